This design comes from an exercise in tuning for small area, a short achievable clock period and few clock cycles on the open sky130 flow, not from production work.
Only simulation tests tie the RTL to the original design; equivalence was not proved.
Runs are listed by start time; runs that overlapped did not see each other's results, and the first one shown may already differ from the original design.
Some runs may be left out. An edit can pass the tests and still lose a function that they never use.
The flow treats the clock pin as an ideal source, which a real chip does not have.

File: design.v
module tce (
  input  wire        clk,
  input  wire        rst,
  input  wire [4:0]  bus_addr,
  input  wire        bus_wr,
  input  wire        bus_rd,
  input  wire [31:0] bus_wdata,
  output reg  [31:0] bus_rdata,
  output wire        busy
);
  localparam [4:0] A_ID       = 5'd0,  A_CMD      = 5'd1,  A_STATUS   = 5'd2,
                   A_SEQ_IN   = 5'd3,  A_RES_M_LO = 5'd4,  A_RES_M_HI = 5'd5,
                   A_RES_E    = 5'd6,  A_TOL_M    = 5'd7,  A_OPT_CTL  = 5'd8,
                   A_TCR_V    = 5'd9,  A_R_STATE  = 5'd16, A_SPEC_OHM = 5'd17,
                   A_SPEC_TOL = 5'd18, A_SPEC_MIN = 5'd19, A_SPEC_MAX = 5'd20,
                   A_NORM_OUT = 5'd21, A_Q_OUT    = 5'd22;
  localparam [31:0] ID_VALUE = 32'h5453_0007;
  localparam E_CMD = 2, E_COUNT = 3, E_COLOR = 4, E_TOL = 5, E_TCR = 6,
             E_NOTREP = 7, E_MISSTOL = 8, E_NOLAYOUT = 9, E_BOUNDS = 10,
             E_NORES = 11, E_UNDEF = 12;
  reg [26:0] seq_in;
  reg [63:0] res_m;
  reg [15:0] res_e;
  reg [31:0] tol_m;
  reg [9:0]  opt_ctl;
  reg [31:0] tcr_v;
  reg        r_valid;
  reg [2:0]  r_count;
  reg [23:0] r_band;
  reg [31:0] norm_out;
  reg [31:0] q_out;
  reg        st_busy;
  reg        st_ok;
  reg [12:2] st_err;
  reg        st_busywr;
  reg [2:0]  st_errpos;
  reg [31:0] pend;           
  reg        [63:0] cm_res;
  reg signed [17:0] ce_res;
  reg        [31:0] cm_tol;
  reg signed [9:0]  ce_tol;
  assign busy = st_busy;
  function [15:0] cell_mask(input [2:0] pos, input [2:0] cnt);
    begin
      cell_mask = 16'h0000;
      case (cnt)
        3'd1: if (pos == 0) cell_mask = 16'h0001;
        3'd3: case (pos)
                3'd0: cell_mask = 16'h03FE;
                3'd1: cell_mask = 16'h03FF;
                3'd2: cell_mask = 16'h1FFF;
                default: cell_mask = 16'h0000;
              endcase
        3'd4: case (pos)
                3'd0: cell_mask = 16'h03FE;
                3'd1: cell_mask = 16'h03FF;
                3'd2: cell_mask = 16'h1FFF;
                3'd3: cell_mask = 16'h0DFE;
                default: cell_mask = 16'h0000;
              endcase
        3'd5: case (pos)
                3'd0: cell_mask = 16'h03FE;
                3'd1: cell_mask = 16'h03FF;
                3'd2: cell_mask = 16'h03FF;
                3'd3: cell_mask = 16'h1FFF;
                3'd4: cell_mask = 16'h0DFE;
                default: cell_mask = 16'h0000;
              endcase
        3'd6: case (pos)
                3'd0: cell_mask = 16'h03FE;
                3'd1: cell_mask = 16'h03FF;
                3'd2: cell_mask = 16'h03FF;
                3'd3: cell_mask = 16'h1FFF;
                3'd4: cell_mask = 16'h0DFE;
                3'd5: cell_mask = 16'h01FF;
                default: cell_mask = 16'h0000;
              endcase
        default: cell_mask = 16'h0000;
      endcase
    end
  endfunction
  function legal(input [3:0] s, input [2:0] pos, input [2:0] cnt);
    reg [15:0] m;
    begin
      m = cell_mask(pos, cnt);
      legal = m[s];
    end
  endfunction
  function [11:0] tol_bp_of(input [3:0] s);
    begin
      case (s)
        4'd1:  tol_bp_of = 12'd100;
        4'd2:  tol_bp_of = 12'd200;
        4'd3:  tol_bp_of = 12'd5;
        4'd4:  tol_bp_of = 12'd2;
        4'd5:  tol_bp_of = 12'd50;
        4'd6:  tol_bp_of = 12'd25;
        4'd7:  tol_bp_of = 12'd10;
        4'd8:  tol_bp_of = 12'd1;
        4'd10: tol_bp_of = 12'd500;
        4'd11: tol_bp_of = 12'd1000;
        default: tol_bp_of = 12'd0;
      endcase
    end
  endfunction
  function [7:0] tcr_of(input [3:0] s);
    begin
      case (s)
        4'd0: tcr_of = 8'd250;
        4'd1: tcr_of = 8'd100;
        4'd2: tcr_of = 8'd50;
        4'd3: tcr_of = 8'd15;
        4'd4: tcr_of = 8'd25;
        4'd5: tcr_of = 8'd20;
        4'd6: tcr_of = 8'd10;
        4'd7: tcr_of = 8'd5;
        4'd8: tcr_of = 8'd1;
        default: tcr_of = 8'd0;
      endcase
    end
  endfunction
  function [7:0] digexp_of(input [3:0] s);
    begin
      case (s)
        4'd10: digexp_of = 8'hFF;
        4'd11: digexp_of = 8'hFE;
        4'd12: digexp_of = 8'hFD;
        default: digexp_of = {4'd0, s};
      endcase
    end
  endfunction
  function [3:0] sym_of_exp(input signed [17:0] x);
    begin
      if (x >= 0) sym_of_exp = x[3:0];
      else if (x == -1) sym_of_exp = 4'd10;
      else if (x == -2) sym_of_exp = 4'd11;
      else sym_of_exp = 4'd12;
    end
  endfunction
  function [4:0] sym_of_tcr(input [31:0] p);
    begin
      case (p)
        32'd250: sym_of_tcr = {1'b1, 4'd0};
        32'd100: sym_of_tcr = {1'b1, 4'd1};
        32'd50:  sym_of_tcr = {1'b1, 4'd2};
        32'd15:  sym_of_tcr = {1'b1, 4'd3};
        32'd25:  sym_of_tcr = {1'b1, 4'd4};
        32'd20:  sym_of_tcr = {1'b1, 4'd5};
        32'd10:  sym_of_tcr = {1'b1, 4'd6};
        32'd5:   sym_of_tcr = {1'b1, 4'd7};
        32'd1:   sym_of_tcr = {1'b1, 4'd8};
        default: sym_of_tcr = {1'b0, 4'd0};
      endcase
    end
  endfunction
  function [4:0] sym_of_tol_bp(input [23:0] b);
    begin
      case (b)
        24'd1:    sym_of_tol_bp = {1'b1, 4'd8};
        24'd2:    sym_of_tol_bp = {1'b1, 4'd4};
        24'd5:    sym_of_tol_bp = {1'b1, 4'd3};
        24'd10:   sym_of_tol_bp = {1'b1, 4'd7};
        24'd25:   sym_of_tol_bp = {1'b1, 4'd6};
        24'd50:   sym_of_tol_bp = {1'b1, 4'd5};
        24'd100:  sym_of_tol_bp = {1'b1, 4'd1};
        24'd200:  sym_of_tol_bp = {1'b1, 4'd2};
        24'd500:  sym_of_tol_bp = {1'b1, 4'd10};
        24'd1000: sym_of_tol_bp = {1'b1, 4'd11};
        default:  sym_of_tol_bp = {1'b0, 4'd0};
      endcase
    end
  endfunction
  wire [3:0] b0 = r_band[3:0];
  wire [3:0] b1 = r_band[7:4];
  wire [3:0] b2 = r_band[11:8];
  wire [3:0] b3 = r_band[15:12];
  wire [3:0] b4 = r_band[19:16];
  wire [3:0] b5 = r_band[23:20];
  reg  [9:0]  ohm_m;
  reg  [7:0]  ohm_e;
  reg  [11:0] spec_tol_bp;
  reg         tcr_some;
  reg  [7:0]  tcr_ppm;
  always @* begin
    ohm_m       = 10'd0;
    ohm_e       = 8'd0;
    spec_tol_bp = 12'd2000;
    tcr_some    = 1'b0;
    tcr_ppm     = 8'd0;
    case (r_count)
      3'd3: begin
        ohm_m = 10 * b0 + b1;
        ohm_e = digexp_of(b2);
      end
      3'd4: begin
        ohm_m       = 10 * b0 + b1;
        ohm_e       = digexp_of(b2);
        spec_tol_bp = tol_bp_of(b3);
      end
      3'd5: begin
        ohm_m       = 100 * b0 + 10 * b1 + b2;
        ohm_e       = digexp_of(b3);
        spec_tol_bp = tol_bp_of(b4);
      end
      3'd6: begin
        ohm_m       = 100 * b0 + 10 * b1 + b2;
        ohm_e       = digexp_of(b3);
        spec_tol_bp = tol_bp_of(b4);
        tcr_some    = 1'b1;
        tcr_ppm     = tcr_of(b5);
      end
      default: ;
    endcase
  end
  wire [23:0] min_m  = ohm_m * (14'd10000 - spec_tol_bp);
  wire [23:0] max_m  = ohm_m * (14'd10000 + spec_tol_bp);
  wire [7:0]  bnd_e  = ohm_e - 8'd4;
  wire [31:0] r_state_v  = r_valid ? {1'b1, 4'd0, r_count, r_band} : 32'd0;
  wire [31:0] spec_ohm_v = r_valid ? {1'b1, 7'd0, ohm_e, 6'd0, ohm_m} : 32'd0;
  wire [31:0] spec_tol_v = r_valid ? {1'b1, 6'd0, tcr_some, tcr_ppm, 4'd0, spec_tol_bp} : 32'd0;
  wire [31:0] spec_min_v = r_valid ? {bnd_e, min_m} : 32'd0;
  wire [31:0] spec_max_v = r_valid ? {bnd_e, max_m} : 32'd0;
  wire [31:0] status_v = {13'd0, st_errpos, 2'd0, st_busywr, st_err, st_ok, st_busy};
  always @* begin
    case (bus_addr)
      A_ID:       bus_rdata = ID_VALUE;
      A_STATUS:   bus_rdata = status_v;
      A_SEQ_IN:   bus_rdata = {5'd0, seq_in};
      A_RES_M_LO: bus_rdata = res_m[31:0];
      A_RES_M_HI: bus_rdata = res_m[63:32];
      A_RES_E:    bus_rdata = {16'd0, res_e};
      A_TOL_M:    bus_rdata = tol_m;
      A_OPT_CTL:  bus_rdata = {22'd0, opt_ctl};
      A_TCR_V:    bus_rdata = tcr_v;
      A_R_STATE:  bus_rdata = r_state_v;
      A_SPEC_OHM: bus_rdata = spec_ohm_v;
      A_SPEC_TOL: bus_rdata = spec_tol_v;
      A_SPEC_MIN: bus_rdata = spec_min_v;
      A_SPEC_MAX: bus_rdata = spec_max_v;
      A_NORM_OUT: bus_rdata = norm_out;
      A_Q_OUT:    bus_rdata = q_out;
      default:    bus_rdata = 32'd0;
    endcase
  end
  wire [63:0] cm_res_div = cm_res / 64'd10;
  wire [3:0]  cm_res_rem = cm_res % 64'd10;
  wire [31:0] cm_tol_div = cm_tol / 32'd10;
  wire [3:0]  cm_tol_rem = cm_tol % 32'd10;
  wire res_step = (cm_res != 64'd0) && (cm_res_rem == 4'd0);
  wire tol_step = (cm_tol != 32'd0) && (cm_tol_rem == 4'd0);
  wire [7:0] op  = pend[7:0];
  wire [3:0] sym = pend[11:8];
  wire [2:0] pos = pend[14:12];
  wire [2:0] cnt = pend[18:16];
  reg cmd_legal;
  always @* begin
    case (op)
      8'h00, 8'h01, 8'h02, 8'h04, 8'h14, 8'h15:
        cmd_legal = (pend[31:8] == 24'd0);
      8'h03:
        cmd_legal = (pend[31:15] == 17'd0);
      8'h10, 8'h11, 8'h12, 8'h13:
        cmd_legal = (pend[31:12] == 20'd0);
      8'h16:
        cmd_legal = (pend[31:19] == 13'd0) && !pend[15];
      default:
        cmd_legal = 1'b0;
    endcase
  end
  reg        tol_def;
  reg [3:0]  tol_sym;
  reg signed [9:0] tol_p;
  reg [23:0] tol_b;
  always @* begin
    tol_def = 1'b0;
    tol_sym = 4'd0;
    tol_p   = ce_tol + 10'sd2;
    tol_b   = 24'd0;
    if (cm_tol != 32'd0 && tol_p >= 0 && tol_p <= 4 && cm_tol <= 32'd1000) begin
      case (tol_p[2:0])
        3'd0: tol_b = cm_tol[9:0];
        3'd1: tol_b = cm_tol[9:0] * 24'd10;
        3'd2: tol_b = cm_tol[9:0] * 24'd100;
        3'd3: tol_b = cm_tol[9:0] * 24'd1000;
        default: tol_b = cm_tol[9:0] * 24'd10000;
      endcase
      {tol_def, tol_sym} = sym_of_tol_bp(tol_b);
    end
  end
  wire [7:0] sym_de  = digexp_of(sym);
  wire [4:0] tcr_lu  = sym_of_tcr(tcr_v);
  wire       tcr_def = tcr_lu[4];
  wire [3:0] tcr_sym = tcr_lu[3:0];
  reg        n_ok;
  reg [1:0]  n_len;
  reg [3:0]  n_d0, n_d1, n_d2;
  reg signed [17:0] n_x;
  reg [9:0]  m10;
  reg        big;
  always @* begin
    n_ok  = 1'b0;
    n_len = 2'd0;
    n_d0  = 4'd0;
    n_d1  = 4'd0;
    n_d2  = 4'd0;
    n_x   = 18'sd0;
    m10   = cm_res[9:0];
    big   = 1'b0;
    if (cm_res == 64'd0) begin
      n_ok  = 1'b1;
      n_len = 2'd1;
    end else if (cm_res < 64'd1000) begin
      if (cm_res < 64'd10) begin
        big = (ce_res >= 11);
        n_d0 = m10[3:0];
        if (big) begin n_len = 2'd3; n_x = ce_res - 2; end
        else     begin n_len = 2'd2; n_x = ce_res - 1; end
      end else if (cm_res < 64'd100) begin
        big = (ce_res >= 10);
        n_d0 = m10 / 10;
        n_d1 = m10 % 10;
        if (big) begin n_len = 2'd3; n_x = ce_res - 1; end
        else     begin n_len = 2'd2; n_x = ce_res;     end
      end else begin
        n_d0  = m10 / 100;
        n_d1  = (m10 / 10) % 10;
        n_d2  = m10 % 10;
        n_len = 2'd3;
        n_x   = ce_res;
      end
      n_ok = (n_x >= -3) && (n_x <= 9);
    end
  end
  reg        x_ok;
  reg [12:2] x_err;
  reg [2:0]  x_pos;
  reg        x_wr_r;
  reg [2:0]  x_count;
  reg [23:0] x_band;
  reg        x_wr_norm;
  reg [31:0] x_norm;
  reg        x_wr_q;
  reg [31:0] x_q;
  reg [2:0]  c_len;
  reg [23:0] c_band;
  reg        c_fail;
  reg [2:0]  c_fpos;
  reg [4:0]  lut;
  reg        t_pres, c_pres;
  integer    i;
  always @* begin
    x_ok      = 1'b0;
    x_err     = 11'd0;
    x_pos     = 3'd0;
    x_wr_r    = 1'b0;
    x_count   = 3'd0;
    x_band    = 24'd0;
    x_wr_norm = 1'b0;
    x_norm    = 32'd0;
    x_wr_q    = 1'b0;
    x_q       = 32'd0;
    c_len     = 3'd0;
    c_band    = 24'd0;
    c_fail    = 1'b0;
    c_fpos    = 3'd0;
    lut       = 5'd0;
    t_pres    = opt_ctl[8];
    c_pres    = opt_ctl[9];
    if (!cmd_legal) begin
      x_err[E_CMD] = 1'b1;
    end else begin
      case (op)
        8'h00: x_ok = 1'b1;
        8'h01: begin
          c_len = seq_in[26:24];
          if (c_len != 3'd1 && c_len != 3'd3 && c_len != 3'd4 &&
              c_len != 3'd5 && c_len != 3'd6) begin
            x_err[E_COUNT] = 1'b1;
          end else begin
            for (i = 5; i >= 0; i = i - 1) begin
              if (i < c_len) begin
                c_band[4*i +: 4] = seq_in[4*i +: 4];
                if (!legal(seq_in[4*i +: 4], i[2:0], c_len)) begin
                  c_fail = 1'b1;
                  c_fpos = i[2:0];
                end
              end
            end
            if (c_fail) begin
              x_err[E_COLOR] = 1'b1;
              x_pos = c_fpos;
            end else begin
              x_ok    = 1'b1;
              x_wr_r  = 1'b1;
              x_count = c_len;
              x_band  = c_band;
            end
          end
        end
        8'h02: begin
          if (t_pres && !tol_def) x_err[E_TOL]    = 1'b1;
          if (c_pres && !tcr_def) x_err[E_TCR]    = 1'b1;
          if (!n_ok)              x_err[E_NOTREP] = 1'b1;
          if (x_err == 11'd0) begin
            case (n_len)
              2'd1: begin
                if (!t_pres && !c_pres) begin
                  x_count = 3'd1;
                  x_band  = 24'd0;
                end else x_err[E_NOLAYOUT] = 1'b1;
              end
              2'd2: begin
                if (!t_pres && !c_pres) begin
                  x_count = 3'd3;
                  x_band  = {12'd0, sym_of_exp(n_x), n_d1, n_d0};
                end else if (t_pres && !c_pres) begin
                  x_count = 3'd4;
                  x_band  = {8'd0, tol_sym, sym_of_exp(n_x), n_d1, n_d0};
                end else if (t_pres && c_pres) begin
                  if (n_x == -3) x_err[E_NOTREP] = 1'b1;
                  else begin
                    x_count = 3'd6;
                    x_band  = {tcr_sym, tol_sym, sym_of_exp(n_x - 1), 4'd0, n_d1, n_d0};
                  end
                end else x_err[E_NOLAYOUT] = 1'b1;
              end
              default: begin
                if (t_pres && !c_pres) begin
                  x_count = 3'd5;
                  x_band  = {4'd0, tol_sym, sym_of_exp(n_x), n_d2, n_d1, n_d0};
                end else if (t_pres && c_pres) begin
                  x_count = 3'd6;
                  x_band  = {tcr_sym, tol_sym, sym_of_exp(n_x), n_d2, n_d1, n_d0};
                end else if (!t_pres && !c_pres) x_err[E_MISSTOL] = 1'b1;
                else x_err[E_NOLAYOUT] = 1'b1;
              end
            endcase
            if (x_err == 11'd0) begin
              x_ok   = 1'b1;
              x_wr_r = 1'b1;
            end
          end
        end
        8'h03: begin
          if (!r_valid) x_err[E_NORES] = 1'b1;
          else if (pos >= r_count) x_err[E_BOUNDS] = 1'b1;
          else begin
            c_band = r_band;
            c_band[4*pos +: 4] = sym;
            for (i = 5; i >= 0; i = i - 1) begin
              if (i < r_count && !legal(c_band[4*i +: 4], i[2:0], r_count)) begin
                c_fail = 1'b1;
                c_fpos = i[2:0];
              end
            end
            if (c_fail) begin
              x_err[E_COLOR] = 1'b1;
              x_pos = c_fpos;
            end else begin
              x_ok    = 1'b1;
              x_wr_r  = 1'b1;
              x_count = r_count;
              x_band  = c_band;
            end
          end
        end
        8'h04: begin
          x_wr_norm = 1'b1;
          if (n_ok) begin
            x_ok   = 1'b1;
            x_norm = {1'b1, 7'd0, n_x[7:0], 2'd0, n_len, n_d2, n_d1, n_d0};
          end else begin
            x_err[E_NOTREP] = 1'b1;
          end
        end
        8'h10, 8'h11, 8'h12, 8'h13, 8'h14, 8'h15: begin
          x_wr_q = 1'b1;
          case (op)
            8'h10: lut = (sym <= 4'd9) ? {1'b1, sym} : 5'd0;
            8'h11: lut = (sym <= 4'd12) ? {1'b1, 4'd0} : 5'd0;
            8'h12: lut = (tol_bp_of(sym) != 12'd0) ? {1'b1, 4'd0} : 5'd0;
            8'h13: lut = (tcr_of(sym) != 8'd0) ? {1'b1, 4'd0} : 5'd0;
            8'h14: lut = {tol_def, tol_sym};
            default: lut = tcr_lu;
          endcase
          if (lut[4]) begin
            x_ok = 1'b1;
            case (op)
              8'h10: x_q = {1'b1, 27'd0, sym};
              8'h11: x_q = {1'b1, 15'd0, {8{sym_de[7]}}, sym_de};
              8'h12: x_q = {1'b1, 19'd0, tol_bp_of(sym)};
              8'h13: x_q = {1'b1, 23'd0, tcr_of(sym)};
              default: x_q = {1'b1, 27'd0, lut[3:0]};
            endcase
          end else begin
            x_err[E_UNDEF] = 1'b1;
          end
        end
        8'h16: begin
          x_ok   = 1'b1;
          x_wr_q = 1'b1;
          x_q    = {1'b1, 30'd0, legal(sym, pos, cnt)};
        end
        default: x_err[E_CMD] = 1'b1;
      endcase
    end
  end
  wire wr_op_reg = bus_wr && (bus_addr == A_CMD ||
                              (bus_addr >= A_SEQ_IN && bus_addr <= A_TCR_V));
  always @(posedge clk) begin
    if (rst) begin
      seq_in    <= 27'd0;
      res_m     <= 64'd0;
      res_e     <= 16'd0;
      tol_m     <= 32'd0;
      opt_ctl   <= 10'd0;
      tcr_v     <= 32'd0;
      r_valid   <= 1'b0;
      r_count   <= 3'd0;
      r_band    <= 24'd0;
      norm_out  <= 32'd0;
      q_out     <= 32'd0;
      st_busy   <= 1'b0;
      st_ok     <= 1'b0;
      st_err    <= 11'd0;
      st_busywr <= 1'b0;
      st_errpos <= 3'd0;
      pend      <= 32'd0;
      cm_res    <= 64'd0;
      ce_res    <= 18'sd0;
      cm_tol    <= 32'd0;
      ce_tol    <= 10'sd0;
    end else begin
      if (bus_wr && bus_addr == A_STATUS && bus_wdata[13])
        st_busywr <= 1'b0;
      if (wr_op_reg && st_busy)
        st_busywr <= 1'b1;
      if (bus_wr && !st_busy) begin
        case (bus_addr)
          A_CMD: begin
            pend      <= bus_wdata;
            st_busy   <= 1'b1;
            st_ok     <= 1'b0;
            st_err    <= 11'd0;
            st_errpos <= 3'd0;
            cm_res <= (bus_wdata == 32'h2 || bus_wdata == 32'h4) ? res_m : 64'd0;
            ce_res <= {{2{res_e[15]}}, res_e};
            cm_tol <= ((bus_wdata == 32'h2 && opt_ctl[8]) || bus_wdata == 32'h14) ? tol_m : 32'd0;
            ce_tol <= {{2{opt_ctl[7]}}, opt_ctl[7:0]};
          end
          A_SEQ_IN:   seq_in      <= bus_wdata[26:0];
          A_RES_M_LO: res_m[31:0]  <= bus_wdata;
          A_RES_M_HI: res_m[63:32] <= bus_wdata;
          A_RES_E:    res_e       <= bus_wdata[15:0];
          A_TOL_M:    tol_m       <= bus_wdata;
          A_OPT_CTL:  opt_ctl     <= bus_wdata[9:0];
          A_TCR_V:    tcr_v       <= bus_wdata;
          default: ;
        endcase
      end
      if (st_busy) begin
        if (res_step || tol_step) begin
          if (res_step) begin
            cm_res <= cm_res_div;
            ce_res <= ce_res + 18'sd1;
          end
          if (tol_step) begin
            cm_tol <= cm_tol_div;
            ce_tol <= ce_tol + 10'sd1;
          end
        end else begin
          st_busy   <= 1'b0;
          st_ok     <= x_ok;
          st_err    <= x_err;
          st_errpos <= x_pos;
          if (x_wr_r) begin
            r_valid <= 1'b1;
            r_count <= x_count;
            r_band  <= x_band;
          end
          if (x_wr_norm) norm_out <= x_norm;
          if (x_wr_q)    q_out    <= x_q;
        end
      end
    end
  end
endmodule
File: run.sh
#!/bin/bash
# synth_recipe.tcl (not shown) runs the flow's synth.tcl, then flattens the netlist and writes it again
# the make line also repeats each setting of config.mk as NAME=value (left out here)
make -C /OpenROAD-flow-scripts/flow DESIGN_CONFIG=/design/flow/config.mk WORK_HOME=/design/flow/orfs CLKGATE_MAP_FILE= SYNTH_SCRIPT=/design/flow/synth_recipe.tcl finish
File: config.mk
export PLATFORM = sky130hd
export DESIGN_NAME = tce
export DESIGN_NICKNAME = tce
export VERILOG_FILES = /design/flow/design.v
export SDC_FILE = /design/flow/constraint.sdc
export NUM_CORES = 4
export LEC_CHECK = 0
export CAP_MARGIN = 20
export CORE_MARGIN = 2
export CORE_UTILIZATION = 40
export SLEW_MARGIN = 20
File: constraint.sdc
create_clock -name core_clock -period 32.0 [get_ports {clk}]
set_input_delay 6.4000 -clock core_clock [delete_from_list [all_inputs] [get_ports {clk}]]
set_output_delay 6.4000 -clock core_clock [all_outputs]
set_load 0.01 [all_outputs]
==> results of run 1 <==
[area by class of cell]
class,instances,area (um^2),area share
flip-flops and latches,463,9270,0.153
clock buffers,66,1470,0.0241
well taps,1876,2350,0.0386
inverters,507,1900,0.0313
clock inverters,32,389,0.00641
repair buffers,244,2100,0.0345
multi-input cells,6279,43200,0.712
diodes,7,17.5,0.000288
[synth_stat cells (all sizes together) (81+ instances only)]
cell and instances:
a22oi 152, nand2 1097, nor2 711, xnor2 170, nand3 205, inv 489
buf 98, fa 231, a21oi 688, a211oi 85, nor3 211, clkbuf 475
o21ai 422, ha 355, mux2i 137, nand4 82, a31oi 81, nor4 103
dfxtp 463
[sequential cells by signal, indices dropped and copies added, names as in the netlist, 3 cells and up, named ones only]
| signal | flops |
|---|---|
| ce_res | 18 |
| ce_tol | 10 |
| cm_res | 64 |
| cm_tol | 32 |
| norm_out | 23 |
| opt_ctl | 10 |
| pend | 32 |
| q_out | 12 |
| r_band | 24 |
| r_count | 3 |
| res_e | 16 |
| res_m | 64 |
| seq_in | 27 |
| st_err | 11 |
| st_errpos | 3 |
| tcr_v | 32 |
| tol_m | 32 |
[stage by stage]
stage	hold WS [ns]	setup WS (ns)	instances	instance area, um^2	utilization
6_report	0.450	1.74	9474	60700	0.435
5_1_grt	0.470	0.0698	9469	60700	0.435
4_1_cts	0.455	0.485	9455	60400	0.433
3_5_place_dp	0.447	0.669	9357	58600	0.419
3_3_place_gp	0.437	0.904	9354	58600	0.419
2_1_floorplan	0.431	8.29	7822	56400	-
[logic make-up (layout without fill, tap and decap cells)]
logic type | count (synthesis) | count (layout)
and+or+nand+nor | 2861 | 2861
AOI/OAI and AO/OA | 2396 | 2396
buffers and inverters | 1080 | 849
adders and majority gates | 600 | 600
DFF | 463 | 463
xor gates and xnor gates | 239 | 239
muxes | 181 | 181
other | 2 | 9
[critical path, delay by kind of cell (launching register included)]
family	cells	cell delay [ns]
adders and majority gates	1	0.19
AOI/OAI and AO/OA	44	16.46
buffers and inverters	5	0.95
muxes	5	1.88
DFF	1	0.76
and+or+nand+nor	32	9.87
[layer usage]
| metal | vias to the layer above | part of all wire | track usage |
|---|---|---|---|
| met4 | 8 | 0.043 | 0.117 |
| met2 | 2829 | 0.43 | 0.456 |
| met3 | 439 | 0.094 | 0.0543 |
| met1 | 29100 | 0.43 | 0.420 |
| met5 | - | 0.00020 | 0 |
| li1 | 27800 | - | - |
[repair_timing]
action	CTS	global route
setup buffers	0	10
resized for setup	0	32
setup endpoints to repair	0	189
[path summary, 6_finish.rpt]
kind,from,end,slack (ns)
max,cm_res[61],register,1.74
min,pend[22],pend[22],0.45
max reg2reg,cm_res[61],register,1.74
min reg2reg,pend[22],pend[22],0.45
==> reports/summary.txt, run 1 <==
Simple-gate share of the synthesized area -> 0.234
Total track usage -> 0.300
Clock transition at the registers of the reported paths -> 0.06 ns
EDFF count, synth -> 0
CP Launch Type -> register
Sink Count -> 463
Outcome -> timing/DRC/antenna clean
Worst-case clock skew -> 0.0406 ns
Synth top area share -> 0.164
Final setup viols -> 0
CP Max Fanout -> 29
Syn Nets -> 8449
WL final -> 227000 um
Initial Utilization -> 0.404
HP Class -> register to register
CTS max path bufs -> 3
Core ar. -> 0.140 mm^2
Main combinational cell family by area after synthesis -> compound AO/OA/AOI/OAI gates
Routability congestion estimate -> 1.05
Post-DP HPWL -> 170000 um
Hold_buf cts -> 0
CTS tree -> done
Top Ports -> 74
DRT Pass-1 Iters -> 9
Mean post-synth cell area -> 7.21 um^2
Final Hold Viols -> 0
Std cell rows -> 137
Min Tclk post-route -> 30.26 ns
Die X -> 380 um
Fmax -> 0.0330 GHz
Die area -> 0.144 mm^2
Critical path class -> register to register
Share of cells above drive strength 1 -> 0.0660
Vias per cell -> 6.34
GR Overflow Total -> 0
Synth Flop Type -> dfxtp_1
Slowest library cell on the worst path -> dfxtp_1
WHS Path Cells -> 2
DR vias -> 60100
Root buf cell -> clkbuf_16
Mux contribution to synthesized area -> 0.0334
Adder-cell share of the synthesized area -> 0.163
Final net count -> 8175
ANT nets after route -> 0
Post-Synthesis Cells -> 7822
Top post-synthesis cells by area -> dfxtp_1 16%, fa_1 8.2%, ha_1 7.9%, nand2_1 7.3%, a21oi_1 6.1%
Critical Path Max Stage Delay -> 0.76 ns
CP Data Required Time -> 32.59 ns
First-pass GRT wire length -> 342000 um
CTS Buf Count -> 53
Xor/xnor share of the synthesized area -> 0.0372
Synth Register Bits -> 463
Worst-Margin Slew -> 1.25 ns
Die Span Y -> 380 um
Vias in the first global route -> 54900
Final Max Tran Viols -> 0
Async SR Flop Fraction -> 0
Post-Syn Area -> 0.0564 mm^2
Worst EP arrival -> 30.85 ns
Wire length per cell -> 23.9 um
Area Overhead vs Synth -> 7.67%
Compound-Gate Fraction of Synth Area -> 0.292
Commonest non-fill, non-tap cell in the layout -> nand2_1
Initial DRC count -> 6671
CP Capture Type -> register
Worst-skew pair later-pin latency -> 0.68 ns
DRC -> 0
Most frequent cells in the layout -> 1092 x nand2_1, 692 x nor2_1, 684 x a21oi_1
Rel. slew slack -> 0.159
Largest area contributor in the netlist -> dfxtp_1
Worst Reg2Reg Path Length in Cells -> 87
IO buf count -> 72
Yosys Warn Count -> 1
Initial antenna violation count -> 12
Largest net degree at the start of global routing -> 194
Fillers -> 14400
Period utilization -> 0.946
Sequential share of the synthesized area -> 0.164
Unrepaired setup endpoints after global routing -> no
Yosys cell types -> 135
H-tree levels -> 2
TNS Setup -> 0 ns
Max-Cap Viols -> 0
Testbench counts, summed over its fixed seeds: cycles 190,300.
Power of run 1 is not shown: the default activity estimate is doubtful for this run.
==> inputs of run 2 (changes only) <==
==> design.v (replaced) <==
module tce (
  input  wire        clk,
  input  wire        rst,
  input  wire [4:0]  bus_addr,
  input  wire        bus_wr,
  input  wire        bus_rd,
  input  wire [31:0] bus_wdata,
  output reg  [31:0] bus_rdata,
  output wire        busy
);
  localparam [4:0] A_ID       = 5'd0,  A_CMD      = 5'd1,  A_STATUS   = 5'd2,
                   A_SEQ_IN   = 5'd3,  A_RES_M_LO = 5'd4,  A_RES_M_HI = 5'd5,
                   A_RES_E    = 5'd6,  A_TOL_M    = 5'd7,  A_OPT_CTL  = 5'd8,
                   A_TCR_V    = 5'd9,  A_R_STATE  = 5'd16, A_SPEC_OHM = 5'd17,
                   A_SPEC_TOL = 5'd18, A_SPEC_MIN = 5'd19, A_SPEC_MAX = 5'd20,
                   A_NORM_OUT = 5'd21, A_Q_OUT    = 5'd22;
  localparam [31:0] ID_VALUE = 32'h5453_0007;
  localparam E_CMD = 2, E_COUNT = 3, E_COLOR = 4, E_TOL = 5, E_TCR = 6,
             E_NOTREP = 7, E_MISSTOL = 8, E_NOLAYOUT = 9, E_BOUNDS = 10,
             E_NORES = 11, E_UNDEF = 12;
  localparam [3:0] C_NOP = 4'd0, C_CON = 4'd1, C_DET = 4'd2, C_WC = 4'd3,
                   C_NORM = 4'd4, C_ILL = 4'd15;    
  reg [26:0] seq_in;
  reg [63:0] res_m;
  reg [15:0] res_e;
  reg [31:0] tol_m;
  reg [9:0]  opt_ctl;
  reg [31:0] tcr_v;
  reg        r_valid;
  reg [2:0]  r_count;
  reg [23:0] r_band;
  reg [9:0]  r_ohm;          
  reg [19:0] r_p;            
  reg [20:0] r_t;
  reg        nr_v;           
  reg [7:0]  nr_x;
  reg [1:0]  nr_len;
  reg [11:0] nr_dig;
  reg        qr_v;           
  reg        qr_neg;
  reg [9:0]  qr_lo;
  reg        st_busy;
  reg        st_ok;
  reg [12:2] st_err;
  reg        st_busywr;
  reg [2:0]  st_errpos;
  reg [3:0]  pend_op;
  reg [3:0]  pend_sym;
  reg [2:0]  pend_pos;
  reg [2:0]  pend_cnt;
  reg [63:0] cm;             
  reg [4:0]  ck;
  assign busy = st_busy;
  function [15:0] cell_mask(input [2:0] pos, input [2:0] cnt);
    begin
      cell_mask = 16'h0000;
      case (cnt)
        3'd1: if (pos == 0) cell_mask = 16'h0001;
        3'd3: case (pos)
                3'd0: cell_mask = 16'h03FE;
                3'd1: cell_mask = 16'h03FF;
                3'd2: cell_mask = 16'h1FFF;
                default: cell_mask = 16'h0000;
              endcase
        3'd4: case (pos)
                3'd0: cell_mask = 16'h03FE;
                3'd1: cell_mask = 16'h03FF;
                3'd2: cell_mask = 16'h1FFF;
                3'd3: cell_mask = 16'h0DFE;
                default: cell_mask = 16'h0000;
              endcase
        3'd5: case (pos)
                3'd0: cell_mask = 16'h03FE;
                3'd1: cell_mask = 16'h03FF;
                3'd2: cell_mask = 16'h03FF;
                3'd3: cell_mask = 16'h1FFF;
                3'd4: cell_mask = 16'h0DFE;
                default: cell_mask = 16'h0000;
              endcase
        3'd6: case (pos)
                3'd0: cell_mask = 16'h03FE;
                3'd1: cell_mask = 16'h03FF;
                3'd2: cell_mask = 16'h03FF;
                3'd3: cell_mask = 16'h1FFF;
                3'd4: cell_mask = 16'h0DFE;
                3'd5: cell_mask = 16'h01FF;
                default: cell_mask = 16'h0000;
              endcase
        default: cell_mask = 16'h0000;
      endcase
    end
  endfunction
  function legal(input [3:0] s, input [2:0] pos, input [2:0] cnt);
    reg [15:0] m;
    begin
      m = cell_mask(pos, cnt);
      legal = m[s];
    end
  endfunction
  function [11:0] tol_bp_of(input [3:0] s);
    begin
      case (s)
        4'd1:  tol_bp_of = 12'd100;
        4'd2:  tol_bp_of = 12'd200;
        4'd3:  tol_bp_of = 12'd5;
        4'd4:  tol_bp_of = 12'd2;
        4'd5:  tol_bp_of = 12'd50;
        4'd6:  tol_bp_of = 12'd25;
        4'd7:  tol_bp_of = 12'd10;
        4'd8:  tol_bp_of = 12'd1;
        4'd10: tol_bp_of = 12'd500;
        4'd11: tol_bp_of = 12'd1000;
        default: tol_bp_of = 12'd0;
      endcase
    end
  endfunction
  function [7:0] tcr_of(input [3:0] s);
    begin
      case (s)
        4'd0: tcr_of = 8'd250;
        4'd1: tcr_of = 8'd100;
        4'd2: tcr_of = 8'd50;
        4'd3: tcr_of = 8'd15;
        4'd4: tcr_of = 8'd25;
        4'd5: tcr_of = 8'd20;
        4'd6: tcr_of = 8'd10;
        4'd7: tcr_of = 8'd5;
        4'd8: tcr_of = 8'd1;
        default: tcr_of = 8'd0;
      endcase
    end
  endfunction
  function [7:0] digexp_of(input [3:0] s);
    begin
      case (s)
        4'd10: digexp_of = 8'hFF;
        4'd11: digexp_of = 8'hFE;
        4'd12: digexp_of = 8'hFD;
        default: digexp_of = {4'd0, s};
      endcase
    end
  endfunction
  function [3:0] sym_of_exp(input [4:0] x);
    begin
      if (!x[4]) sym_of_exp = x[3:0];
      else if (x == 5'h1F) sym_of_exp = 4'd10;
      else if (x == 5'h1E) sym_of_exp = 4'd11;
      else sym_of_exp = 4'd12;
    end
  endfunction
  function [4:0] sym_of_tcr(input [31:0] p);
    begin
      case (p)
        32'd250: sym_of_tcr = {1'b1, 4'd0};
        32'd100: sym_of_tcr = {1'b1, 4'd1};
        32'd50:  sym_of_tcr = {1'b1, 4'd2};
        32'd15:  sym_of_tcr = {1'b1, 4'd3};
        32'd25:  sym_of_tcr = {1'b1, 4'd4};
        32'd20:  sym_of_tcr = {1'b1, 4'd5};
        32'd10:  sym_of_tcr = {1'b1, 4'd6};
        32'd5:   sym_of_tcr = {1'b1, 4'd7};
        32'd1:   sym_of_tcr = {1'b1, 4'd8};
        default: sym_of_tcr = {1'b0, 4'd0};
      endcase
    end
  endfunction
  wire [3:0] b0 = r_band[3:0];
  wire [3:0] b1 = r_band[7:4];
  wire [3:0] b2 = r_band[11:8];
  wire [3:0] b3 = r_band[15:12];
  wire [3:0] b4 = r_band[19:16];
  wire [3:0] b5 = r_band[23:20];
  reg  [7:0]  ohm_e;
  reg  [11:0] spec_tol_bp;
  reg         tcr_some;
  reg  [7:0]  tcr_ppm;
  always @* begin
    ohm_e       = 8'd0;
    spec_tol_bp = 12'd2000;
    tcr_some    = 1'b0;
    tcr_ppm     = 8'd0;
    case (r_count)
      3'd3: ohm_e = digexp_of(b2);
      3'd4: begin
        ohm_e       = digexp_of(b2);
        spec_tol_bp = tol_bp_of(b3);
      end
      3'd5: begin
        ohm_e       = digexp_of(b3);
        spec_tol_bp = tol_bp_of(b4);
      end
      3'd6: begin
        ohm_e       = digexp_of(b3);
        spec_tol_bp = tol_bp_of(b4);
        tcr_some    = 1'b1;
        tcr_ppm     = tcr_of(b5);
      end
      default: ;
    endcase
  end
  wire [7:0]  bnd_e  = ohm_e - 8'd4;
  wire [23:0] r_min  = {r_p, 4'd0} - {3'd0, r_t};
  wire [23:0] r_max  = {r_p, 4'd0} + {3'd0, r_t};
  wire [31:0] r_state_v  = r_valid ? {1'b1, 4'd0, r_count, r_band} : 32'd0;
  wire [31:0] spec_ohm_v = r_valid ? {1'b1, 7'd0, ohm_e, 6'd0, r_ohm} : 32'd0;
  wire [31:0] spec_tol_v = r_valid ? {1'b1, 6'd0, tcr_some, tcr_ppm, 4'd0, spec_tol_bp} : 32'd0;
  wire [31:0] spec_min_v = r_valid ? {bnd_e, r_min} : 32'd0;
  wire [31:0] spec_max_v = r_valid ? {bnd_e, r_max} : 32'd0;
  wire [31:0] status_v = {13'd0, st_errpos, 2'd0, st_busywr, st_err, st_ok, st_busy};
  always @* begin
    case (bus_addr)
      A_ID:       bus_rdata = ID_VALUE;
      A_STATUS:   bus_rdata = status_v;
      A_SEQ_IN:   bus_rdata = {5'd0, seq_in};
      A_RES_M_LO: bus_rdata = res_m[31:0];
      A_RES_M_HI: bus_rdata = res_m[63:32];
      A_RES_E:    bus_rdata = {16'd0, res_e};
      A_TOL_M:    bus_rdata = tol_m;
      A_OPT_CTL:  bus_rdata = {22'd0, opt_ctl};
      A_TCR_V:    bus_rdata = tcr_v;
      A_R_STATE:  bus_rdata = r_state_v;
      A_SPEC_OHM: bus_rdata = spec_ohm_v;
      A_SPEC_TOL: bus_rdata = spec_tol_v;
      A_SPEC_MIN: bus_rdata = spec_min_v;
      A_SPEC_MAX: bus_rdata = spec_max_v;
      A_NORM_OUT: bus_rdata = nr_v ? {1'b1, 7'd0, nr_x, 2'd0, nr_len, nr_dig} : 32'd0;
      A_Q_OUT:    bus_rdata = qr_v ? {1'b1, 15'd0, {6{qr_neg}}, qr_lo} : 32'd0;
      default:    bus_rdata = 32'd0;
    endcase
  end
  wire [62:0] cx = cm[63:1];
  reg  [63:0] cq;
  reg  [4:0]  cc, cn;
  integer     j;
  always @* begin
    cc = 5'b00001;
    for (j = 0; j < 63; j = j + 1) begin
      cq[j] = cx[j] ^ (cc[1] | cc[3]);
      cn[0] = cx[j] ? cc[1] : cc[0];
      cn[1] = cx[j] ? cc[3] : cc[2];
      cn[2] = cx[j] ? cc[0] : cc[4];
      cn[3] = cx[j] ? cc[2] : cc[1];
      cn[4] = cx[j] ? cc[4] : cc[3];
      cc = cn;
    end
    cq[63] = 1'b0;
  end
  wire c_step = !cm[0] && cc[0] && (cm != 64'd0);
  wire [9:0]  c10   = cm[9:0];
  wire        c_hi0 = (cm[63:10] == 54'd0);
  wire        c_z   = c_hi0 && (c10 == 10'd0);
  wire        c_l10 = c_hi0 && (c10 < 10'd10);
  wire        c_l100 = c_hi0 && (c10 < 10'd100);
  wire        c_l1000 = c_hi0 && (c10 < 10'd1000);
  reg [11:0] bcd;
  integer    d;
  always @* begin
    bcd = 12'd0;
    for (d = 9; d >= 0; d = d - 1) begin
      if (bcd[3:0]  >= 4'd5) bcd[3:0]  = bcd[3:0]  + 4'd3;
      if (bcd[7:4]  >= 4'd5) bcd[7:4]  = bcd[7:4]  + 4'd3;
      if (bcd[11:8] >= 4'd5) bcd[11:8] = bcd[11:8] + 4'd3;
      bcd = {bcd[10:0], c10[d]};
    end
  end
  wire [3:0] dh = bcd[11:8], dt = bcd[7:4], du = bcd[3:0];
  wire signed [17:0] ce = {{2{res_e[15]}}, res_e} + {13'd0, ck};
  reg        n_ok;
  reg [1:0]  n_len;
  reg [3:0]  n_d0, n_d1, n_d2;
  reg signed [17:0] n_x;
  always @* begin
    n_ok  = 1'b0;
    n_len = 2'd0;
    n_d0  = 4'd0;
    n_d1  = 4'd0;
    n_d2  = 4'd0;
    n_x   = 18'sd0;
    if (c_z) begin
      n_ok  = 1'b1;
      n_len = 2'd1;
    end else if (c_l1000) begin
      if (c_l10) begin
        n_d0 = du;
        if (ce >= 11) begin n_len = 2'd3; n_x = ce - 2; end
        else          begin n_len = 2'd2; n_x = ce - 1; end
      end else if (c_l100) begin
        n_d0 = dt;
        n_d1 = du;
        if (ce >= 10) begin n_len = 2'd3; n_x = ce - 1; end
        else          begin n_len = 2'd2; n_x = ce;     end
      end else begin
        n_d0  = dh;
        n_d1  = dt;
        n_d2  = du;
        n_len = 2'd3;
        n_x   = ce;
      end
      n_ok = (n_x >= -3) && (n_x <= 9);
    end
  end
  reg        t_m;
  reg [1:0]  t_a;       
  reg [3:0]  t_k;
  reg [31:0] t_p10;
  integer    tk;
  always @* begin
    t_m = 1'b0;
    t_a = 2'd0;
    t_k = 4'd0;
    t_p10 = 32'd1;
    for (tk = 0; tk < 10; tk = tk + 1) begin
      if (tol_m == t_p10)            begin t_m = 1'b1; t_a = 2'd0; t_k = tk; end
      if (tol_m == t_p10 * 2)        begin t_m = 1'b1; t_a = 2'd1; t_k = tk; end
      if (tk < 9 && tol_m == t_p10 * 5)  begin t_m = 1'b1; t_a = 2'd2; t_k = tk; end
      if (tk < 9 && tol_m == t_p10 * 25) begin t_m = 1'b1; t_a = 2'd3; t_k = tk; end
      t_p10 = t_p10 * 10;
    end
  end
  wire [9:0] t_p = {{2{opt_ctl[7]}}, opt_ctl[7:0]} + {6'd0, t_k} + 10'd2;
  reg       tol_def;
  reg [3:0] tol_sym;
  always @* begin
    tol_def = 1'b0;
    tol_sym = 4'd0;
    if (t_m && t_p[9:2] == 8'd0) begin
      case ({t_a, t_p[1:0]})
        4'b00_00: begin tol_def = 1'b1; tol_sym = 4'd8;  end   
        4'b00_01: begin tol_def = 1'b1; tol_sym = 4'd7;  end   
        4'b00_10: begin tol_def = 1'b1; tol_sym = 4'd1;  end   
        4'b00_11: begin tol_def = 1'b1; tol_sym = 4'd11; end   
        4'b01_00: begin tol_def = 1'b1; tol_sym = 4'd4;  end   
        4'b01_10: begin tol_def = 1'b1; tol_sym = 4'd2;  end   
        4'b10_00: begin tol_def = 1'b1; tol_sym = 4'd3;  end   
        4'b10_01: begin tol_def = 1'b1; tol_sym = 4'd5;  end   
        4'b10_10: begin tol_def = 1'b1; tol_sym = 4'd10; end   
        4'b11_00: begin tol_def = 1'b1; tol_sym = 4'd6;  end   
        default: ;
      endcase
    end
  end
  wire [4:0] tcr_lu  = sym_of_tcr(tcr_v);
  wire       tcr_def = tcr_lu[4];
  wire [3:0] tcr_sym = tcr_lu[3:0];
  wire [3:0] sym = pend_sym;
  wire [2:0] pos = pend_pos;
  wire [7:0] sym_de = digexp_of(sym);
  reg        x_ok;
  reg [12:2] x_err;
  reg [2:0]  x_pos;
  reg        x_wr_r;
  reg [2:0]  x_count;
  reg [23:0] x_band;
  reg        x_wr_norm;
  reg        x_wr_q;
  reg        x_q_neg;
  reg [9:0]  x_q_lo;
  reg [2:0]  c_len;
  reg [23:0] c_band;
  reg        c_fail;
  reg [2:0]  c_fpos;
  reg        t_pres, p_pres;
  integer    i;
  always @* begin
    x_ok      = 1'b0;
    x_err     = 11'd0;
    x_pos     = 3'd0;
    x_wr_r    = 1'b0;
    x_count   = 3'd0;
    x_band    = 24'd0;
    x_wr_norm = 1'b0;
    x_wr_q    = 1'b0;
    x_q_neg   = 1'b0;
    x_q_lo    = 10'd0;
    c_len     = 3'd0;
    c_band    = 24'd0;
    c_fail    = 1'b0;
    c_fpos    = 3'd0;
    t_pres    = opt_ctl[8];
    p_pres    = opt_ctl[9];
    case (pend_op)
      C_NOP: x_ok = 1'b1;
      C_CON: begin
        c_len = seq_in[26:24];
        if (c_len != 3'd1 && c_len != 3'd3 && c_len != 3'd4 &&
            c_len != 3'd5 && c_len != 3'd6) begin
          x_err[E_COUNT] = 1'b1;
        end else begin
          for (i = 5; i >= 0; i = i - 1) begin
            if (i < c_len) begin
              c_band[4*i +: 4] = seq_in[4*i +: 4];
              if (!legal(seq_in[4*i +: 4], i[2:0], c_len)) begin
                c_fail = 1'b1;
                c_fpos = i[2:0];
              end
            end
          end
          if (c_fail) begin
            x_err[E_COLOR] = 1'b1;
            x_pos = c_fpos;
          end else begin
            x_ok    = 1'b1;
            x_wr_r  = 1'b1;
            x_count = c_len;
            x_band  = c_band;
          end
        end
      end
      C_DET: begin
        if (t_pres && !tol_def) x_err[E_TOL]    = 1'b1;
        if (p_pres && !tcr_def) x_err[E_TCR]    = 1'b1;
        if (!n_ok)              x_err[E_NOTREP] = 1'b1;
        if (x_err == 11'd0) begin
          case (n_len)
            2'd1: begin
              if (!t_pres && !p_pres) begin
                x_count = 3'd1;
                x_band  = 24'd0;
              end else x_err[E_NOLAYOUT] = 1'b1;
            end
            2'd2: begin
              if (!t_pres && !p_pres) begin
                x_count = 3'd3;
                x_band  = {12'd0, sym_of_exp(n_x[4:0]), n_d1, n_d0};
              end else if (t_pres && !p_pres) begin
                x_count = 3'd4;
                x_band  = {8'd0, tol_sym, sym_of_exp(n_x[4:0]), n_d1, n_d0};
              end else if (t_pres && p_pres) begin
                if (n_x == -3) x_err[E_NOTREP] = 1'b1;
                else begin
                  x_count = 3'd6;
                  x_band  = {tcr_sym, tol_sym, sym_of_exp(n_x[4:0] - 5'd1), 4'd0, n_d1, n_d0};
                end
              end else x_err[E_NOLAYOUT] = 1'b1;
            end
            default: begin
              if (t_pres && !p_pres) begin
                x_count = 3'd5;
                x_band  = {4'd0, tol_sym, sym_of_exp(n_x[4:0]), n_d2, n_d1, n_d0};
              end else if (t_pres && p_pres) begin
                x_count = 3'd6;
                x_band  = {tcr_sym, tol_sym, sym_of_exp(n_x[4:0]), n_d2, n_d1, n_d0};
              end else if (!t_pres && !p_pres) x_err[E_MISSTOL] = 1'b1;
              else x_err[E_NOLAYOUT] = 1'b1;
            end
          endcase
          if (x_err == 11'd0) begin
            x_ok   = 1'b1;
            x_wr_r = 1'b1;
          end
        end
      end
      C_WC: begin
        if (!r_valid) x_err[E_NORES] = 1'b1;
        else if (pos >= r_count) x_err[E_BOUNDS] = 1'b1;
        else if (!legal(sym, pos, r_count)) begin
          x_err[E_COLOR] = 1'b1;
          x_pos = pos;
        end else begin
          c_band = r_band;
          c_band[4*pos +: 4] = sym;
          x_ok    = 1'b1;
          x_wr_r  = 1'b1;
          x_count = r_count;
          x_band  = c_band;
        end
      end
      C_NORM: begin
        x_wr_norm = 1'b1;
        if (n_ok) x_ok = 1'b1;
        else x_err[E_NOTREP] = 1'b1;
      end
      4'd8: begin    
        x_wr_q = 1'b1;
        if (sym <= 4'd9) begin x_ok = 1'b1; x_q_lo = {6'd0, sym}; end
        else x_err[E_UNDEF] = 1'b1;
      end
      4'd9: begin    
        x_wr_q = 1'b1;
        if (sym <= 4'd12) begin
          x_ok = 1'b1; x_q_neg = sym_de[7]; x_q_lo = {{2{sym_de[7]}}, sym_de};
        end else x_err[E_UNDEF] = 1'b1;
      end
      4'd10: begin   
        x_wr_q = 1'b1;
        if (tol_bp_of(sym) != 12'd0) begin x_ok = 1'b1; x_q_lo = tol_bp_of(sym); end
        else x_err[E_UNDEF] = 1'b1;
      end
      4'd11: begin   
        x_wr_q = 1'b1;
        if (tcr_of(sym) != 8'd0) begin x_ok = 1'b1; x_q_lo = {2'd0, tcr_of(sym)}; end
        else x_err[E_UNDEF] = 1'b1;
      end
      4'd12: begin   
        x_wr_q = 1'b1;
        if (tol_def) begin x_ok = 1'b1; x_q_lo = {6'd0, tol_sym}; end
        else x_err[E_UNDEF] = 1'b1;
      end
      4'd13: begin   
        x_wr_q = 1'b1;
        if (tcr_def) begin x_ok = 1'b1; x_q_lo = {6'd0, tcr_sym}; end
        else x_err[E_UNDEF] = 1'b1;
      end
      4'd14: begin   
        x_wr_q = 1'b1;
        x_ok   = 1'b1;
        x_q_lo = {9'd0, legal(sym, pos, pend_cnt)};
      end
      default: x_err[E_CMD] = 1'b1;
    endcase
  end
  reg  [23:0] nb;
  reg  [2:0]  ncnt;
  always @* begin
    if (pend_op == C_CON) begin
      nb   = seq_in[23:0];
      ncnt = seq_in[26:24];
    end else begin
      nb   = r_band;
      nb[4*pos +: 4] = sym;
      ncnt = r_count;
    end
  end
  function [9:0] ohm_of(input [11:0] d, input [2:0] cnt);
    begin
      case (cnt)
        3'd3, 3'd4: ohm_of = 10 * d[3:0] + d[7:4];
        3'd5, 3'd6: ohm_of = 100 * d[3:0] + 10 * d[7:4] + d[11:8];
        default:    ohm_of = 10'd0;
      endcase
    end
  endfunction
  wire       det3  = (n_len == 2'd3) || (opt_ctl[8] && opt_ctl[9]);
  wire [9:0] c_x10  = {c10[6:0], 3'd0} + {c10[8:0], 1'b0};
  wire [9:0] c_x100 = {c10[3:0], 6'd0} + {c10[4:0], 5'd0} + {c10[7:0], 2'd0};
  reg  [9:0] det_ohm;
  always @* begin
    if (c_z)         det_ohm = 10'd0;
    else if (c_l10)  det_ohm = det3 ? c_x100 : c_x10;
    else if (c_l100) det_ohm = det3 ? c_x10 : c10;
    else             det_ohm = c10;
  end
  wire [9:0] n_ohm  = (pend_op == C_DET) ? det_ohm : ohm_of(nb[11:0], ncnt);
  wire [3:0] n_tsym = (pend_op == C_DET) ? tol_sym : ((ncnt == 3'd4) ? nb[15:12] : nb[19:16]);
  wire       n_tnone = (pend_op == C_DET) ? !opt_ctl[8] : (ncnt == 3'd3);
  reg [2:0] tp;
  reg [1:0] tq;
  always @* begin
    if (n_tnone) {tp, tq} = {3'd4, 2'd3};
    else case (n_tsym)
      4'd8:  {tp, tq} = {3'd0, 2'd0};    
      4'd4:  {tp, tq} = {3'd1, 2'd0};    
      4'd3:  {tp, tq} = {3'd0, 2'd1};    
      4'd7:  {tp, tq} = {3'd1, 2'd1};    
      4'd6:  {tp, tq} = {3'd0, 2'd2};    
      4'd5:  {tp, tq} = {3'd1, 2'd2};    
      4'd1:  {tp, tq} = {3'd2, 2'd2};    
      4'd2:  {tp, tq} = {3'd3, 2'd2};    
      4'd10: {tp, tq} = {3'd2, 2'd3};    
      default: {tp, tq} = {3'd3, 2'd3};  
    endcase
  end
  function [19:0] times5(input [19:0] x);
    reg [19:0] y;
    reg        cy;
    integer    b;
    begin
      y  = x << 2;
      cy = 1'b0;
      for (b = 0; b < 20; b = b + 1) begin
        times5[b] = x[b] ^ y[b] ^ cy;
        cy = (x[b] & y[b]) | (cy & (x[b] ^ y[b]));
      end
    end
  endfunction
  wire [19:0] a1 = times5({10'd0, n_ohm});
  wire [19:0] a2 = times5(a1);
  wire [19:0] a3 = times5(a2);
  wire [19:0] a4 = times5(a3);
  reg  [16:0] t5;
  always @* begin
    case (tq)
      2'd0: t5 = {7'd0, n_ohm};
      2'd1: t5 = a1[16:0];
      2'd2: t5 = a2[16:0];
      default: t5 = a3[16:0];
    endcase
  end
  wire [20:0] n_t = {4'd0, t5} << tp;
  wire [31:0] w = bus_wdata;
  reg  [3:0]  w_op;
  always @* begin
    case (w[7:0])
      8'h00: w_op = (w[31:8]  == 24'd0) ? C_NOP  : C_ILL;
      8'h01: w_op = (w[31:8]  == 24'd0) ? C_CON  : C_ILL;
      8'h02: w_op = (w[31:8]  == 24'd0) ? C_DET  : C_ILL;
      8'h03: w_op = (w[31:15] == 17'd0) ? C_WC   : C_ILL;
      8'h04: w_op = (w[31:8]  == 24'd0) ? C_NORM : C_ILL;
      8'h10, 8'h11, 8'h12, 8'h13:
             w_op = (w[31:12] == 20'd0) ? {1'b1, w[2:0]} : C_ILL;
      8'h14, 8'h15:
             w_op = (w[31:8]  == 24'd0) ? {1'b1, w[2:0]} : C_ILL;
      8'h16: w_op = (w[31:19] == 13'd0 && !w[15]) ? 4'd14 : C_ILL;
      default: w_op = C_ILL;
    endcase
  end
  wire wr_op_reg = bus_wr && (bus_addr == A_CMD ||
                              (bus_addr >= A_SEQ_IN && bus_addr <= A_TCR_V));
  wire idle_wr   = bus_wr && !st_busy;
  wire res_cmd   = (pend_op == C_DET) || (pend_op == C_NORM);
  wire commit    = st_busy && !(res_cmd && c_step);
  wire [31:0] wz  = rst ? 32'd0 : bus_wdata;
  wire [15:0] wdec = 16'd1 << bus_addr[3:0];
  wire        wv  = idle_wr && !bus_addr[4];
  always @(posedge clk) begin
    if (rst | (wv & wdec[A_SEQ_IN]))   seq_in       <= wz[26:0];
    if (rst | (wv & wdec[A_RES_M_LO])) res_m[31:0]  <= wz;
    if (rst | (wv & wdec[A_RES_M_HI])) res_m[63:32] <= wz;
    if (rst | (wv & wdec[A_RES_E]))    res_e        <= wz[15:0];
    if (rst | (wv & wdec[A_TOL_M]))    tol_m        <= wz;
    if (rst | (wv & wdec[A_OPT_CTL]))  opt_ctl      <= wz[9:0];
    if (rst | (wv & wdec[A_TCR_V]))    tcr_v        <= wz;
    if (rst | (wv & wdec[A_RES_M_LO])) begin
      cm <= {rst ? 32'd0 : res_m[63:32], wz};
      ck <= 5'd0;
    end else if (wv & wdec[A_RES_M_HI]) begin
      cm <= {bus_wdata, res_m[31:0]};
      ck <= 5'd0;
    end else if (c_step) begin
      cm <= cq;
      ck <= ck + 5'd1;
    end
    if (wv & wdec[A_CMD]) begin
      pend_op  <= w_op;
      pend_sym <= w[11:8];
      pend_pos <= w[14:12];
      pend_cnt <= w[18:16];
    end
    if (rst) begin
      st_busy   <= 1'b0;
      st_ok     <= 1'b0;
      st_err    <= 11'd0;
      st_errpos <= 3'd0;
    end else if (wv & wdec[A_CMD]) begin
      st_busy   <= 1'b1;
      st_ok     <= 1'b0;
      st_err    <= 11'd0;
      st_errpos <= 3'd0;
    end else if (commit) begin
      st_busy   <= 1'b0;
      st_ok     <= x_ok;
      st_err    <= x_err;
      st_errpos <= x_pos;
    end
    if (rst)
      st_busywr <= 1'b0;
    else if (wr_op_reg && st_busy)
      st_busywr <= 1'b1;
    else if (bus_wr && bus_addr == A_STATUS && bus_wdata[13])
      st_busywr <= 1'b0;
    if (rst)
      r_valid <= 1'b0;
    else if (commit && x_wr_r)
      r_valid <= 1'b1;
    if (commit && x_wr_r) begin
      r_count <= x_count;
      r_band  <= x_band;
      r_ohm   <= n_ohm;
      r_p     <= a4;
      r_t     <= n_t;
    end
    if (rst)
      nr_v <= 1'b0;
    else if (commit && x_wr_norm)
      nr_v <= n_ok;
    if (commit && x_wr_norm) begin
      nr_x   <= n_x[7:0];
      nr_len <= n_len;
      nr_dig <= {n_d2, n_d1, n_d0};
    end
    if (rst)
      qr_v <= 1'b0;
    else if (commit && x_wr_q)
      qr_v <= x_ok;
    if (commit && x_wr_q) begin
      qr_neg <= x_q_neg;
      qr_lo  <= x_q_lo;
    end
  end
endmodule
--- a/config.mk
+++ b/config.mk
@@ -5,6 +5,7 @@
 export SDC_FILE = /design/flow/constraint.sdc
 export NUM_CORES = 4
 export LEC_CHECK = 0
+export ABC_AREA = 1
 export CAP_MARGIN = 20
 export CORE_MARGIN = 2
 export CORE_UTILIZATION = 40
==> run 2 against run 1 <==
Compared with the run above:
- cell area down 33%
- wire length down 32%
- global-route usage increased by 1.4 points
- clock skew is 0.0014 ns higher
- worst hold slack better by 0.024 ns
- non-clock buffer count down 119
- highest routed layer unchanged
==> reports/summary.txt, run 2 <==
Yosys Warn Count -> 1 (unchanged)
CTS Buf Count -> 48 (-9.4%)
Vias in the first global route -> 34200 (-38%)
First-pass GRT wire length -> 223000 um (-35%)
Commonest non-fill, non-tap cell in the layout -> nand2_1
Most frequent cells after synthesis -> 757 x nand2_1, 733 x inv_1, 722 x nand3_1, 479 x nor2_1, 368 x edfxtp_1
Post-Syn Area -> 0.0371 mm^2 (-34%)
Die X -> 309 um (-19%)
Most frequent cells in the layout -> 756 x nand2_1, 733 x inv_1, 722 x nand3_1
Initial antenna violation count -> 6 (-6)
Initial Utilization -> 0.405 (+0.000822)
Worst-case clock skew -> 0.0419 ns (+0.00139 ns)
HP Class -> register to register
Final Max Tran Viols -> 0 (unchanged)
Std cell rows -> 111 (-19%)
Top post-synthesis cells by area -> edfxtp_1 30%, nand3_1 9.7%, nand2_1 7.7%, inv_1 7.4%, ha_1 6.4%
Outcome -> timing/DRC/antenna clean
Top Ports -> 74 (unchanged)
CP Data Required Time -> 25.60 ns (-6.99 ns)
Post-Synthesis Cells -> 4905 (-37%)
Sequential share of the synthesized area -> 0.336 (+0.171)
Slowest library cell on the worst path -> o311ai_0
DRT Pass-1 Iters -> 6 (-3)
Final net count -> 5260 (-36%)
CP Launch Type -> input port
Syn Nets -> 5199 (-38%)
Area Overhead vs Synth -> 10.0%
Unrepaired setup endpoints after global routing -> no
CP Capture Type -> output port
Synth Register Bits -> 439 (-5.2%)
Hold_buf cts -> 0 (unchanged)
Critical Path Max Stage Delay -> 1.12 ns (+0.36 ns)
Largest area contributor in the netlist -> edfxtp_1
Area of the multi-input gates -> 0.0212 mm^2 (-51%)
ANT cells -> 0 (-7)
TNS Setup -> 0 ns (unchanged)
GR Overflow Total -> 0 (unchanged)
Routability congestion estimate -> 1.07 (+1.4%)
Final Util -> 0.445 (+0.0103)
Die area -> 0.0953 mm^2 (-34%)
DRC -> 0 (unchanged)
EDFF count, synth -> 368 (+368)
Max-Cap Viols -> 0 (unchanged)
Wire length per cell -> 24.6 um (+2.9%)
Worst-Margin Slew -> 1.29 ns (+0.0338 ns)
FF+latch area -> 0.0125 mm^2 (+34%)
Clock transition at the registers of the reported paths -> 0.06 ns (about the same)
CP Max Fanout -> 12 (-59%)
WL final -> 154000 um (-32%)
Setup Buffers After CTS -> 0 (unchanged)
Final Hold Viols -> 0 (unchanged)
Async SR Flop Fraction -> 0 (unchanged)
Total track usage -> 0.315 (+0.0145)
IO buf count -> 72 (unchanged)
Share of cells above drive strength 1 -> 0.0527 (-0.0133)
Worst EP arrival -> 11.10 ns (-19.75 ns)
ANT nets after route -> 0 (unchanged)
Top-count cell post-synth -> nand2_1
Mean post-synth cell area -> 7.57 um^2 (+5.0%)
Critical path class -> input port to output port
Root buf cell -> clkbuf_16
DR vias -> 37800 (-37%)
CP Cell Sequence -> clkdlybuf4s50_1 > inv_1 > nor2_1 > inv_1 > nand2_1 > inv_1 > o311ai_0 > clkdlybuf4s50_1
Initial DRC count -> 4993 (-25%)
Rel. slew slack -> 0.131 (-0.0274)
Period utilization -> 0.547 (-0.399)
Sink Count -> 439 (-5.2%)
Final setup viols -> 0 (unchanged)
Worst-skew pair later-pin latency -> 0.62 ns (-0.06 ns)
Fmax -> 0.0571 GHz (+73%)
Post-CTS sizing -> 0 (unchanged)
CP most frequent cell -> inv_1
Vias per cell -> 6.05 (-4.7%)
Core ar. -> 0.0918 mm^2 (-34%)
Post-DP HPWL -> 125000 um (-27%)
Die Span Y -> 309 um (-19%)
Fillers -> 9380 (-35%)
Synth Flop Type -> edfxtp_1
CTS max path bufs -> 3 (unchanged)
Largest net degree at the start of global routing -> 65 (-66%)
Yosys cell types -> 71 (-47%)
Synth top area share -> 0.298 (+0.133)
CTS tree -> done
Min Tclk post-route -> 17.50 ns (-12.75 ns)
H-tree levels -> 2 (unchanged)
## run 2: changes by cell type in the layout (fill, tap and decap cells not counted), sizes merged, moves of 134 or more
cell,delta
nand3,+587
a21oi,-504
dfxtp,-392
edfxtp,+368
nand2,-317
inv,+249
nor2,-228
fa,-168
ha,-165
o21ai,-150
xnor2,-150
mux2i,-134
## run 2: kinds of logic (layout without fill, tap and decap cells)
group / count (synthesis) / in the layout / share of synthesized area
adders and majority gates: 253 / 253 / 0.0980
DFF: 439 / 439 / 0.336
and+or+nand+nor: 2327 / 2327 / 0.289
buffers and inverters: 876 / 977 / 0.0959
muxes: 3 / 3 / 0.000808
xor gates and xnor gates: 105 / 105 / 0.0248
AOI/OAI and AO/OA: 902 / 902 / 0.155
## run 2: worst paths after layout
| kind | startpoint | end | slack (ns) | cells past startpoint |
|---|---|---|---|---|
| max | bus_addr[4] | bus_rdata[24] | 14.50 | 8 |
| min | st_err[10] | st_err[10] | 0.47 | 2 |
| max reg2reg | res_e[0] | r_p[19] | 16.59 | 51 |
| min reg2reg | st_err[10] | st_err[10] | 0.47 | 2 |
## run 2: final cells by class
type | count | area share
well taps | 1243 | 0.0381
multi-input cells | 3590 | 0.518
flip-flops and latches | 439 | 0.305
repair buffers | 125 | 0.0277
inverters | 762 | 0.0700
clock inverters | 23 | 0.00833
clock buffers | 67 | 0.0324
## run 2: per-stage QoR
stage | instance area (um^2) | hold slack, ns | std cells | worst slack [ns]
after floorplan | 37100 | 0.443 | 4905 | 17.36
after global placement | 39100 | 0.461 | 6158 | 14.41
after detailed placement | 39100 | 0.461 | 6158 | 14.45
after CTS | 40800 | 0.473 | 6248 | 14.42
after global routing | 40900 | 0.496 | 6249 | 14.49
final | 40900 | 0.474 | 6249 | 14.50
## run 2: critical path, delay by kind of cell
| kind | cells | cell delay, ns |
|---|---|---|
| AND/OR/NAND/NOR | 2 | 0.95 |
| AO/OA/AOI/OAI | 1 | 1.12 |
| buffers and inverters | 5 | 2.60 |
## run 2: layer usage
layer | GRT usage | vias up | share of wire
met5 | 0 | - | 0.000091
met4 | 0.142 | 2 | 0.053
met3 | 0.0573 | 342 | 0.098
met2 | 0.464 | 2065 | 0.42
met1 | 0.448 | 18100 | 0.43
li1 | - | 17300 | -
Testbench counts for the RTL of run 2, summed over its fixed seeds: cycles 171,953.
Power of run 2 is not shown: the default activity estimate is doubtful for this run.
==> inputs of run 3 (changes only) <==
--- a/config.mk
+++ b/config.mk
@@ -8,5 +8,5 @@
 export ABC_AREA = 1
 export CAP_MARGIN = 20
 export CORE_MARGIN = 2
-export CORE_UTILIZATION = 40
+export CORE_UTILIZATION = 65
 export SLEW_MARGIN = 20
==> run 3 against run 2 <==
Compared with the run above:
- area after synthesis did not move
- sequential share of layout area rose by 0.59 points
- synthesized cell count did not move
- count of clock-buffer cells in the layout fell by 9
- die area fell by 38%
- flip-flop and latch count did not move
- clock skew fell by 0.018 ns
- register-to-register slack got worse by 0.53 ns
- utilization rose by 26 points
- first-iteration DRC count rose by 42%
- non-clock buffer count fell by 9
- critical path type unchanged
- critical path depth rose by 5
==> reports/summary.txt, run 3 <==
Outcome -> timing/DRC/antenna clean
TNS Setup -> 0 ns (unchanged)
H-tree levels -> 2 (unchanged)
DRT Pass-1 Iters -> 10 (+4)
CP Data Required Time -> 25.60 ns (about the same)
CTS tree -> done
CP Launch Type -> input port
Share of cells above drive strength 1 -> 0.0517 (-0.00109)
Core ar. -> 0.0565 mm^2 (-38%)
Worst-case clock skew -> 0.0238 ns (-0.0181 ns)
GR Overflow Total -> 0 (unchanged)
Worst-Margin Slew -> 1.27 ns (-0.0197 ns)
Top Ports -> 74 (unchanged)
Setup Buffers After CTS -> 0 (unchanged)
Syn Nets -> 5199 (unchanged)
Commonest non-fill, non-tap cell in the layout -> nand2_1
Synth top area share -> 0.298 (unchanged)
Die Span Y -> 243 um (-21%)
Worst flop-to-flop path endpoint -> r_p[18]
Critical path class -> input port to output port
Sequential share of the synthesized area -> 0.336 (unchanged)
Vias in the first global route -> 36200 (+5.9%)
Max-Cap Viols -> 0 (unchanged)
Yosys cell types -> 71 (unchanged)
Total track usage -> 0.496 (+0.181)
Unrepaired setup endpoints after global routing -> no
Post-Syn Area -> 0.0371 mm^2 (unchanged)
Mean post-synth cell area -> 7.57 um^2 (unchanged)
Worst Reg2Reg Path Length in Cells -> 53 (+3.9%)
Post-Synthesis Cells -> 4905 (unchanged)
Sink Count -> 439 (unchanged)
Top post-synthesis cells by area -> edfxtp_1 30%, nand3_1 9.7%, nand2_1 7.7%, inv_1 7.4%, ha_1 6.4%
Final net count -> 5250 (-0.19%)
Post-DP HPWL -> 118000 um (-5.6%)
Die X -> 243 um (-21%)
Hold_buf cts -> 0 (unchanged)
CP Capture Type -> output port
Final setup viols -> 0 (unchanged)
Critical R2R Launch -> res_e[2]
HP Start -> st_err[12]
Routability congestion estimate -> 1.12 (+5.1%)
Initial Utilization -> 0.657 (+0.253)
Fillers -> 4466 (-52%)
Post-CTS sizing -> 0 (unchanged)
Period utilization -> 0.546 (-0.00117)
WL final -> 150000 um (-2.3%)
Most frequent cells in the layout -> 756 x nand2_1, 732 x inv_1, 722 x nand3_1
Std cell rows -> 87 (-22%)
End of the worst hold path -> st_err[12]
CTS Buf Count -> 47 (-2.1%)
DR vias -> 39700 (+5.0%)
Clock transition at the registers of the reported paths -> 0.06 ns (about the same)
Async SR Flop Fraction -> 0 (unchanged)
Min Tclk post-route -> 17.47 ns (-0.0376 ns)
Initial antenna violation count -> 9 (+3)
Worst slack at placement -> 14.99 ns (+0.542 ns)
EDFF count, synth -> 368 (unchanged)
CP Max Fanout -> 19 (+7)
Fmax -> 0.0573 GHz (+0.22%)
Root buf cell -> clkbuf_16
ANT nets after route -> 0 (unchanged)
First-pass GRT wire length -> 220000 um (-0.99%)
Area Overhead vs Synth -> 7.91%
Final Hold Viols -> 0 (unchanged)
HP Class -> register to register
Vias per cell -> 6.89 (+14%)
Die area -> 0.0591 mm^2 (-38%)
DRC -> 0 (unchanged)
Final Max Tran Viols -> 0 (unchanged)
Synth Register Bits -> 439 (unchanged)
Largest area contributor in the netlist -> edfxtp_1
Top-count cell post-synth -> nand2_1
Synth Flop Type -> edfxtp_1
WHS Path Cells -> 2 (unchanged)
R2R Setup Slk -> 16.06 ns (-0.53 ns)
Initial DRC count -> 7079 (+42%)
Worst EP arrival -> 11.07 ns (-0.03 ns)
Yosys Warn Count -> 1 (unchanged)
Rel. slew slack -> 0.146 (+0.0151)
Final worst slack -> 14.53 ns (+0.0376 ns)
Final Util -> 0.709 (+0.264)
CTS max path bufs -> 3 (unchanged)
Most frequent cells after synthesis -> 757 x nand2_1, 733 x inv_1, 722 x nand3_1, 479 x nor2_1, 368 x edfxtp_1
IO buf count -> 72 (unchanged)
Largest net degree at the start of global routing -> 79 (+22%)
Wire length per cell -> 26.1 um (+6.1%)
Worst-skew pair later-pin latency -> 0.63 ns (about the same)
==> run 3: worst max-delay path by stage <==
stage	endpoint	startpoint
final	bus_rdata[20]	bus_addr[2]
after global routing	bus_rdata[20]	bus_addr[2]
after CTS	bus_rdata[20]	bus_addr[2]
after detailed placement	bus_rdata[20]	bus_addr[2]
after global placement	bus_rdata[20]	bus_addr[2]
after floorplan	bus_rdata[13]	bus_addr[2]
==> run 3: worst max-delay path, cell delays in order <==
cell and delay (ns):
clkdlybuf4s50_1 0.46, nor2_1 0.21, inv_1 0.08, nor3_1 0.13
inv_1 0.14, nor2_1 0.89, clkinv_1 1.05, o211ai_1 0.67
a21oi_1 0.10, nand3_1 0.13, a21oi_1 0.08, o221ai_1 0.14
clkdlybuf4s50_1 0.57
==> run 3: per-layer routing <==
metal / share of wire / track usage
met4: 0.078 / 0.305
met5: 0.00051 / 0
met1: 0.35 / 0.644
met3: 0.17 / 0.181
met2: 0.40 / 0.703
==> run 3: layout make-up <==
class | instances | area (um^2) | area share
multi-input cells | 3590 | 21200 | 0.528
inverters | 762 | 2860 | 0.0714
repair buffers | 116 | 1050 | 0.0261
clock inverters | 30 | 320 | 0.00799
diodes | 3 | 7.51 | 0.000187
well taps | 756 | 946 | 0.0236
clock buffers | 58 | 1280 | 0.0318
flip-flops and latches | 439 | 12500 | 0.311
==> run 3: kinds of logic (layout without fill, tap and decap cells) <==
| logic type | count (synthesis) | in the layout | share of synthesized area |
|---|---|---|---|
| simple gates | 2327 | 2327 | 0.289 |
| compound gates | 902 | 902 | 0.155 |
| buf+inv | 876 | 966 | 0.0959 |
| flops | 439 | 439 | 0.336 |
| fa+ha+maj | 253 | 253 | 0.0980 |
| xor+xnor | 105 | 105 | 0.0248 |
| mux | 3 | 3 | 0.000808 |
| other cells | 0 | 3 | 0 |
==> run 3: stage by stage <==
stage	hold slack, ns	cells	instance area, um^2
floorplan	0.443	4905	37100
global placement	0.460	5663	38500
detailed placement	0.458	5663	38500
CTS	0.467	5751	40100
global route	0.498	5751	40100
finish	0.473	5754	40100
Power of run 3 is not shown: the default activity estimate is doubtful for this run.
==> inputs of run 4 (changes only) <==
==> flow/run.sh (new file) <==
#!/bin/bash
# Standard ORFS layout, with one extra step after CTS: the port buffers are
# resized and the resizer repairs setup against a tighter target, so the
# achieved clock period is short. Each tool's output goes to its own log.
set -euo pipefail
bash standard.sh cts > std_to_cts.log 2>&1
export RESULTS="$PWD/orfs/results/${FLOW_PLATFORM}/tce/base"
openroad -no_init -exit flow/tune.tcl > tune.log 2>&1
bash standard.sh > std_finish.log 2>&1
test -f out/final.def
==> flow/tune.tcl (new file) <==
# Post-CTS timing tune: replace the delay cells ORFS puts on the ports with
# plain buffers, then repair setup with a margin, then legalise.
set plat $::env(FLOW_HOME)/platforms/$::env(FLOW_PLATFORM)
read_liberty $plat/lib/sky130_fd_sc_hd__tt_025C_1v80.lib
read_db $::env(RESULTS)/4_cts.odb
read_sdc $::env(RESULTS)/4_cts.sdc
source $plat/setRC.tcl
set_dont_use [list sky130_fd_sc_hd__probe_p_8 sky130_fd_sc_hd__probec_p_8 \
  sky130_fd_sc_hd__lpflow_* sky130_fd_sc_hd__clkdlybuf4s*]
estimate_parasitics -placement
report_worst_slack
report_design_area
set n 0
foreach inst [get_cells -filter "ref_name =~ sky130_fd_sc_hd__clkdlybuf4s*"] {
  set nm [get_full_name $inst]
  if {[string match input* $nm] || [string match output* $nm]} {
    replace_cell $inst sky130_fd_sc_hd__buf_2
    incr n
  }
}
puts "port buffers replaced: $n"
estimate_parasitics -placement
repair_design -slew_margin 20 -cap_margin 20
repair_timing -setup -setup_margin 18 -skip_pin_swap
detailed_placement
check_placement
estimate_parasitics -placement
report_worst_slack
report_design_area
write_db $::env(RESULTS)/4_cts.odb
==> standard.sh (new file) <==
#!/bin/bash
# synth_recipe.tcl (not shown) runs the flow's synth.tcl, then flattens the netlist and writes it again
# the make line also repeats each setting of config.mk as NAME=value (left out here)
make -C /OpenROAD-flow-scripts/flow DESIGN_CONFIG=/design/flow/config.mk WORK_HOME=/design/flow/orfs CLKGATE_MAP_FILE= SYNTH_SCRIPT=/design/flow/synth_recipe.tcl "${@:-finish}"
removed: run.sh
==> run 4 against run 3 <==
Compared with the run above:
- register-to-register slack improved by 1.4 ns
- non-clock buffer count increased by 103
- sequential share of layout area fell by 1.1 points
- worst hold slack worse by 0.0025 ns
- setup slack improved by 2.3 ns
- still clean
- critical endpoint is now bus_rdata[23]
- critical path type unchanged
==> reports/summary.txt, run 4 <==
Hold_buf cts -> 0 (unchanged)
DRC -> 0 (unchanged)
Initial antenna violation count -> 9 (unchanged)
CTS max path bufs -> 3 (unchanged)
Max-Cap Viols -> 0 (unchanged)
Total track usage -> 0.512 (+0.0159)
H-tree levels -> 2 (unchanged)
Final setup viols -> 0 (unchanged)
Most frequent cells in the layout -> 745 x nand2_1, 718 x nand3_1, 711 x inv_1
Critical path class -> input port to output port
Top-count cell post-synth -> nand2_1
First-pass GRT wire length -> 227000 um (+3.2%)
GR Overflow Total -> 0 (unchanged)
Die X -> 243 um (unchanged)
Clock transition at the registers of the reported paths -> 0.06 ns (about the same)
Die area -> 0.0591 mm^2 (unchanged)
DR vias -> 40700 (+2.6%)
Final Hold Viols -> 0 (unchanged)
Final net count -> 5354 (+2.0%)
Syn Nets -> 5199 (unchanged)
Unrepaired setup endpoints after global routing -> no
Top Ports -> 74 (unchanged)
R2R Setup Slk -> 17.44 ns (+1.38 ns)
WHS Path Cells -> 2 (unchanged)
HP Class -> register to register
Wire length per cell -> 26.5 um (+1.6%)
Synth top area share -> 0.298 (unchanged)
Critical R2R Launch -> res_e[0]
Core ar. -> 0.0565 mm^2 (unchanged)
Yosys cell types -> 71 (unchanged)
CTS Buf Count -> 47 (unchanged)
Largest net degree at the start of global routing -> 79 (unchanged)
Synth Register Bits -> 439 (unchanged)
Min Tclk post-route -> 15.19 ns (-2.27 ns)
Fmax -> 0.0658 GHz (+15%)
Sink Count -> 439 (unchanged)
Largest area contributor in the netlist -> edfxtp_1
Worst slack at placement -> 14.99 ns (unchanged)
Area Overhead vs Synth -> 11.8%
CP Data Required Time -> 25.60 ns (about the same)
ANT nets after route -> 0 (unchanged)
HP Start -> st_err[12]
Post-CTS sizing -> 0 (unchanged)
Outcome -> timing/DRC/antenna clean
CP Max Fanout -> 11 (-8)
Final worst slack -> 16.81 ns (+2.27 ns)
Worst EP arrival -> 8.79 ns (-2.28 ns)
Die Span Y -> 243 um (unchanged)
Period utilization -> 0.475 (-0.0710)
Most frequent cells after synthesis -> 757 x nand2_1, 733 x inv_1, 722 x nand3_1, 479 x nor2_1, 368 x edfxtp_1
Top post-synthesis cells by area -> edfxtp_1 30%, nand3_1 9.7%, nand2_1 7.7%, inv_1 7.4%, ha_1 6.4%
Mean post-synth cell area -> 7.57 um^2 (unchanged)
Vias in the first global route -> 37200 (+2.8%)
WL final -> 156000 um (+3.5%)
Worst-Margin Slew -> 1.25 ns (-0.0184 ns)
Sequential share of the synthesized area -> 0.336 (unchanged)
Setup Buffers After CTS -> 0 (unchanged)
CP Launch Type -> input port
CP Capture Type -> output port
Post-DP HPWL -> 118000 um (unchanged)
EDFF count, synth -> 368 (unchanged)
Worst flop-to-flop path endpoint -> r_p[19]
Post-Synthesis Cells -> 4905 (unchanged)
Root buf cell -> clkbuf_16
TNS Setup -> 0 ns (unchanged)
Synth Flop Type -> edfxtp_1
DRT Pass-1 Iters -> 19 (+9)
IO buf count -> 72 (unchanged)
End of the worst hold path -> st_err[12]
Worst-case clock skew -> 0.0211 ns (-0.00277 ns)
Initial DRC count -> 7562 (+6.8%)
CTS tree -> done
Yosys Warn Count -> 1 (unchanged)
Routability congestion estimate -> 1.12 (unchanged)
Vias per cell -> 6.94 (+0.68%)
Initial Utilization -> 0.657 (unchanged)
Worst-skew pair later-pin latency -> 0.63 ns (about the same)
Final Util -> 0.735 (+0.0258)
Final Max Tran Viols -> 0 (unchanged)
Commonest non-fill, non-tap cell in the layout -> nand2_1
Rel. slew slack -> 0.164 (+0.0181)
Async SR Flop Fraction -> 0 (unchanged)
Std cell rows -> 87 (unchanged)
Share of cells above drive strength 1 -> 0.105 (+0.0537)
Worst Reg2Reg Path Length in Cells -> 54 (+1.9%)
Fillers -> 4260 (-4.6%)
Post-Syn Area -> 0.0371 mm^2 (unchanged)
run 4: cell counts after synthesis:
Identical to the previous run, type by type.
run 4: worst max-delay path by stage:
stage	startpoint	end	slack [ns]	cells after the start
after CTS	bus_addr[2]	bus_rdata[20]	14.98	13
after floorplan	bus_addr[2]	bus_rdata[13]	17.36	9
after global placement	bus_addr[2]	bus_rdata[20]	14.97	13
after detailed placement	bus_addr[2]	bus_rdata[20]	14.99	13
final	bus_addr[0]	bus_rdata[23]	16.81	14
after global routing	ck[0]	r_p[19]	16.81	56
run 4: per-stage QoR:
step	hold slack, ns	area [um^2]	instances
after global routing	0.498	41500	5855
final	0.471	41500	5863
after CTS	0.467	40100	5751
after detailed placement	0.458	38500	5663
after global placement	0.460	38500	5663
after floorplan	0.443	37100	4905
run 4: layer usage:
metal / GRT usage / vias up / share of wire
met5: 0.0106 / - / 0.00078
met4: 0.322 / 10 / 0.083
met2: 0.729 / 3804 / 0.40
met3: 0.201 / 882 / 0.17
li1: - / 17500 / -
met1: 0.648 / 18500 / 0.34
run 4: cell type report:
class	instances	area (um^2)	share of cell area
clock inverter	30	320	0.00771
sequential	439	12500	0.300
antenna	8	20.0	0.000482
timing repair buffer	219	1510	0.0364
tap	756	946	0.0228
multi-input combinational	3590	22000	0.530
timing repair inverter	1	7.51	0.000181
inverter	762	2950	0.0709
clock buffer	58	1280	0.0307
run 4: kinds of logic after synthesis:
kind of cell,synth area share
AOI/OAI and AO/OA,0.155
xor gates and xnor gates,0.0248
adders and majority gates,0.0980
buffers and inverters,0.0959
DFF,0.336
muxes,0.000808
and+or+nand+nor,0.289
run 4: worst max-delay path, cell delays in order:
cell and delay, ns:
buf_12 0.11, inv_8 0.05, buf_2 0.10, nor3_2 0.04
inv_2 0.14, nor2_4 0.06, clkinvlp_4 0.09, buf_12 0.15
o21ai_0 0.11, a221oi_1 0.34, nand4_1 0.53, a21oi_2 0.34
o2111ai_1 0.16, buf_2 0.17
Power of run 4 is not shown: the default activity estimate is doubtful for this run.
==> inputs of run 5 (changes only) <==
==> flow/run.sh (replaced) <==
#!/bin/bash
# Standard ORFS layout, tuned for a short achieved clock period:
#  - every repair_timing in the standard stages (CTS, global route) aims at a
#    setup slack of 17.5 ns against the 32 ns clock, i.e. a ~14.5 ns period;
#  - after CTS the delay cells ORFS puts on the ports are replaced by plain
#    buffers and setup is repaired again (flow/tune.tcl).
# Each tool's output goes to its own log in this folder.
set -euo pipefail
export SETUP_SLACK_MARGIN=17.5
bash standard.sh cts > std_to_cts.log 2>&1
export RESULTS="$PWD/orfs/results/${FLOW_PLATFORM}/tce/base"
openroad -no_init -exit flow/tune.tcl > tune.log 2>&1
bash standard.sh > std_finish.log 2>&1
test -f out/final.def
--- a/flow/tune.tcl
+++ b/flow/tune.tcl
@@ -21,7 +21,7 @@
 puts "port buffers replaced: $n"
 estimate_parasitics -placement
 repair_design -slew_margin 20 -cap_margin 20
-repair_timing -setup -setup_margin 18 -skip_pin_swap
+repair_timing -setup -setup_margin 17.5 -skip_pin_swap
 detailed_placement
 check_placement
 estimate_parasitics -placement
--- a/config.mk
+++ b/config.mk
@@ -8,5 +8,5 @@
 export ABC_AREA = 1
 export CAP_MARGIN = 20
 export CORE_MARGIN = 2
-export CORE_UTILIZATION = 65
+export CORE_UTILIZATION = 55
 export SLEW_MARGIN = 20
==> run 5 against run 4 <==
Compared with the run above:
- wire length up 2.0%
- fmax up 1.6%
- count of clock-buffer cells in the layout grew 4
- non-clock buffer count up 71
- flip-flop and latch count is the same
- still clean
- critical endpoint is now bus_rdata[13]
==> reports/summary.txt, run 5 <==
Clock transition at the registers of the reported paths -> 0.07 ns (about the same)
Worst-Margin Slew -> 1.36 ns (+0.112 ns)
CTS tree -> done
Fmax -> 0.0669 GHz (+1.6%)
Yosys cell types -> 71 (unchanged)
Post-Syn Area -> 0.0371 mm^2 (unchanged)
H-tree levels -> 2 (unchanged)
Worst EP arrival -> 8.56 ns (-0.23 ns)
Worst-case clock skew -> 0.0291 ns (+0.00807 ns)
Min Tclk post-route -> 14.96 ns (-0.236 ns)
Final Max Tran Viols -> 0 (unchanged)
Sequential share of the synthesized area -> 0.336 (unchanged)
Share of cells above drive strength 1 -> 0.134 (+0.0287)
Total track usage -> 0.441 (-0.0711)
HP Class -> register to register
Rel. slew slack -> 0.0896 (-0.0749)
CTS max path bufs -> 3 (unchanged)
Async SR Flop Fraction -> 0 (unchanged)
Largest area contributor in the netlist -> edfxtp_1
Synth Flop Type -> edfxtp_1
TNS Setup -> 0 ns (unchanged)
Unrepaired setup endpoints after global routing -> yes
Vias per cell -> 6.56 (-5.6%)
Synth Register Bits -> 439 (unchanged)
IO buf count -> 72 (unchanged)
Hold_buf cts -> 0 (unchanged)
Top post-synthesis cells by area -> edfxtp_1 30%, nand3_1 9.7%, nand2_1 7.7%, inv_1 7.4%, ha_1 6.4%
Cell Count, Final, Fillers Out -> 6050 (+3.2%)
Slowest library cell on the worst path -> a211oi_4
Commonest non-fill, non-tap cell in the layout -> nand2_1
Routability congestion estimate -> 1.11 (-1.4%)
First-pass GRT wire length -> 229000 um (+0.49%)
Most frequent cells in the layout -> 735 x nand2_1, 709 x inv_1, 709 x nand3_1
Top-count cell post-synth -> nand2_1
Wire length per cell -> 26.2 um (-1.2%)
Max-Cap Viols -> 0 (unchanged)
Critical Path Max Stage Delay -> 0.56 ns (+0.03 ns)
ANT nets after route -> 0 (unchanged)
Post-Synthesis Cells -> 4905 (unchanged)
CP Launch Type -> input port
Initial antenna violation count -> 12 (+3)
Placed cell count -> 5785 (+2.2%)
Root buf cell -> clkbuf_16
CTS Buf Count -> 48 (+2.1%)
CP Capture Type -> output port
WL final -> 159000 um (+2.0%)
Period utilization -> 0.467 (-0.00737)
Vias in the first global route -> 35600 (-4.3%)
Syn Nets -> 5199 (unchanged)
Sink Count -> 439 (unchanged)
Yosys Warn Count -> 1 (unchanged)
Most frequent cells after synthesis -> 757 x nand2_1, 733 x inv_1, 722 x nand3_1, 479 x nor2_1, 368 x edfxtp_1
Synth top area share -> 0.298 (unchanged)
Worst-skew pair later-pin latency -> 0.64 ns (about the same)
DRT Pass-1 Iters -> 12 (-7)
EDFF count, synth -> 368 (unchanged)
CP Max Fanout -> 8 (-3)
DR vias -> 39700 (-2.5%)
Critical path class -> input port to output port
Initial DRC count -> 6245 (-17%)
GR Overflow Total -> 0 (unchanged)
Die Span Y -> 264 um (+8.6%)
Final Util -> 0.644 (-0.0910)
DRC -> 0 (unchanged)
Final net count -> 5427 (+1.4%)
CP Cell Sequence -> buf_12 > inv_2 > nand2_2 > inv_4 > nand2_4 > nor2_1 > buf_6 > clkinv_8 > o22ai_4 > a221oi_4 > nand3_2 > a211oi_4 > o311ai_1 > buf_2
Final setup viols -> 0 (unchanged)
Initial Utilization -> 0.554 (-0.103)
Top Ports -> 74 (unchanged)
Core ar. -> 0.0670 mm^2 (+19%)
Mean post-synth cell area -> 7.57 um^2 (unchanged)
Largest net degree at the start of global routing -> 79 (unchanged)
Final Hold Viols -> 0 (unchanged)
CP Data Required Time -> 25.60 ns (about the same)
Area Overhead vs Synth -> 16.3%
Die area -> 0.0696 mm^2 (+18%)
Outcome -> timing/DRC/antenna clean
Die X -> 264 um (+8.6%)
Std cell rows -> 95 (+9.2%)
Post-DP HPWL -> 121000 um (+2.5%)
## run 5: cell counts after synthesis
Identical to the previous run, type by type.
## run 5: kinds of logic (layout without fill, tap and decap cells)
group | after synthesis | after routing | share of synthesized area
AOI/OAI and AO/OA | 902 | 902 | 0.155
and+or+nand+nor | 2327 | 2328 | 0.289
DFF | 439 | 439 | 0.336
xor gates and xnor gates | 105 | 105 | 0.0248
muxes | 3 | 3 | 0.000808
buffers and inverters | 876 | 1142 | 0.0959
other | 0 | 5 | 0
adders and majority gates | 253 | 253 | 0.0980
## run 5: cell type report
cell class              instances  area [um^2]
repair buffers                290         2360
clock inverters                27          243
fillers                      5921        23800
repair inverters                1         16.3
multi-input cells            3591        22700
clock buffers                  62         1300
well taps                     873         1090
diodes                          5         12.5
flip-flops and latches        439        12500
inverters                     762         2990
## run 5: repair_timing
item / in CTS / in global routing
endpoints found under the setup margin: 36 / 36
resized for setup: 425 / 99
pin swaps: 67 / 66
endpoints found under the hold margin: 0 / 0
setup buffers: 99 / 34
cloned: 4 / 0
## run 5: through the flow
step / setup slack (ns) / cell area (um^2) / hold slack (ns)
CTS: 17.21 / 42300 / 0.488
detailed placement: 15.02 / 38700 / 0.473
global placement: 14.93 / 38700 / 0.462
floorplan: 17.48 / 37100 / 0.443
global route: 17.05 / 43200 / 0.517
finish: 17.04 / 43200 / 0.491
## run 5: per-layer routing
layer	track usage	up-vias	share of wire	wire length [um]
met4	0.271	2	0.080	12600
met5	0	-	0.000082	13
met2	0.622	2888	0.40	63500
li1	-	17700	-	-
met3	0.129	675	0.14	21900
met1	0.595	18400	0.38	60600
## run 5: critical path, delay by kind of cell
| family | cells | cell delay (ns) |
|---|---|---|
| AOI/OAI and AO/OA | 4 | 1.11 |
| and+or+nand+nor | 4 | 0.40 |
| buffers and inverters | 6 | 0.61 |
## run 5: worst paths after layout
check,to,cells past startpoint,startpoint,slack (ns)
min,st_err[12],2,st_err[12],0.49
max reg2reg,r_p[18],40,pend_pos[0],17.93
max,bus_rdata[13],14,bus_addr[3],17.04
min reg2reg,st_err[12],2,st_err[12],0.49
Power of run 5 is not shown: the default activity estimate is doubtful for this run.
==> inputs of run 6 (changes only) <==
==> flow/run.sh (replaced) <==
#!/bin/bash
# Standard ORFS layout, tuned for a short achieved clock period:
#  - after CTS the delay cells ORFS puts on the ports are replaced by plain
#    buffers and setup is repaired against a ~14 ns target (flow/tune.tcl);
#  - the global-route stage's repair_timing then aims at a setup slack of
#    17.5 ns against the 32 ns clock, using global-route parasitics.
# Each tool's output goes to its own log in this folder.
set -euo pipefail
bash standard.sh cts > std_to_cts.log 2>&1
export RESULTS="$PWD/orfs/results/${FLOW_PLATFORM}/tce/base"
openroad -no_init -exit flow/tune.tcl > tune.log 2>&1
SETUP_SLACK_MARGIN=17.5 bash standard.sh > std_finish.log 2>&1
test -f out/final.def
--- a/flow/tune.tcl
+++ b/flow/tune.tcl
@@ -21,7 +21,7 @@
 puts "port buffers replaced: $n"
 estimate_parasitics -placement
 repair_design -slew_margin 20 -cap_margin 20
-repair_timing -setup -setup_margin 17.5 -skip_pin_swap
+repair_timing -setup -setup_margin 18 -skip_pin_swap
 detailed_placement
 check_placement
 estimate_parasitics -placement
==> run 6 against run 5 <==
Compared with the run above:
- register-to-register slack improved by 0.14 ns
- highest routed layer unchanged
- still clean on timing, DRC and antenna
- final cell count fell by 0.93%
- largest cell class unchanged
- cell area is 2.1% lower
- via count decreased by 1.8%
- global-route usage decreased by 0.69 points
- non-clock buffer count decreased by 51
- fmax rose by 0.88%
- sequential share of layout area increased by 0.61 points
- critical path depth is 2 higher
==> reports/summary.txt, run 6 <==
ANT nets after route -> 0 (unchanged)
Final worst slack -> 17.17 ns (+0.130 ns)
H-tree levels -> 2 (unchanged)
Syn Nets -> 5199 (unchanged)
DR vias -> 39000 (-1.8%)
CTS Buf Count -> 48 (unchanged)
Largest net degree at the start of global routing -> 76 (-3.8%)
Initial antenna violation count -> 5 (-7)
Most frequent cells after synthesis -> 757 x nand2_1, 733 x inv_1, 722 x nand3_1, 479 x nor2_1, 368 x edfxtp_1
Final net count -> 5375 (-0.96%)
Critical path class -> input port to output port
IO buf count -> 72 (unchanged)
Share of cells above drive strength 1 -> 0.119 (-0.0154)
Worst slack at placement -> 15.07 ns (+0.0481 ns)
Vias per cell -> 6.50 (-0.84%)
Final Hold Viols -> 0 (unchanged)
Sink Count -> 439 (unchanged)
Die area -> 0.0696 mm^2 (unchanged)
Commonest non-fill, non-tap cell in the layout -> nand2_1
Async SR Flop Fraction -> 0 (unchanged)
HP Class -> register to register
CTS tree -> done
Largest area contributor in the netlist -> edfxtp_1
Die Span Y -> 264 um (unchanged)
Slowest library cell on the worst path -> a221oi_2
CP Cell Sequence -> buf_12 > inv_6 > nor2_2 > inv_2 > nor2_4 > inv_2 > nor2_4 > buf_12 > clkinvlp_4 > buf_6 > nor2_2 > a221oi_2 > o2111ai_1 > a221oi_2 > nand2_1 > buf_2
DRT Pass-1 Iters -> 7 (-5)
Post-Syn Area -> 0.0371 mm^2 (unchanged)
Area of the multi-input gates -> 0.0225 mm^2 (-1.1%)
FF+latch area -> 0.0125 mm^2 (about the same)
Unrepaired setup endpoints after global routing -> yes
Root buf cell -> clkbuf_16
Area Overhead vs Synth -> 13.9%
Die X -> 264 um (unchanged)
CP Launch Type -> input port
Top-count cell post-synth -> nand2_1
Yosys Warn Count -> 1 (unchanged)
Top post-synthesis cells by area -> edfxtp_1 30%, nand3_1 9.7%, nand2_1 7.7%, inv_1 7.4%, ha_1 6.4%
Worst EP arrival -> 8.43 ns (-0.13 ns)
Mean post-synth cell area -> 7.57 um^2 (unchanged)
Synth top area share -> 0.298 (unchanged)
Wire length per cell -> 25.8 um (-1.5%)
Fmax -> 0.0674 GHz (+0.88%)
First-pass GRT wire length -> 225000 um (-1.4%)
Worst Setup SP -> bus_addr[0]
Most frequent cells in the layout -> 744 x nand2_1, 712 x inv_1, 712 x nand3_1
R2R Setup Slk -> 18.07 ns (+0.14 ns)
Worst-Margin Slew -> 1.32 ns (-0.0448 ns)
Buf+Inv Stages, Crit Path -> 8 (+2)
CP Capture Type -> output port
Synth Register Bits -> 439 (unchanged)
Post-DP HPWL -> 121000 um (about the same)
Min Tclk post-route -> 14.83 ns (-0.130 ns)
Final setup viols -> 0 (unchanged)
Core ar. -> 0.0670 mm^2 (unchanged)
Total track usage -> 0.434 (-0.00687)
CP Max Fanout -> 8 (unchanged)
Critical R2R Launch -> pend_pos[0]
Hold_buf cts -> 0 (unchanged)
Placed cell count -> 5779 (-0.10%)
Routability congestion estimate -> 1.06 (-3.9%)
EDFF count, synth -> 368 (unchanged)
Max-Cap Viols -> 0 (unchanged)
Top Ports -> 74 (unchanged)
Sequential share of the synthesized area -> 0.336 (unchanged)
WL final -> 155000 um (-2.4%)
Initial DRC count -> 5863 (-6.1%)
Worst-skew pair later-pin latency -> 0.63 ns (about the same)
DRC -> 0 (unchanged)
Clock transition at the registers of the reported paths -> 0.06 ns (about the same)
CTS max path bufs -> 3 (unchanged)
Synth Flop Type -> edfxtp_1
CP delay by family, top -> buffers and inverters
Critical Path Max Stage Delay -> 0.39 ns (-0.17 ns)
Period utilization -> 0.463 (-0.00407)
Std cell rows -> 95 (unchanged)
Fillers -> 5971 (+0.84%)
Final Util -> 0.631 (-0.0133)
CP Data Required Time -> 25.60 ns (about the same)
Rel. slew slack -> 0.120 (+0.0300)
Cell Count, Final, Fillers Out -> 5994 (-0.93%)
Post-Synthesis Cells -> 4905 (unchanged)
Worst-case clock skew -> 0.0257 ns (-0.00341 ns)
TNS Setup -> 0 ns (unchanged)
Final Max Tran Viols -> 0 (unchanged)
Initial Utilization -> 0.554 (unchanged)
Vias in the first global route -> 35300 (-0.92%)
Yosys cell types -> 71 (unchanged)
HP Start -> ck[0]
GR Overflow Total -> 0 (unchanged)
Outcome -> timing/DRC/antenna clean
==> run 6: cell counts after synthesis <==
Identical to the previous run, type by type.
==> run 6: cells by family (layout without fill, tap and decap cells) <==
family	count (synthesis)	after routing	synth area share
multiplexers	3	3	0.000808
AO/OA/AOI/OAI	902	902	0.155
flip-flops	439	439	0.336
buffers and inverters	876	1089	0.0959
AND/OR/NAND/NOR	2327	2327	0.289
adder cells (fa/ha/maj)	253	253	0.0980
XOR/XNOR	105	105	0.0248
other	0	3	0
==> run 6: layout make-up <==
| cell class | instances | area share |
|---|---|---|
| sequential | 439 | 0.295 |
| clock inverter | 21 | 0.00550 |
| antenna | 3 | 0.000177 |
| tap | 873 | 0.0258 |
| timing repair inverter | 1 | 0.000148 |
| multi-input combinational | 3590 | 0.531 |
| timing repair buffer | 239 | 0.0404 |
| clock buffer | 66 | 0.0324 |
| inverter | 762 | 0.0697 |
==> run 6: repair_timing <==
item,CTS,global route
setup buffers,0,21
resized for setup,0,80
setup endpoints to repair,0,35
hold endpoints to repair,0,0
==> run 6: through the flow <==
| stage | hold WS (ns) | area (um^2) |
|---|---|---|
| 3_3_place_gp | 0.454 | 38600 |
| 3_5_place_dp | 0.466 | 38600 |
| 2_1_floorplan | 0.443 | 37100 |
| 4_1_cts | 0.477 | 40200 |
| 5_1_grt | 0.486 | 42300 |
| 6_report | 0.476 | 42300 |
==> run 6: final timing paths <==
path	endpoint	depth (start not counted)
setup reg to reg	r_p[18]	40
setup / recovery	bus_rdata[0]	16
hold reg to reg	ck[0]	1
hold / removal	ck[0]	1
==> run 6: metal layers <==
layer	vias up	global-route usage	part of all wire
li1	17500	-	-
met1	18200	0.588	0.39
met2	2633	0.628	0.41
met3	539	0.119	0.13
met4	8	0.238	0.070
met5	-	0.0111	0.00096
Power of run 6 is not shown: the default activity estimate is doubtful for this run.
==> inputs of run 7 (changes only) <==
==> flow/run.sh (replaced) <==
#!/bin/bash
# Standard ORFS layout, tuned for a short achieved clock period:
#  - after CTS the delay cells ORFS puts on the ports are replaced by plain
#    buffers and setup is repaired against a ~15 ns target (flow/tune.tcl);
#  - the global-route stage's repair_timing then aims at a setup slack of
#    17 ns against the 32 ns clock, using global-route parasitics.
# Each tool's output goes to its own log in this folder.
set -euo pipefail
bash standard.sh cts > std_to_cts.log 2>&1
export RESULTS="$PWD/orfs/results/${FLOW_PLATFORM}/tce/base"
openroad -no_init -exit flow/tune.tcl > tune.log 2>&1
SETUP_SLACK_MARGIN=17 bash standard.sh > std_finish.log 2>&1
test -f out/final.def
--- a/flow/tune.tcl
+++ b/flow/tune.tcl
@@ -21,7 +21,7 @@
 puts "port buffers replaced: $n"
 estimate_parasitics -placement
 repair_design -slew_margin 20 -cap_margin 20
-repair_timing -setup -setup_margin 18 -skip_pin_swap
+repair_timing -setup -setup_margin 17 -skip_pin_swap
 detailed_placement
 check_placement
 estimate_parasitics -placement
==> run 7 against run 6 <==
Compared with the run above:
- fmax decreased by 2.1%
- final cell count is 0.93% lower
- setup slack worse by 0.32 ns
- cell area decreased by 3.3%
- synthesized cell count is the same
- flip-flop and latch count did not move
- highest routed layer unchanged
==> reports/summary.txt, run 7 <==
DR vias -> 38600 (-0.99%)
Worst-skew pair later-pin latency -> 0.62 ns (about the same)
Syn Nets -> 5199 (unchanged)
IO buf count -> 72 (unchanged)
Hold_buf cts -> 0 (unchanged)
Worst-Margin Slew -> 1.35 ns (+0.0320 ns)
Mean post-synth cell area -> 7.57 um^2 (unchanged)
Final setup viols -> 0 (unchanged)
Routability congestion estimate -> 1.06 (unchanged)
Min Tclk post-route -> 15.15 ns (+0.319 ns)
Die area -> 0.0696 mm^2 (unchanged)
CTS tree -> done
Outcome -> timing/DRC/antenna clean
Slowest library cell on the worst path -> nand4_1
Initial Utilization -> 0.554 (unchanged)
Top-count cell post-synth -> nand2_1
WL final -> 152000 um (-1.8%)
Root buf cell -> clkbuf_16
Commonest non-fill, non-tap cell in the layout -> nand2_1
CTS max path bufs -> 3 (unchanged)
Post-DP HPWL -> 121000 um (unchanged)
CP Launch Type -> input port
EDFF count, synth -> 368 (unchanged)
Initial DRC count -> 5709 (-2.6%)
Die X -> 264 um (unchanged)
Core ar. -> 0.0670 mm^2 (unchanged)
CP Max Fanout -> 8 (unchanged)
ANT nets after route -> 0 (unchanged)
Unrepaired setup endpoints after global routing -> yes
Vias in the first global route -> 34600 (-2.1%)
Critical path class -> input port to output port
Synth top area share -> 0.298 (unchanged)
Wire length per cell -> 25.6 um (-0.85%)
Vias per cell -> 6.50 (about the same)
CP Cell Sequence -> buf_2 > inv_1 > nand2_1 > inv_2 > nand3_2 > nor2_1 > buf_6 > clkinvlp_4 > buf_4 > buf_1 > buf_1 > o21ai_2 > a221oi_1 > nand4_1 > buf_2
CTS Buf Count -> 48 (unchanged)
Sequential share of the synthesized area -> 0.336 (unchanged)
DRT Pass-1 Iters -> 7 (unchanged)
Area Overhead vs Synth -> 10.1%
Top Ports -> 74 (unchanged)
CP delay by family, top -> buffers and inverters
Clock transition at the registers of the reported paths -> 0.07 ns (about the same)
Largest net degree at the start of global routing -> 76 (unchanged)
Buf+Inv Stages, Crit Path -> 9 (+1)
Top post-synthesis cells by area -> edfxtp_1 30%, nand3_1 9.7%, nand2_1 7.7%, inv_1 7.4%, ha_1 6.4%
Async SR Flop Fraction -> 0 (unchanged)
Fmax -> 0.0660 GHz (-2.1%)
Worst-case clock skew -> 0.0200 ns (-0.00570 ns)
H-tree levels -> 2 (unchanged)
Worst EP arrival -> 8.75 ns (+0.32 ns)
Yosys cell types -> 71 (unchanged)
Most frequent cells in the layout -> 750 x nand2_1, 722 x inv_1, 718 x nand3_1
Synth Flop Type -> edfxtp_1
CP Capture Type -> output port
DRC -> 0 (unchanged)
Die Span Y -> 264 um (unchanged)
Yosys Warn Count -> 1 (unchanged)
Initial antenna violation count -> 11 (+6)
Std cell rows -> 95 (unchanged)
Final net count -> 5313 (-1.2%)
Period utilization -> 0.473 (+0.00997)
GR Overflow Total -> 0 (unchanged)
Total track usage -> 0.425 (-0.00856)
Critical Path Max Stage Delay -> 0.36 ns (-0.03 ns)
Largest area contributor in the netlist -> edfxtp_1
Final Max Tran Viols -> 0 (unchanged)
Most frequent cells after synthesis -> 757 x nand2_1, 733 x inv_1, 722 x nand3_1, 479 x nor2_1, 368 x edfxtp_1
Final Util -> 0.610 (-0.0210)
Max-Cap Viols -> 0 (unchanged)
HP Class -> register to register
CP Data Required Time -> 25.60 ns (about the same)
Rel. slew slack -> 0.0982 (-0.0214)
First-pass GRT wire length -> 221000 um (-1.8%)
Share of cells above drive strength 1 -> 0.0912 (-0.0274)
Sink Count -> 439 (unchanged)
Post-Synthesis Cells -> 4905 (unchanged)
Synth Register Bits -> 439 (unchanged)
Final Hold Viols -> 0 (unchanged)
TNS Setup -> 0 ns (unchanged)
Post-Syn Area -> 0.0371 mm^2 (unchanged)
-- run 7: cell counts after synthesis --
Identical to the previous run, type by type.
-- run 7: timing repair --
item / CTS / global route
setup buffers: 0 / 25
setup endpoints to repair: 0 / 36
gates resized for setup: 0 / 87
-- run 7: tightest hold or removal path: stages (launching register included) --
cell and delay [ns]:
dfxtp_1 0.31, nand2_1 0.06, a21boi_1 0.06
-- run 7: cell type report --
| type | count | area [um^2] |
|---|---|---|
| multi-input cells | 3590 | 21700 |
| well taps | 873 | 1090 |
| fillers | 6208 | 26100 |
| clock inverters | 21 | 233 |
| flip-flops and latches | 439 | 12500 |
| repair inverters | 1 | 7.51 |
| repair buffers | 177 | 1140 |
| clock buffers | 66 | 1370 |
| diodes | 9 | 22.5 |
| inverters | 762 | 2910 |
-- run 7: path summary, 6_finish.rpt --
check	slack [ns]	from	cells after the start	to
worst max register to register	17.59	pend_pos[0]	40	r_p[18]
worst max-delay path	16.85	bus_addr[3]	15	bus_rdata[3]
worst min-delay path	0.48	st_err[10]	2	st_err[10]
worst min register to register	0.48	st_err[10]	2	st_err[10]
-- run 7: cells by family after synthesis --
| family | Yosys count | synth area share |
|---|---|---|
| xor+xnor | 105 | 0.0248 |
| mux | 3 | 0.000808 |
| buf+inv | 876 | 0.0959 |
| compound gates | 902 | 0.155 |
| flops | 439 | 0.336 |
| simple gates | 2327 | 0.289 |
| fa+ha+maj | 253 | 0.0980 |
-- run 7: metal layers --
layer	wire length, um	GRT usage
met3	19700	0.105
met5	62	0
met1	59800	0.586
met2	62300	0.615
met4	10200	0.230
-- run 7: per-stage QoR --
| stage | setup slack [ns] | cells | instance area (um^2) | hold slack, ns |
|---|---|---|---|---|
| after CTS | 15.06 | 5866 | 40200 | 0.477 |
| after global placement | 15.13 | 5778 | 38600 | 0.454 |
| after detailed placement | 15.07 | 5779 | 38600 | 0.466 |
| after floorplan | 17.36 | 4905 | 37100 | 0.443 |
| after global routing | 16.93 | 5930 | 40900 | 0.486 |
| final | 16.85 | 5938 | 40900 | 0.481 |
Power of run 7 is not shown: the default activity estimate is doubtful for this run.
==> inputs of run 8 (changes only) <==
--- a/config.mk
+++ b/config.mk
@@ -9,4 +9,6 @@
 export CAP_MARGIN = 20
 export CORE_MARGIN = 2
 export CORE_UTILIZATION = 55
+export CTS_BUF_LIST = sky130_fd_sc_hd__clkbuf_4 sky130_fd_sc_hd__clkbuf_8
+export CTS_CLUSTER_SIZE = 20
 export SLEW_MARGIN = 20
==> run 8 against run 7 <==
Compared with the run above:
- first-iteration DRC count is 6.2% higher
- critical endpoint is now bus_rdata[29]
- critical path depth is 1 lower
- die area stayed put
- wire length is 0.73% higher
- still clean on timing, DRC and antenna
- global-route usage is 0.34 points higher
==> reports/summary.txt, run 8 <==
Outcome -> timing/DRC/antenna clean
Initial DRC count -> 6064 (+6.2%)
Adder-cell share of the synthesized area -> 0.0980 (unchanged)
Post-DP HPWL -> 121000 um (unchanged)
Final Hold Viols -> 0 (unchanged)
CTS max path bufs -> 3 (unchanged)
Fillers -> 6195 (-0.21%)
Die Span Y -> 264 um (unchanged)
Area after DPL -> 0.0386 mm^2 (unchanged)
ANT nets after route -> 0 (unchanged)
Worst-case clock skew -> 0.0359 ns (+0.0159 ns)
TNS Setup -> 0 ns (unchanged)
Top-count cell post-synth -> nand2_1
Critical R2R Launch -> pend_pos[0]
CP Max Fanout -> 7 (-1)
Max-Cap Viols -> 0 (unchanged)
WL final -> 153000 um (+0.73%)
Mean post-synth cell area -> 7.57 um^2 (unchanged)
DRT Pass-1 Iters -> 10 (+3)
Final Max Tran Viols -> 0 (unchanged)
Die area -> 0.0696 mm^2 (unchanged)
Top post-synthesis cells by area -> edfxtp_1 30%, nand3_1 9.7%, nand2_1 7.7%, inv_1 7.4%, ha_1 6.4%
Synth Register Bits -> 439 (unchanged)
Area of the multi-input gates -> 0.0216 mm^2 (about the same)
CP Launch Type -> input port
Fmax -> 0.0664 GHz (+0.65%)
Worst flop-to-flop path endpoint -> r_p[18]
Critical path class -> input port to output port
FF+latch area -> 0.0125 mm^2 (unchanged)
Synth top area share -> 0.298 (unchanged)
End of the worst hold path -> st_err[10]
Die X -> 264 um (unchanged)
Vias per cell -> 6.47 (-0.35%)
CP Cell Sequence -> buf_2 > nor2_2 > inv_1 > nor3_1 > inv_1 > nor2_1 > buf_6 > clkinvlp_4 > nand2_2 > inv_1 > nor2_2 > nand2_1 > o2111ai_2 > buf_2
Worst EP arrival -> 8.65 ns (-0.10 ns)
First-pass GRT wire length -> 222000 um (+0.57%)
Root buf cell -> clkbuf_8
Sink Count -> 439 (unchanged)
Worst Reg2Reg Path Length in Cells -> 40 (unchanged)
Std cell rows -> 95 (unchanged)
Post-Syn Area -> 0.0371 mm^2 (unchanged)
Simple-gate share of the synthesized area -> 0.289 (unchanged)
Vias in the first global route -> 34900 (+0.85%)
Main combinational cell family by area after synthesis -> simple AND/OR/NAND/NOR gates
Period utilization -> 0.470 (-0.00305)
CTS Buf Count -> 79 (+65%)
Total track usage -> 0.429 (+0.00339)
Mux contribution to synthesized area -> 0.000808 (unchanged)
Hold_ws -> 0.482 ns (+0.000707 ns)
Worst-Margin Slew -> 1.28 ns (-0.0633 ns)
Slowest library cell on the worst path -> clkinvlp_4
Yosys cell types -> 71 (unchanged)
GR Overflow Total -> 0 (unchanged)
HP Start -> st_err[10]
Share of cells above drive strength 1 -> 0.101 (+0.00937)
Min Tclk post-route -> 15.05 ns (-0.0977 ns)
Final net count -> 5342 (+0.55%)
R2R Setup Slk -> 17.57 ns (-0.02 ns)
Top Ports -> 74 (unchanged)
Final Util -> 0.613 (+0.00263)
Largest area contributor in the netlist -> edfxtp_1
Most frequent cells after synthesis -> 757 x nand2_1, 733 x inv_1, 722 x nand3_1, 479 x nor2_1, 368 x edfxtp_1
Sequential share of the synthesized area -> 0.336 (unchanged)
Finished Cell Area -> 0.0411 mm^2 (+0.43%)
Async SR Flop Fraction -> 0 (unchanged)
Compound-Gate Fraction of Synth Area -> 0.155 (unchanged)
Clock transition at the registers of the reported paths -> 0.07 ns (about the same)
Initial Utilization -> 0.554 (unchanged)
DRC -> 0 (unchanged)
Area Overhead vs Synth -> 10.6%
CTS tree -> done
Core ar. -> 0.0670 mm^2 (unchanged)
Wire length per cell -> 25.6 um (-0.25%)
CP most frequent cell -> inv_1
HP Class -> register to register
Critical Path Max Stage Delay -> 0.21 ns (-0.15 ns)
Initial antenna violation count -> 9 (-2)
Rel. slew slack -> 0.141 (+0.0423)
Commonest non-fill, non-tap cell in the layout -> nand2_1
Final setup viols -> 0 (unchanged)
Synth Flop Type -> edfxtp_1
EDFF count, synth -> 368 (unchanged)
DR vias -> 38800 (+0.62%)
H-tree levels -> 3 (+1)
Unrepaired setup endpoints after global routing -> yes
Hold_buf cts -> 0 (unchanged)
Yosys Warn Count -> 1 (unchanged)
CP Data Required Time -> 25.60 ns (about the same)
Syn Nets -> 5199 (unchanged)
Xor/xnor share of the synthesized area -> 0.0248 (unchanged)
Most frequent cells in the layout -> 752 x nand2_1, 721 x inv_1, 719 x nand3_1
WHS Path Cells -> 2 (unchanged)
Worst-skew pair later-pin latency -> 0.70 ns (+0.08 ns)
CP Capture Type -> output port
Post-Synthesis Cells -> 4905 (unchanged)
Routability congestion estimate -> 1.06 (unchanged)
Largest net degree at the start of global routing -> 76 (unchanged)
IO buf count -> 72 (unchanged)
run 8: cell types whose count changed in the layout (fill, tap and decap cells not counted), moves of 3 or more:
cell	delta
clkbuf_8	+81
clkbuf_16	-50
clkbuf_4	+20
clkbuf_1	-9
clkinv_1	+8
bufinv_16	+5
buf_4	-3
clkinv_4	-3
run 8: worst max-delay path by stage:
stage          slack [ns]  depth (start not counted)             to        start
3_3_place_gp        15.13                         13  bus_rdata[23]  bus_addr[3]
3_5_place_dp        15.07                         13  bus_rdata[23]  bus_addr[3]
6_report            16.95                         14  bus_rdata[29]  bus_addr[2]
4_1_cts             15.05                         13  bus_rdata[23]  bus_addr[3]
5_1_grt             16.91                         14  bus_rdata[12]  bus_addr[0]
2_1_floorplan       17.36                          9  bus_rdata[13]  bus_addr[2]
run 8: repair_timing:
item                                    CTS  global route
resized for setup                         0            80
endpoints found under the setup margin    0            34
setup buffers                             0            23
run 8: area by class of cell:
cell class / count / share of cell area
Inverter: 762 / 0.0709
Antenna cell: 11 / 0.000670
Multi-Input combinational cell: 3590 / 0.527
Timing Repair inverter: 1 / 0.000183
Timing Repair Buffer: 175 / 0.0279
Tap cell: 873 / 0.0266
Clock inverter: 36 / 0.0101
Sequential cell: 439 / 0.304
Clock buffer: 109 / 0.0330
run 8: critical path, delay by kind of cell:
family,cells,cell delay (ns)
buf+inv,7,1.05
compound gates,1,0.19
simple gates,6,1.00
run 8: cells by family (layout without fill, tap and decap cells):
group                    Yosys count  after routing
AND/OR/NAND/NOR                 2327           2327
AO/OA/AOI/OAI                    902            902
buffers and inverters            876           1083
flip-flops                       439            439
adder cells (fa/ha/maj)          253            253
XOR/XNOR                         105            105
multiplexers                       3              3
other                              0             11
run 8: metal layers:
metal | up-vias | GRT usage | wire length (um)
li1 | 17500 | - | -
met1 | 18100 | 0.584 | 60200
met3 | 538 | 0.116 | 20000
met4 | 8 | 0.247 | 10300
met2 | 2679 | 0.612 | 62600
met5 | - | 0 | 42
run 8: per-stage QoR:
| step | setup WS, ns | cells |
|---|---|---|
| 2_1_floorplan | 17.36 | 4905 |
| 3_3_place_gp | 15.13 | 5778 |
| 3_5_place_dp | 15.07 | 5779 |
| 4_1_cts | 15.05 | 5924 |
| 5_1_grt | 16.91 | 5987 |
| 6_report | 16.95 | 5996 |
Power of run 8 is not shown: the default activity estimate is doubtful for this run.
==> inputs of run 9 (changes only) <==
==> flow/run.sh (replaced) <==
#!/bin/bash
# Standard ORFS layout, tuned for a short achieved clock period:
#  - after CTS the delay cells ORFS puts on the ports are replaced by plain
#    buffers and setup is repaired against a ~15.5 ns target (flow/tune.tcl);
#  - the global-route stage's repair_timing then aims at a setup slack of
#    16.5 ns against the 32 ns clock, using global-route parasitics.
# Each tool's output goes to its own log in this folder.
set -euo pipefail
bash standard.sh cts > std_to_cts.log 2>&1
export RESULTS="$PWD/orfs/results/${FLOW_PLATFORM}/tce/base"
openroad -no_init -exit flow/tune.tcl > tune.log 2>&1
SETUP_SLACK_MARGIN=16.5 bash standard.sh > std_finish.log 2>&1
test -f out/final.def
--- a/flow/tune.tcl
+++ b/flow/tune.tcl
@@ -21,7 +21,7 @@
 puts "port buffers replaced: $n"
 estimate_parasitics -placement
 repair_design -slew_margin 20 -cap_margin 20
-repair_timing -setup -setup_margin 17 -skip_pin_swap
+repair_timing -setup -setup_margin 16.5 -skip_pin_swap
 detailed_placement
 check_placement
 estimate_parasitics -placement
--- a/config.mk
+++ b/config.mk
@@ -9,6 +9,4 @@
 export CAP_MARGIN = 20
 export CORE_MARGIN = 2
 export CORE_UTILIZATION = 55
-export CTS_BUF_LIST = sky130_fd_sc_hd__clkbuf_4 sky130_fd_sc_hd__clkbuf_8
-export CTS_CLUSTER_SIZE = 20
 export SLEW_MARGIN = 20
==> run 9 against run 8 <==
Compared with the run above:
- first-iteration DRC count down 5.8%
- non-clock buffer count fell by 45
- largest cell class unchanged
- count of clock-buffer cells in the layout decreased by 43
- fmax fell by 3.1%
- global-route usage is 0.52 points lower
- synthesized cell count did not move
- critical path type unchanged
- register-to-register slack lost 0.47 ns
==> reports/summary.txt, run 9 <==
Area Overhead vs Synth -> 8.08%
Mean post-synth cell area -> 7.57 um^2 (unchanged)
Root buf cell -> clkbuf_16
Die area -> 0.0696 mm^2 (unchanged)
Post-DP HPWL -> 121000 um (unchanged)
Largest area contributor in the netlist -> edfxtp_1
Period utilization -> 0.485 (+0.0151)
Initial Utilization -> 0.554 (unchanged)
Yosys Warn Count -> 1 (unchanged)
DR vias -> 38400 (-1.1%)
Outcome -> timing/DRC/antenna clean
Fmax -> 0.0644 GHz (-3.1%)
Synth Register Bits -> 439 (unchanged)
CP Max Fanout -> 12 (+5)
CP Capture Type -> output port
Post-Syn Area -> 0.0371 mm^2 (unchanged)
Final setup viols -> 0 (unchanged)
Wire length per cell -> 25.7 um (+0.51%)
Commonest non-fill, non-tap cell in the layout -> nand2_1
Post-Synthesis Cells -> 4905 (unchanged)
Worst-skew pair later-pin latency -> 0.62 ns (-0.08 ns)
Final Max Tran Viols -> 0 (unchanged)
Die Span Y -> 264 um (unchanged)
Final worst slack -> 16.47 ns (-0.484 ns)
Min Tclk post-route -> 15.53 ns (+0.484 ns)
GR Util met3 -> 0.103 (-0.0130)
Die X -> 264 um (unchanged)
Most frequent cells in the layout -> 755 x nand2_1, 731 x inv_1, 721 x nand3_1
Routability congestion estimate -> 1.06 (unchanged)
Most frequent cells after synthesis -> 757 x nand2_1, 733 x inv_1, 722 x nand3_1, 479 x nor2_1, 368 x edfxtp_1
Worst-Margin Slew -> 1.33 ns (+0.0442 ns)
CTS tree -> done
Sequential share of the synthesized area -> 0.336 (unchanged)
Final Hold Viols -> 0 (unchanged)
DRT Pass-1 Iters -> 8 (-2)
Share of cells above drive strength 1 -> 0.0739 (-0.0267)
Fillers -> 6314 (+1.9%)
Worst Setup SP -> bus_addr[4]
HP Start -> st_err[10]
CP Data Required Time -> 25.60 ns (about the same)
Unrepaired setup endpoints after global routing -> no
Std cell rows -> 95 (unchanged)
Worst slack at placement -> 15.07 ns (unchanged)
Vias in the first global route -> 34400 (-1.2%)
Core ar. -> 0.0670 mm^2 (unchanged)
Final Util -> 0.599 (-0.0138)
Yosys cell types -> 71 (unchanged)
Top post-synthesis cells by area -> edfxtp_1 30%, nand3_1 9.7%, nand2_1 7.7%, inv_1 7.4%, ha_1 6.4%
Critical R2R Launch -> res_e[0]
EDFF count, synth -> 368 (unchanged)
Max-Cap Viols -> 0 (unchanged)
ANT nets after route -> 0 (unchanged)
Worst EP arrival -> 9.13 ns (+0.48 ns)
Clock transition at the registers of the reported paths -> 0.07 ns (about the same)
CTS Buf Count -> 48 (-39%)
Worst-case clock skew -> 0.0220 ns (-0.0140 ns)
HP Class -> register to register
Most crowded layer after global routing -> met2
Largest net degree at the start of global routing -> 76 (unchanged)
Synth Flop Type -> edfxtp_1
Critical path class -> input port to output port
CP Launch Type -> input port
Routing usage on met2 -> 0.612 (-0.000713)
WL final -> 151000 um (-1.3%)
Synth top area share -> 0.298 (unchanged)
CTS max path bufs -> 3 (unchanged)
Sink Count -> 439 (unchanged)
R2R Setup Slk -> 17.10 ns (-0.47 ns)
Met1 usage -> 0.584 (about the same)
Async SR Flop Fraction -> 0 (unchanged)
Initial antenna violation count -> 10 (+1)
IO buf count -> 72 (unchanged)
Syn Nets -> 5199 (unchanged)
Rel. slew slack -> 0.111 (-0.0296)
Initial DRC count -> 5713 (-5.8%)
Hold_buf cts -> 0 (unchanged)
GR Overflow Total -> 0 (unchanged)
First-pass GRT wire length -> 220000 um (-1.1%)
H-tree levels -> 2 (-1)
Final net count -> 5265 (-1.4%)
DRC -> 0 (unchanged)
TNS Setup -> 0 ns (unchanged)
Top-count cell post-synth -> nand2_1
Vias per cell -> 6.52 (+0.77%)
Top Ports -> 74 (unchanged)
Total track usage -> 0.424 (-0.00517)
==> run 9: cell types whose count changed in the layout (fill, tap and decap cells not counted), moves of 10 or more <==
| cell | previous run | this run |
|---|---|---|
| a221oi_2 | 13 | 1 |
| a221oi_1 | 52 | 64 |
| clkbuf_16 | 1 | 50 |
| buf_6 | 10 | 0 |
| clkbuf_4 | 23 | 2 |
| clkbuf_8 | 86 | 5 |
| inv_1 | 721 | 731 |
| buf_1 | 17 | 1 |
==> run 9: per-layer routing <==
| metal | part of all wire | vias to the layer above |
|---|---|---|
| met5 | 0.00026 | - |
| met4 | 0.068 | 8 |
| met3 | 0.13 | 498 |
| met2 | 0.41 | 2591 |
| met1 | 0.40 | 18000 |
| li1 | - | 17300 |
==> run 9: final timing paths <==
check,end,cells past startpoint
setup / recovery,bus_rdata[21],11
hold / removal,st_err[10],2
setup reg to reg,r_p[19],53
hold reg to reg,st_err[10],2
==> run 9: kinds of logic (layout without fill, tap and decap cells) <==
family / after synthesis / after routing / synth area share
other cells: 0 / 5 / 0
compound gates: 902 / 902 / 0.155
buf+inv: 876 / 979 / 0.0959
simple gates: 2327 / 2327 / 0.289
fa+ha+maj: 253 / 253 / 0.0980
mux: 3 / 3 / 0.000808
xor+xnor: 105 / 105 / 0.0248
flops: 439 / 439 / 0.336
==> run 9: final cells by class <==
| type | instances | area, um^2 | share of cell area |
|---|---|---|---|
| multi-input cells | 3590 | 21300 | 0.530 |
| flip-flops and latches | 439 | 12500 | 0.311 |
| inverters | 762 | 2890 | 0.0719 |
| clock buffers | 66 | 1370 | 0.0341 |
| well taps | 873 | 1090 | 0.0272 |
| repair buffers | 130 | 805 | 0.0200 |
| clock inverters | 21 | 233 | 0.00580 |
| diodes | 5 | 12.5 | 0.000312 |
==> run 9: worst max-delay path, stage by stage <==
cell and delay [ns]:
buf_2 0.25, inv_1 0.20, nor2_1 0.18, buf_4 0.25
inv_1 0.23, nor2_4 0.31, clkinvlp_4 0.34, o2111ai_1 0.52
a221oi_1 0.15, o221ai_1 0.12, buf_2 0.17
==> run 9: what timing repair did <==
item	in CTS	in global routing
gates resized for setup	0	22
endpoints found under the setup margin	0	22
hold endpoints to repair	0	0
setup buffers	0	10
==> run 9: through the flow <==
step           instances  instance area [um^2]  hold slack, ns
2_1_floorplan       4905                 37100           0.443
3_3_place_gp        5778                 38600           0.454
3_5_place_dp        5779                 38600           0.466
4_1_cts             5866                 40200           0.477
5_1_grt             5881                 40100           0.486
6_report            5886                 40100           0.478
Power of run 9 is not shown: the default activity estimate is doubtful for this run.

==> static timing again, ports no longer ideal <==
The flow's constraints put no driver on any port. The routed layouts listed below were extracted and timed again, unchanged, in two steps.
Step 1 (the two cells are an assumption about what drives the block):
set clk [get_ports {clk}]
set_driving_cell -lib_cell sky130_fd_sc_hd__clkbuf_16 $clk
set_driving_cell -lib_cell sky130_fd_sc_hd__buf_2 [delete_from_list [all_inputs] $clk]
Step 2, shift: input delay + t, output delay - t, t = (earliest + latest rising clock arrival at the registers) / 2. This alone moves slack from input paths to output paths.
Three values: ideal, step 1, step 2; two values: the first two.
run	shift t [ns]	slack for setup (ns)	latest minus earliest clock arrival (ns)	cell pins on the clock port's net
run 1	0.738	1.741 / 1.741 / 1.741	0.041 / 0.041	1
run 2	0.659	14.496 / 14.462 / 14.462	0.043 / 0.043	1
run 3	0.695	14.534 / 14.491 / 14.491	0.024 / 0.024	1
run 4	0.697	16.805 / 16.745 / 16.745	0.021 / 0.022	1
run 5	0.701	17.041 / 16.920 / 16.920	0.029 / 0.029	1
run 6	0.685	17.171 / 17.054 / 17.054	0.026 / 0.026	1
run 7	0.674	16.852 / 16.820 / 16.820	0.020 / 0.020	1
run 8	0.756	16.950 / 16.871 / 16.871	0.036 / 0.036	1
run 9	0.680	16.466 / 16.351 / 16.351	0.023 / 0.023	1
After both steps every run listed still meets setup and hold. The setup slack of run 5, which loses most, moves by -0.121 ns with the drivers and by -0.121 ns with both steps.
